This design comes from an exercise in tuning for small area on the open sky130 flow, not from production work.
RTL that was checked went through simulation tests only; none was proved equivalent to the original.
Order is by start time. A run may have started before the one above it ended, and the first run may already hold edits.
Not every run is shown, and edits may drop behaviour that the tests do not exercise.
For runs 2 and 3, only the layout was checked, not whether the RTL still works.
The clock port is modelled as an ideal driver; clocking choices that lean on that would not hold on a real chip.
Power figures rest on the tool's default switching activity, not on a simulated workload.

**config.mk**
```make
export PLATFORM = sky130hd
export DESIGN_NAME = csc16
export DESIGN_NICKNAME = csc16
export VERILOG_FILES = /design/flow/design.v
export SDC_FILE = /design/flow/constraint.sdc
export NUM_CORES = 4
export LEC_CHECK = 0
export CAP_MARGIN = 20
export CORE_MARGIN = 2
export CORE_UTILIZATION = 40
export SLEW_MARGIN = 20
```
**constraint.sdc**
```tcl
create_clock -name core_clock -period 5.0 [get_ports {clk}]
set_input_delay 1.0000 -clock core_clock [delete_from_list [all_inputs] [get_ports {clk}]]
set_output_delay 1.0000 -clock core_clock [all_outputs]
set_load 0.01 [all_outputs]
```
**design.v**
```verilog
module csc16 (
    input  wire        clk,
    input  wire        rst,
    input  wire        cmd_valid,
    output wire        cmd_ready,
    input  wire [39:0] cmd_word,
    output wire        rsp_valid,
    output reg  [2:0]  rsp_status,
    output reg  [31:0] rsp_res,
    output reg         str_valid,
    output reg  [7:0]  str_data,
    output wire        tx_valid,
    output wire [7:0]  tx_data,
    input  wire        tx_ok,
    input  wire        tx_fail,
    output wire        rx_req,
    input  wire        rx_valid,
    input  wire [7:0]  rx_data,
    input  wire        rx_timeout,
    input  wire        rx_err
);
    localparam [2:0] ST_OK       = 3'd0;
    localparam [2:0] ST_SHORT    = 3'd1;
    localparam [2:0] ST_MISMATCH = 3'd2;
    localparam [2:0] ST_TRANSP   = 3'd3;
    localparam [2:0] ST_ILLEGAL  = 3'd4;
    localparam [7:0] OP_CLR    = 8'h00;
    localparam [7:0] OP_UPD    = 8'h01;
    localparam [7:0] OP_VAL    = 8'h02;
    localparam [7:0] OP_ENCU8  = 8'h10;
    localparam [7:0] OP_ENCU16 = 8'h11;
    localparam [7:0] OP_ENCU32 = 8'h12;
    localparam [7:0] OP_ENCS8  = 8'h14;
    localparam [7:0] OP_ENCS16 = 8'h15;
    localparam [7:0] OP_ENCS32 = 8'h16;
    localparam [7:0] OP_DECU8  = 8'h20;
    localparam [7:0] OP_DECU16 = 8'h21;
    localparam [7:0] OP_DECU32 = 8'h22;
    localparam [7:0] OP_DECS8  = 8'h24;
    localparam [7:0] OP_DECS16 = 8'h25;
    localparam [7:0] OP_DECS32 = 8'h26;
    localparam [7:0] OP_DECSTR = 8'h28;
    localparam [7:0] OP_TXCK   = 8'h30;
    localparam [7:0] OP_RXCK   = 8'h31;
    localparam [5:0] MAXSTR = 6'd48;
    localparam [2:0] S_IDLE   = 3'd0;
    localparam [2:0] S_DECODE = 3'd1;
    localparam [2:0] S_TX     = 3'd2;
    localparam [2:0] S_RX     = 3'd3;
    localparam [2:0] S_FIN    = 3'd4;
    localparam [2:0] S_RESP   = 3'd5;
    function [15:0] crc_step;
        input [15:0] s;
        input [7:0]  b;
        integer i;
        reg [15:0] t;
        begin
            t = s ^ {b, 8'h00};
            for (i = 0; i < 8; i = i + 1)
                if (t[15]) t = (t << 1) ^ 16'h1021;
                else       t = t << 1;
            crc_step = t;
        end
    endfunction
    reg [2:0]  state;
    reg [15:0] crc;
    reg [7:0]  op;
    reg [31:0] imm;
    reg [31:0] shreg;      
    reg [5:0]  count;      
    reg [5:0]  nbytes;     
    reg        feed;       
    wire [1:0] w      = op[1:0];
    wire       signd  = op[2];
    wire [5:0] width_bytes = (w == 2'd0) ? 6'd1 : (w == 2'd1) ? 6'd2 : 6'd4;
    assign cmd_ready = (state == S_IDLE);
    assign rsp_valid = (state == S_RESP);
    assign tx_valid  = (state == S_TX);
    assign tx_data   = shreg[31:24];
    assign rx_req    = (state == S_RX);
    reg [31:0] dec_value;
    always @(*) begin
        case (w)
            2'd0:    dec_value = signd ? {{24{shreg[7]}},  shreg[7:0]}  : {24'd0, shreg[7:0]};
            2'd1:    dec_value = signd ? {{16{shreg[15]}}, shreg[15:0]} : {16'd0, shreg[15:0]};
            default: dec_value = shreg;
        endcase
    end
    always @(posedge clk) begin
        if (rst) begin
            state     <= S_IDLE;
            crc       <= 16'h0000;
            str_valid <= 1'b0;
        end else begin
            str_valid <= 1'b0;
            case (state)
                S_IDLE: begin
                    if (cmd_valid) begin
                        op    <= cmd_word[39:32];
                        imm   <= cmd_word[31:0];
                        state <= S_DECODE;
                    end
                end
                S_DECODE: begin
                    rsp_status <= ST_OK;
                    rsp_res    <= 32'd0;
                    count      <= 6'd0;
                    case (op)
                        OP_CLR: begin
                            crc   <= 16'h0000;
                            state <= S_RESP;
                        end
                        OP_UPD: begin
                            crc   <= crc_step(crc, imm[7:0]);
                            state <= S_RESP;
                        end
                        OP_VAL: begin
                            rsp_res <= {16'd0, crc};
                            state   <= S_RESP;
                        end
                        OP_ENCU8, OP_ENCU16, OP_ENCU32,
                        OP_ENCS8, OP_ENCS16, OP_ENCS32: begin
                            case (w)
                                2'd0:    shreg <= {imm[7:0], 24'd0};
                                2'd1:    shreg <= {imm[15:0], 16'd0};
                                default: shreg <= imm;
                            endcase
                            count <= width_bytes;
                            feed  <= 1'b1;
                            state <= S_TX;
                        end
                        OP_TXCK: begin
                            shreg <= {crc, 16'd0};
                            count <= 6'd2;
                            feed  <= 1'b0;
                            state <= S_TX;
                        end
                        OP_DECU8, OP_DECU16, OP_DECU32,
                        OP_DECS8, OP_DECS16, OP_DECS32: begin
                            shreg  <= 32'd0;
                            nbytes <= width_bytes;
                            feed   <= 1'b1;
                            state  <= S_RX;
                        end
                        OP_DECSTR: begin
                            shreg  <= 32'd0;
                            nbytes <= MAXSTR;
                            feed   <= 1'b1;
                            state  <= S_RX;
                        end
                        OP_RXCK: begin
                            shreg  <= 32'd0;
                            nbytes <= 6'd2;
                            feed   <= 1'b0;
                            state  <= S_RX;
                        end
                        default: begin
                            rsp_status <= ST_ILLEGAL;
                            state      <= S_RESP;
                        end
                    endcase
                end
                S_TX: begin
                    if (tx_fail) begin
                        rsp_status <= ST_TRANSP;
                        state      <= S_RESP;
                    end else if (tx_ok) begin
                        if (feed)
                            crc <= crc_step(crc, shreg[31:24]);
                        shreg <= {shreg[23:0], 8'd0};
                        count <= count - 6'd1;
                        if (count == 6'd1)
                            state <= S_RESP;
                    end
                end
                S_RX: begin
                    if (rx_timeout) begin
                        rsp_status <= ST_SHORT;
                        state      <= S_RESP;
                    end else if (rx_err) begin
                        rsp_status <= ST_TRANSP;
                        state      <= S_RESP;
                    end else if (rx_valid) begin
                        if (feed)
                            crc <= crc_step(crc, rx_data);
                        shreg <= {shreg[23:0], rx_data};
                        count <= count + 6'd1;
                        if (op == OP_DECSTR) begin
                            if (rx_data == 8'h00) begin
                                rsp_res <= {26'd0, count};
                                state   <= S_RESP;
                            end else begin
                                str_valid <= 1'b1;
                                str_data  <= rx_data;
                                if (count + 6'd1 == nbytes) begin
                                    rsp_res <= {26'd0, count + 6'd1};
                                    state   <= S_RESP;
                                end
                            end
                        end else if (count + 6'd1 == nbytes) begin
                            state <= S_FIN;
                        end
                    end
                end
                S_FIN: begin
                    if (op == OP_RXCK) begin
                        if (shreg[15:0] == crc) begin
                            rsp_res <= {16'd0, shreg[15:0]};
                        end else begin
                            rsp_status <= ST_MISMATCH;
                        end
                    end else begin
                        rsp_res <= dec_value;
                    end
                    state <= S_RESP;
                end
                S_RESP: begin
                    state <= S_IDLE;
                end
                default: state <= S_IDLE;
            endcase
        end
    end
endmodule
```
**run.sh**
```bash
#!/bin/bash
# synth_recipe.tcl (not shown) runs the flow's synth.tcl, then flattens the netlist and writes it again
# the make line also repeats each setting of config.mk as NAME=value (left out here)
make -C /OpenROAD-flow-scripts/flow DESIGN_CONFIG=/design/flow/config.mk WORK_HOME=/design/flow/orfs CLKGATE_MAP_FILE= SYNTH_SCRIPT=/design/flow/synth_recipe.tcl finish
```
==> out/metrics.yaml, run 1 <==
power:
  combinationalPowerShare: 0.327
  clock_power_share: 0.269
  powerDensity_nw_per_um2: 506
  total_power_mw: 4.82
  p_sw_frac: 0.349
  sequentialPowerShare: 0.404
  peakVddDrop_v: 0.000302
  internal_power_mw: 3.14
  leakage_nw: 3.44
  switchingPower_mw: 1.68
worst_hold_path:
  hold_path_class: "reg -> reg"
  hold_path_startpoint: "crc[6]$_SDFFE_PP0P_"
timing:
  finalMaxSlewViolations: 0
  rsz0062_at_grt: "no"
  setup-tns-final_ns: 0
  hold_violations: 0
  setup_viol: 0
  slew_headroom: 0.285
  worstMarginPinSlew_ns: 1.07
  layout_worst_path_cycle_share: 0.753
  fin_skew_ns: 0.00942
  period_minus_slack_ns: 3.76
  fmax_ghz: 0.266
  holdWs_ns: 0.562
drt:
  drcViolationCount: 0
  detail-route-antenna-nets: 0
  drt_iter0_drc: 608
  vias: 5937
  vias_per_cell: 5.71
  first_pass_iters: 5
  routed_wl_um: 22800
  wl_per_cell_um: 21.9
layout:
  postLayoutCoreUtil: 0.507
  antenna_cells: 0
  final_cell_mix: "edfxtp_1, clkdlybuf4s50_1, a21oi_1, nor2_1, nand2_1"
  final_common_cell: "edfxtp_1"
  drive_above_1_share: 0.0770
  syn2layout_area_growth_pct: 23.7
  nets: 826
  design_area_sq_um: 9540
place:
  hpwl_um: 16400
  gp_congestion: 0.928
  io_buffers: 111
  dpl_cell_area_sq_um: 8950
grt:
  grt_pass1_vias: 5733
  grt_use_met1: 0.314
  grt.busiest_layer: "met2"
  antenna_found_initial: 0
  grtUsageMet2: 0.335
  grt-ovfl-total: 0
  use_met3: 0.0567
  grt_max_degree: 46
  grt_pass1_wl_um: 34300
  grt.total_usage: 0.228
clock_tree:
  cts_tree: "done"
  clk_pin_slew_ns: 0.06
  clk_path_buf_depth: 2
  h-tree-depth: 4
  cts_num_sinks: 146
  ctsResizeCount: 0
  cts_hold_repair.buffers: 0
  post_cts_buffers: 0
  cts_buffers: 17
  insertion_delay_ns: 0.43
  cts_root_buf: "clkbuf_16"
synth:
  yosysWarnings: 1
  synth_seq_cells: 146
  synth_flop_cell: "edfxtp_1"
  synthArstFlopShare: 0
  synthesis.area_per_instance_sq_um: 11.2
  synthCells: 688
  yosysUniqueCellTypes: 67
  syn_area_sq_um: 7720
  seq_area_frac_synth: 0.542
  synth_nets: 747
  synth-edff-count: 126
critical_path:
  arrival_ns: 2.76
  worst-path-max-fanout: 16
  critPathRequiredTime_ns: 4.00
  crit_type: "reg -> out"
  start_kind: "register"
  r2r-start: "count[0]$_DFFE_PP_"
  endpoint_kind: "primary output"
  critPathLaunch: "state[0]$_SDFFE_PP0P_"
flow_run:
  max-cap-violations: 0
die:
  dieArea_sq_um: 20400
  row_count: 50
  initial_utilization: 0.410
  chipWidth_um: 143
  core_area_sq_um: 18800
  io_pins: 112
  die_h_um: 143
status:
  outcome: "timing/DRC/antenna clean"
==> power by group through the flow <==
stage               logic (mW)  registers, mW  clock network [mW]
finish                    1.58           1.95                1.30
global route              1.71           1.98                1.36
CTS                       1.57           1.94                1.31
detailed placement        1.56           1.96                   0
global placement          1.55           1.96                   0
floorplan                 1.11           1.84                   0
==> layout make-up <==
cell class                 count  area, sq um
inverter                      27          101
multi-input combinational    454         3160
clock inverter                13          160
tap                          260          325
fill                        1664         9290
sequential                   146         4180
clock buffer                  18          429
timing repair buffer         121         1190
==> layer usage <==
metal	vias up	share of wire	routed length, um
li1	2694	-	-
met1	2907	0.44	9990
met2	280	0.44	10100
met3	56	0.080	1820
met4	0	0.039	897
met5	-	0	0
==> synthesized netlist by cell type, drive strengths merged, types with 3 or more instances <==
| cell type | number | area (sq um) |
|---|---|---|
| a22o | 26 | 228 |
| nand4 | 4 | 25.0 |
| o21a | 3 | 22.5 |
| nor2b | 4 | 25.0 |
| o22a | 3 | 26.3 |
| nand2b | 6 | 37.5 |
| nor2 | 49 | 186 |
| a22oi | 11 | 82.6 |
| inv | 27 | 101 |
| buf | 39 | 215 |
| ha | 3 | 37.5 |
| a21oi | 54 | 270 |
| and2 | 4 | 25.0 |
| nand2 | 43 | 164 |
| o21ai | 28 | 144 |
| xnor3 | 3 | 67.6 |
| a31oi | 3 | 18.8 |
| dfxtp | 20 | 400 |
| a21o | 10 | 75.1 |
| and3 | 5 | 31.3 |
| or2 | 3 | 18.8 |
| xnor2 | 37 | 350 |
| nor4 | 14 | 139 |
| nor3 | 12 | 65.1 |
| nand3 | 10 | 50.1 |
| clkbuf | 22 | 82.6 |
| edfxtp | 126 | 3780 |
| o22ai | 10 | 62.6 |
| xor2 | 39 | 342 |
| mux2i | 22 | 220 |
| a211oi | 4 | 30.0 |
| a221oi | 17 | 149 |
==> flip-flops by register name (all words and copies together), names as in the netlist, 4 cells and up <==
register	count
imm	32
rsp_res	32
shreg	32
crc	16
op	8
str_data	8
count	6
nbytes	4
==> through the flow <==
step	setup WS [ns]	cells
6_report	1.24	1039
5_1_grt	1.11	1039
4_1_cts	1.27	1039
3_5_place_dp	1.17	1008
3_3_place_gp	1.20	1008
2_1_floorplan	0.526	688
==> critical path: stages, from the launching register on <==
cell             delay [ns]
dfxtp_1                0.86
nand2_1                0.46
inv_2                  0.39
clkdlybuf4s50_1        0.61
==> worst paths after layout <==
| kind | cells after the start | slack [ns] | endpoint |
|---|---|---|---|
| hold / removal | 2 | 0.56 | crc[6]$_SDFFE_PP0P_ |
| setup reg to reg | 8 | 1.42 | rsp_res[21]$_DFFE_PP_ |
| setup / recovery | 3 | 1.24 | rx_req |
| hold reg to reg | 2 | 0.56 | crc[6]$_SDFFE_PP0P_ |
==> cell families (layout without fill, tap and decap cells) <==
kind of cell    after synthesis  after routing  share of synthesized area
compound gates              186            186                      0.164
simple gates                163            163                      0.108
flops                       146            146                      0.542
buf+inv                      88            179                     0.0517
xor+xnor                     79             79                     0.0984
mux                          23             23                     0.0300
fa+ha+maj                     3              3                    0.00487
==> run 2: changes to the inputs <==
==> design.v (replaced) <==
module csc16 (
    input  wire        clk,
    input  wire        rst,
    input  wire        cmd_valid,
    output wire        cmd_ready,
    input  wire [39:0] cmd_word,
    output wire        rsp_valid,
    output wire [2:0]  rsp_status,
    output wire [31:0] rsp_res,
    output wire        str_valid,
    output wire [7:0]  str_data,
    output wire        tx_valid,
    output wire [7:0]  tx_data,
    input  wire        tx_ok,
    input  wire        tx_fail,
    output wire        rx_req,
    input  wire        rx_valid,
    input  wire [7:0]  rx_data,
    input  wire        rx_timeout,
    input  wire        rx_err
);
    localparam [1:0] S_IDLE  = 2'd0;
    localparam [1:0] S_WAIT  = 2'd1;    
    localparam [1:0] S_SHIFT = 2'd2;    
    localparam [1:0] S_RESP  = 2'd3;
    reg [1:0]  state;
    reg [15:0] crc;
    reg [31:0] D;
    reg [2:0]  bitcnt;
    reg [5:0]  bytecnt;    
    reg [2:0]  status;
    reg        m_tx;       
    reg        m_ck;       
    reg        m_val;      
    reg        m_str;      
    reg        sgn;        
    wire idle  = (state == S_IDLE);
    wire wait_ = (state == S_WAIT);
    wire shift = (state == S_SHIFT);
    wire resp  = (state == S_RESP);
    wire [7:0] op = cmd_word[39:32];
    wire [1:0] w  = op[1:0];
    wire op_clr  = (op == 8'h00);
    wire op_upd  = (op == 8'h01);
    wire op_val  = (op == 8'h02);
    wire op_enc  = (op[7:4] == 4'h1) && !op[3] && (w != 2'd3);
    wire op_dec  = (op[7:4] == 4'h2) && !op[3] && (w != 2'd3);
    wire op_str  = (op == 8'h28);
    wire op_txck = (op == 8'h30);
    wire op_rxck = (op == 8'h31);
    wire op_ill  = !(op_clr | op_upd | op_val | op_enc | op_dec | op_str | op_txck | op_rxck);
    wire take = idle & cmd_valid;
    wire txc  = m_tx & !m_ck;                  
    wire txck = m_tx & m_ck;
    wire rxck = !m_tx & m_ck;
    wire rot  = !m_tx & !m_str & !m_val;       
    wire feed = !m_ck & !m_val;
    assign cmd_ready = idle;
    assign rsp_valid = resp;
    assign tx_valid  = wait_ & m_tx;
    assign rx_req    = wait_ & !m_tx;
    assign tx_data   = D[31:24] | (crc[15:8] & {8{m_ck}});
    wire rx_nz   = |rx_data;
    wire got_rx  = rx_req & rx_valid;
    wire got_tx  = tx_valid & tx_ok;
    wire fail    = (tx_valid & tx_fail) | (rx_req & (rx_timeout | rx_err));
    assign str_valid = got_rx & m_str & rx_nz;
    assign str_data  = rx_data;
    assign rsp_status = status;
    assign rsp_res    = D | {26'd0, bytecnt};
    wire       in_bit = D[31];
    wire       fb     = crc[15] ^ (feed & in_bit);
    wire [15:0] crc_sh = {crc[14:0], fb} ^ ({16{feed & fb}} & 16'h1020);
    wire       sin    = (rot & D[31]) | (m_val & crc[15]);
    wire [31:0] D_sh  = {D[30:0], sin};
    wire last_bit = (bitcnt == 3'd7);
    wire str_term = m_str & D[30];
    wire byte_end = m_str ? (str_term | (bytecnt == 6'd47)) : (bytecnt == 6'd63);
    wire mism_now = rxck & !status[0] & (D[31] ^ crc[15]);
    wire keep_end = (rot & !(status[0] | status[1] | mism_now)) | m_val;
    wire ck_half  = m_ck & (bytecnt == 6'd63);    
    reg [31:0] D_ld;
    always @(*) begin
        case (w)
            2'd0:    D_ld = {cmd_word[7:0], 24'd0};
            2'd1:    D_ld = {cmd_word[15:0], 16'd0};
            default: D_ld = cmd_word[31:0];
        endcase
        if (op_upd) D_ld = {cmd_word[7:0], 24'd0};
    end
    always @(posedge clk) begin
        if (rst) begin
            state <= S_IDLE;
            crc   <= 16'h0000;
        end else begin
            case (state)
                S_IDLE: begin
                    status  <= op_ill ? 3'd4 : 3'd0;
                    m_tx    <= op_enc | op_upd | op_txck;
                    m_ck    <= op_txck | op_rxck;
                    m_val   <= op_val;
                    m_str   <= op_str;
                    sgn     <= op_dec & op[2];
                    bitcnt  <= {2'b00, op_val};
                    if (op_enc | op_dec)
                        bytecnt <= (w == 2'd0) ? 6'd63 : (w == 2'd1) ? 6'd62 : 6'd60;
                    else if (op_upd)
                        bytecnt <= 6'd63;
                    else if (op_val | op_txck | op_rxck)
                        bytecnt <= 6'd62;
                    else
                        bytecnt <= 6'd0;
                    if (op_enc | op_upd)
                        D <= D_ld;
                    else
                        D <= {31'd0, op_val & crc[15]};
                    if (cmd_valid) begin
                        if (op_clr) crc <= 16'h0000;
                        if (op_val) crc <= {crc[14:0], crc[15]};
                        state <= (op_clr | op_ill) ? S_RESP :
                                 (op_upd | op_val) ? S_SHIFT : S_WAIT;
                    end
                end
                S_WAIT: begin
                    if (fail) begin
                        status  <= (rx_req & rx_timeout) ? 3'd1 : 3'd3;
                        D       <= 32'd0;
                        if (ck_half) begin
                            state <= S_SHIFT;
                        end else begin
                            bytecnt <= 6'd0;
                            state   <= S_RESP;
                        end
                    end else if (got_tx) begin
                        state <= S_SHIFT;
                    end else if (got_rx) begin
                        D[31:24] <= rx_data;
                        D[23:0]  <= D[23:0] | {24{sgn & rx_data[7]}} | {!rx_nz & m_str, 23'd0};
                        sgn      <= 1'b0;
                        state    <= S_SHIFT;
                    end
                end
                S_SHIFT: begin
                    crc    <= crc_sh;
                    bitcnt <= bitcnt + 3'd1;
                    if (mism_now) status[1] <= 1'b1;
                    if (last_bit) begin
                        if (!str_term) bytecnt <= bytecnt + 6'd1;
                        if (byte_end) begin
                            D     <= keep_end ? D_sh : 32'd0;
                            state <= S_RESP;
                        end else begin
                            D     <= D_sh;
                            state <= m_val ? S_SHIFT : S_WAIT;
                        end
                    end else begin
                        D <= D_sh;
                    end
                end
                S_RESP: begin
                    state <= S_IDLE;
                end
            endcase
        end
    end
endmodule
--- a/config.mk
+++ b/config.mk
@@ -5,7 +5,8 @@
 export SDC_FILE = /design/flow/constraint.sdc
 export NUM_CORES = 4
 export LEC_CHECK = 0
+export ABC_AREA = 1
 export CAP_MARGIN = 20
 export CORE_MARGIN = 2
-export CORE_UTILIZATION = 40
+export CORE_UTILIZATION = 70
 export SLEW_MARGIN = 20
==> run 2 against run 1 <==
Still clean on timing, DRC and antenna. Utilization increased by 39 points. Fmax increased by 4.5%. Synthesized area decreased by 39%. Register-to-register slack improved by 0.87 ns. Non-clock buffer count decreased by 6. Sequential share of layout area decreased by 12 points. Via count decreased by 10%. Clock power decreased by 66%. Clock skew decreased by 0.0020 ns. Sequential cell count decreased by 79. Critical path type is now in -> out. Highest routed layer unchanged.
==> out/metrics.yaml, run 2 <==
status:
  outcome: "timing/DRC/antenna clean"
clock_tree:
  cts_buffers: 9  # -8
  cts_hold_repair.buffers: 0  # unchanged
  h-tree-depth: 3  # -1
  ctsResizeCount: 0  # unchanged
  cts_tree: "done"
  cts_num_sinks: 67  # -54%
  clk_pin_slew_ns: 0.08  # +0.02 ns
  post_cts_buffers: 0  # unchanged
  insertion_delay_ns: 0.36  # -0.07 ns
  cts_root_buf: "clkbuf_8"
  clk_path_buf_depth: 2  # unchanged
synth:
  synth_top_area_share: 0.313  # -0.177
  synth_nets: 742  # -0.67%
  synth.area.top_cells: "edfxtp_1, nand2_1, o21ai_0, dfxtp_1, nor2_1"
  yosysMostFrequentCell: "nand2_1"
  syn_area_sq_um: 4700  # -39%
  synthesis.area_per_instance_sq_um: 6.92  # -38%
  yosys-top-cells-count: "nand2_1, o21ai_0, nor2_1, edfxtp_1, inv_1"
  synthCells: 679  # -1.3%
  yosysUniqueCellTypes: 36  # -46%
  yosysWarnings: 1  # unchanged
  synthArstFlopShare: 0  # unchanged
  synth_seq_cells: 67  # -54%
  synth-edff-count: 49  # -61%
  seq_area_frac_synth: 0.390  # -0.152
  post-synth-top-area-cell: "edfxtp_1"
  synth_flop_cell: "edfxtp_1"
timing:
  setup_viol: 0  # unchanged
  layout_worst_path_cycle_share: 0.720  # -0.0326
  holdWs_ns: 0.489  # -0.0732 ns
  rsz0062_at_grt: "no"
  fin_skew_ns: 0.00739  # -0.00203 ns
  setup-tns-final_ns: 0  # unchanged
  hold_violations: 0  # unchanged
  fmax_ghz: 0.278  # +4.5%
  finalMaxSlewViolations: 0  # unchanged
  worstMarginPinSlew_ns: 1.00  # -0.0662 ns
  period_minus_slack_ns: 3.60  # -0.163 ns
  slew_headroom: 0.331  # +0.0458
critical_path:
  endpoint_kind: "primary output"
  crit_type: "in -> out"
  start_kind: "primary input"
  cp_slowest_stage_delay_ns: 0.48  # -0.38 ns
  critPathRequiredTime_ns: 4.00  # about the same
  r2r_cells: 8  # unchanged
  timing.rr.end: "bytecnt[2]$_DFFE_PP_"
  arrival_ns: 2.60  # -0.16 ns
  r2r-start: "state[1]$_SDFFE_PP0P_"
  crit_chain: "clkdlybuf4s50_1, nor2_1, nand2_1, nor2_1, nor2_1, clkdlybuf4s50_1"
  crit_buf_inv: 2  # unchanged
  cpLargestDelayFamily: "buffers and inverters"
  cpMostUsedCell: "nor2_1"
  ff2ff_setup_slack_ns: 2.29  # +0.87 ns
  worst-path-max-fanout: 4  # -12
  cp_slowest_cell: "clkdlybuf4s50_1"
place:
  gp_congestion: 0.969  # +4.4%
  io_buffers: 111  # unchanged
  hpwl_um: 9780  # -40%
  dpl_cell_area_sq_um: 5560  # -38%
layout:
  nets: 810  # -1.9%
  largest_register: "D"
  final_cell_mix: "nand2_1, clkdlybuf4s50_1, o21ai_0, nor2_1"
  antenna_cells: 0  # unchanged
  final_common_cell: "nand2_1"
  postLayoutCoreUtil: 0.895  # +0.388
  syn2layout_area_growth_pct: 22.4
  design_area_sq_um: 5750  # -40%
  drive_above_1_share: 0.0638  # -0.0132
  reg.largest.list: "D (32), crc (16), bytecnt (6)"
  largest_reg_flops: 32
grt:
  grt.total_usage: 0.415  # +0.187
  grt_pass1_wl_um: 23800  # -31%
  grt_max_degree: 37  # -20%
  antenna_found_initial: 0  # unchanged
  grt_pass1_vias: 4990  # -13%
  grt-ovfl-total: 0  # unchanged
drt:
  drcViolationCount: 0  # unchanged
  wl_per_cell_um: 18.6  # -15%
  routed_wl_um: 15400  # -32%
  detail-route-antenna-nets: 0  # unchanged
  drt_iter0_drc: 988  # +63%
  first_pass_iters: 6  # +1
  vias_per_cell: 6.44  # +13%
  vias: 5338  # -10%
power:
  peakVddDrop_v: 0.000308  # +2.0%
  powerDensity_nw_per_um2: 520  # +2.8%
  leakage_nw: 2.56  # -26%
die:
  initial_utilization: 0.731  # +0.322
  chipWidth_um: 85.9  # -40%
  io_pins: 112  # unchanged
  dieArea_sq_um: 7380  # -64%
  row_count: 29  # -42%
  die_h_um: 85.9  # -40%
  core_area_sq_um: 6420  # -66%
worst_hold_path:
  holdPathStages: 2  # unchanged
  hold_path_class: "reg -> reg"
  hold_path_end: "crc[7]$_SDFFE_PP0P_"
  hold_path_startpoint: "crc[7]$_SDFFE_PP0P_"
flow_run:
  max-cap-violations: 0  # unchanged
run 2: cell types whose count changed after synthesis, sizes merged, moves of 32 or more:
cell    delta
o21ai     +62
xor2      -38
xnor2     -37
nor2      +32
a21oi     -40
nand2    +206
edfxtp    -77
run 2: kinds of logic (layout without fill, tap and decap cells):
| group | Yosys count | after routing | synth area share |
|---|---|---|---|
| xor gates and xnor gates | 1 | 1 | 0.00187 |
| buffers and inverters | 115 | 188 | 0.126 |
| DFF | 67 | 67 | 0.390 |
| adders and majority gates | 7 | 7 | 0.0186 |
| AOI/OAI and AO/OA | 123 | 123 | 0.144 |
| and+or+nand+nor | 366 | 366 | 0.319 |
run 2: through the flow:
step,std cells,setup slack (ns),power (mW)
floorplan,679,2.61,1.98
global placement,813,1.57,2.37
detailed placement,813,1.50,2.44
CTS,829,1.49,2.91
global route,829,1.32,3.14
finish,829,1.40,2.99
run 2: report_power, final:
part / switching [mW] / total [mW] / internal, mW
registers: 0.166 / 1.02 / 0.853
logic: 0.961 / 1.52 / 0.562
clock network: 0.235 / 0.444 / 0.209
total: 1.36 / 2.99 / 1.62
run 2: per-layer routing:
metal  up-vias  global-route usage  part of all wire
met5         -                   0                 0
met4         0               0.208             0.069
met3       153              0.0857              0.14
met2       560               0.712              0.47
met1      2325               0.493              0.33
li1       2300                   -                 -
run 2: final cells by class:
cell class | instances | area [sq um]
Clock inverter | 6 | 36.3
Sequential cell | 67 | 1830
Timing Repair Buffer | 115 | 1140
Inverter | 57 | 216
Multi-Input combinational cell | 497 | 2280
Clock buffer | 10 | 149
Tap cell | 77 | 96.3
Fill cell | 325 | 674
run 2: worst max-delay path by stage:
stage,cells after the start,endpoint,slack (ns),start
final,6,str_valid,1.40,rx_data[7]
after global routing,6,str_valid,1.32,rx_data[7]
after CTS,6,str_valid,1.49,rx_data[7]
after detailed placement,9,D[17]$_DFFE_PP_,1.50,cmd_word[33]
after global placement,6,str_valid,1.57,rx_data[3]
after floorplan,6,D[0]$_DFFE_PP_,2.61,rx_timeout
run 2: worst min-delay path, cell delays in order, from the launching register on:
cell     delay, ns
dfxtp_1       0.31
nor2_1        0.09
nor2_1        0.05
==> run 3: changes to the inputs <==
--- a/design.v
+++ b/design.v
@@ -54,7 +54,7 @@
     wire txck = m_tx & m_ck;
     wire rxck = !m_tx & m_ck;
     wire rot  = !m_tx & !m_str & !m_val;       
-    wire feed = !m_ck & !m_val;
+    wire feed = shift & !m_ck & !m_val;
     assign cmd_ready = idle;
     assign rsp_valid = resp;
     assign tx_valid  = wait_ & m_tx;
@@ -79,20 +79,45 @@
     wire mism_now = rxck & !status[0] & (D[31] ^ crc[15]);
     wire keep_end = (rot & !(status[0] | status[1] | mism_now)) | m_val;
     wire ck_half  = m_ck & (bytecnt == 6'd63);    
-    reg [31:0] D_ld;
-    always @(*) begin
-        case (w)
-            2'd0:    D_ld = {cmd_word[7:0], 24'd0};
-            2'd1:    D_ld = {cmd_word[15:0], 16'd0};
-            default: D_ld = cmd_word[31:0];
-        endcase
-        if (op_upd) D_ld = {cmd_word[7:0], 24'd0};
-    end
+    wire take_ld32 = idle & op_enc & w[1];
+    wire take_ld16 = idle & op_enc & (w == 2'd1);
+    wire take_ld8  = idle & ((op_enc & (w == 2'd0)) | op_upd);
+    wire take_val  = idle & op_val;
+    wire fin       = last_bit & byte_end;
+    wire d_sh      = shift & !(fin & !keep_end);
+    wire d_hdlo    = wait_ & !fail;
+    wire d_hdhi    = wait_ & !fail & !got_rx;
+    wire d_fill    = got_rx & sgn & rx_data[7];
+    wire d_mark    = got_rx & m_str & !rx_nz;
+    wire [31:0] c = cmd_word[31:0];
+    wire [31:0] D_nx;
+    assign D_nx[0] = (d_hdlo & D[0]) | (d_sh & sin) | (take_ld32 & c[0]) | d_fill | (take_val & crc[15]);
+    genvar gi;
+    generate
+        for (gi = 1; gi < 16; gi = gi + 1) begin : g_lo
+            assign D_nx[gi] = (d_hdlo & D[gi]) | (d_sh & D[gi-1]) | (take_ld32 & c[gi]) | d_fill;
+        end
+        for (gi = 16; gi < 23; gi = gi + 1) begin : g_mid
+            assign D_nx[gi] = (d_hdlo & D[gi]) | (d_sh & D[gi-1]) | (take_ld32 & c[gi]) |
+                              (take_ld16 & c[gi-16]) | d_fill;
+        end
+        for (gi = 24; gi < 32; gi = gi + 1) begin : g_hi
+            assign D_nx[gi] = (d_hdhi & D[gi]) | (d_sh & D[gi-1]) | (take_ld32 & c[gi]) |
+                              (take_ld16 & c[gi-16]) | (take_ld8 & c[gi-24]) | (got_rx & rx_data[gi-24]);
+        end
+    endgenerate
+    assign D_nx[23] = (d_hdlo & D[23]) | (d_sh & D[22]) | (take_ld32 & c[23]) |
+                      (take_ld16 & c[7]) | d_fill | d_mark;
+    wire c_sh = shift | take_val;
+    wire c_hd = !(shift | (take & (op_clr | op_val)));
+    wire [15:0] crc_nx = ({16{c_hd}} & crc) | ({16{c_sh}} & crc_sh);
     always @(posedge clk) begin
+        D <= D_nx;
         if (rst) begin
             state <= S_IDLE;
             crc   <= 16'h0000;
         end else begin
+            crc <= crc_nx;
             case (state)
                 S_IDLE: begin
                     status  <= op_ill ? 3'd4 : 3'd0;
@@ -110,21 +135,13 @@
                         bytecnt <= 6'd62;
                     else
                         bytecnt <= 6'd0;
-                    if (op_enc | op_upd)
-                        D <= D_ld;
-                    else
-                        D <= {31'd0, op_val & crc[15]};
-                    if (cmd_valid) begin
-                        if (op_clr) crc <= 16'h0000;
-                        if (op_val) crc <= {crc[14:0], crc[15]};
+                    if (cmd_valid)
                         state <= (op_clr | op_ill) ? S_RESP :
                                  (op_upd | op_val) ? S_SHIFT : S_WAIT;
-                    end
                 end
                 S_WAIT: begin
                     if (fail) begin
                         status  <= (rx_req & rx_timeout) ? 3'd1 : 3'd3;
-                        D       <= 32'd0;
                         if (ck_half) begin
                             state <= S_SHIFT;
                         end else begin
@@ -134,27 +151,19 @@
                     end else if (got_tx) begin
                         state <= S_SHIFT;
                     end else if (got_rx) begin
-                        D[31:24] <= rx_data;
-                        D[23:0]  <= D[23:0] | {24{sgn & rx_data[7]}} | {!rx_nz & m_str, 23'd0};
                         sgn      <= 1'b0;
                         state    <= S_SHIFT;
                     end
                 end
                 S_SHIFT: begin
-                    crc    <= crc_sh;
                     bitcnt <= bitcnt + 3'd1;
                     if (mism_now) status[1] <= 1'b1;
                     if (last_bit) begin
                         if (!str_term) bytecnt <= bytecnt + 6'd1;
-                        if (byte_end) begin
-                            D     <= keep_end ? D_sh : 32'd0;
+                        if (byte_end)
                             state <= S_RESP;
-                        end else begin
-                            D     <= D_sh;
+                        else
                             state <= m_val ? S_SHIFT : S_WAIT;
-                        end
-                    end else begin
-                        D <= D_sh;
                     end
                 end
                 S_RESP: begin
--- a/config.mk
+++ b/config.mk
@@ -5,8 +5,8 @@
 export SDC_FILE = /design/flow/constraint.sdc
 export NUM_CORES = 4
 export LEC_CHECK = 0
-export ABC_AREA = 1
 export CAP_MARGIN = 20
 export CORE_MARGIN = 2
-export CORE_UTILIZATION = 70
+export CORE_UTILIZATION = 60
+export CTS_BUF_LIST = sky130_fd_sc_hd__clkbuf_4
 export SLEW_MARGIN = 20
==> run 3 against run 2 <==
Die area fell by 1.1%. Global-route usage down 10 points. Largest power group unchanged. Highest routed layer unchanged. Worst hold slack lost 0.014 ns. Sequential power fell by 29%. Non-clock buffer count shrank 2. Critical path depth decreased by 1. Fmax is 4.5% lower. Still clean. First-iteration DRC count decreased by 67%.
==> out/metrics.yaml, run 3 <==
place:
  hpwl_um: 8500  # -13%
  io_buffers: 111  # unchanged
  gp_congestion: 0.872  # -10%
clock_tree:
  cts_tree: "done"
  clk_path_buf_depth: 2  # unchanged
  cts_num_sinks: 67  # unchanged
  post_cts_buffers: 0  # unchanged
  clk_pin_slew_ns: 0.12  # +0.04 ns
  insertion_delay_ns: 0.42  # +0.06 ns
  cts_hold_repair.buffers: 0  # unchanged
  cts_root_buf: "clkbuf_4"
  cts_buffers: 9  # unchanged
  ctsResizeCount: 0  # unchanged
  h-tree-depth: 3  # unchanged
die:
  core_area_sq_um: 6390  # -0.57%
  dieArea_sq_um: 7300  # -1.1%
  initial_utilization: 0.623  # -0.109
  io_pins: 112  # unchanged
  die_h_um: 85.4  # -0.58%
  chipWidth_um: 85.4  # -0.58%
  row_count: 29  # unchanged
timing:
  fin_skew_ns: 0.0150  # +0.00763 ns
  rsz0062_at_grt: "no"
  setup_viol: 0  # unchanged
  worstMarginPinSlew_ns: 0.967  # -0.0369 ns
  setup-tns-final_ns: 0  # unchanged
  slew_headroom: 0.353  # +0.0226
  layout_worst_path_cycle_share: 0.754  # +0.0338
  finalMaxSlewViolations: 0  # unchanged
  period_minus_slack_ns: 3.77  # +0.169 ns
  hold_violations: 0  # unchanged
  fmax_ghz: 0.265  # -4.5%
synth:
  yosysWarnings: 1  # unchanged
  syn_area_sq_um: 3980  # -15%
  yosys.area_share.simple: 0.157  # -0.162
  yosysMostFrequentCell: "dfxtp_1"
  synth_xor_area_frac: 0.0195  # +0.0176
  synth_comb_area_leader: "compound AO/OA/AOI/OAI gates"
  synth_nets: 513  # -31%
  synth_top_area_share: 0.252  # -0.0616
  yosys-top-cells-count: "dfxtp_1, nand2_1, o21ai_0, buf_4, inv_1"
  synth_seq_cells: 67  # unchanged
  post-synth-top-area-cell: "dfxtp_1"
  synth.area.top_cells: "dfxtp_1, edfxtp_1, buf_4, a22oi_1, o21ai_0"
  synth-edff-count: 17  # -65%
  synth_flop_cell: "dfxtp_1"
  synth_fa_ha_area_frac: 0.0220  # +0.00337
  synth-compound-area-share: 0.289  # +0.145
  synthesis.area_per_instance_sq_um: 8.84  # +28%
  seq_area_frac_synth: 0.380  # -0.00999
  synthCells: 450  # -34%
  yosys-mux-area-fraction: 0  # unchanged
  yosysUniqueCellTypes: 61  # +69%
  synthArstFlopShare: 0  # unchanged
layout:
  final_common_cell: "clkdlybuf4s50_1"
  syn2layout_area_growth_pct: 25.5
  seq_area_sq_um: 1510  # -17%
  fillers: 478  # +47%
  reg.largest.list: "D (32), crc (16), bytecnt (6)"
  antenna_cells: 0  # unchanged
  multi_input_area_sq_um: 1950  # -14%
  nets: 573  # -29%
  postLayoutCoreUtil: 0.782  # -0.113
  largest_register: "D"
  drive_above_1_share: 0.0932  # +0.0294
  final_cell_mix: "clkdlybuf4s50_1, dfxtp_1, nand2_1, o21ai_0, inv_1"
  largest_reg_flops: 32  # unchanged
drt:
  first_pass_iters: 6  # unchanged
  routed_wl_um: 11600  # -25%
  detail-route-antenna-nets: 0  # unchanged
  vias: 3856  # -28%
  wl_per_cell_um: 19.5  # +5.3%
  drt_iter0_drc: 329  # -67%
  vias_per_cell: 6.51  # +1.2%
  drcViolationCount: 0  # unchanged
power:
  leakage_nw: 1.74  # -32%
  peakVddDrop_v: 0.000398  # +29%
  powerDensity_nw_per_um2: 391  # -25%
critical_path:
  r2r_cells: 5  # -3
  crit_type: "in -> out"
  arrival_ns: 2.77  # +0.17 ns
  endpoint_kind: "primary output"
  start_kind: "primary input"
  worst-path-max-fanout: 13  # +9
  critPathRequiredTime_ns: 4.00  # about the same
grt:
  grt_pass1_wl_um: 17700  # -26%
  grt.total_usage: 0.314  # -0.101
  grt_max_degree: 27  # -27%
  grt-ovfl-total: 0  # unchanged
  antenna_found_initial: 0  # unchanged
  grt_pass1_vias: 3511  # -30%
status:
  outcome: "timing/DRC/antenna clean"
worst_hold_path:
  hold_path_class: "reg -> reg"
  holdPathStages: 2  # unchanged
flow_run:
  max-cap-violations: 0  # unchanged
==> run 3: layout make-up <==
class	count	area share
inverters	34	0.0256
clock inverters	7	0.0228
multi-input cells	285	0.390
flip-flops and latches	67	0.303
clock buffers	9	0.0135
well taps	77	0.0193
repair buffers	113	0.226
==> run 3: report_power, final <==
part	switching (mW)	total (mW)	internal, mW
clock network	0.205	0.458	0.253
logic	0.435	0.768	0.334
registers	0.0754	0.725	0.650
total	0.715	1.95	1.24
==> run 3: critical path, stage by stage <==
cell,delay [ns]
clkdlybuf4s50_1,0.50
and3b_1,0.44
nand2_1,0.11
a21oi_1,0.14
clkdlybuf4s50_1,0.58
==> run 3: cells by family (layout without fill, tap and decap cells) <==
logic type / Yosys count / after routing
compound gates: 152 / 152
simple gates: 118 / 118
buf+inv: 98 / 163
flops: 67 / 67
xor+xnor: 8 / 8
fa+ha+maj: 7 / 7
==> run 3: metal layers <==
metal  routed length, um  global-route usage
met2                5630               0.529
met1                4520               0.395
met5                   0                   0
met3                1170              0.0749
met4                 252               0.108
==> run 3: final timing paths <==
path         slack (ns)                  start                end
max                1.23               rx_valid          str_valid
min                0.48      crc[5]$_SDFF_PP0_  crc[5]$_SDFF_PP0_
max reg2reg        2.60  state[1]$_SDFFE_PP0P_      D[30]$_DFF_P_
min reg2reg        0.48      crc[5]$_SDFF_PP0_  crc[5]$_SDFF_PP0_
==> run 3: stage by stage <==
step | area, sq um | power (mW) | setup slack, ns | hold WS (ns) | instances
4_1_cts | 4990 | 1.93 | 1.25 | 0.474 | 592
3_5_place_dp | 4800 | 1.48 | 1.25 | 0.454 | 576
2_1_floorplan | 3980 | 1.21 | 2.26 | 0.432 | 450
3_3_place_gp | 4800 | 1.46 | 1.30 | 0.446 | 576
6_report | 4990 | 1.95 | 1.23 | 0.475 | 592
5_1_grt | 4990 | 2.04 | 1.14 | 0.504 | 592
==> run 4: changes to the inputs <==
--- a/design.v
+++ b/design.v
@@ -82,7 +82,7 @@
     wire take_ld32 = idle & op_enc & w[1];
     wire take_ld16 = idle & op_enc & (w == 2'd1);
     wire take_ld8  = idle & ((op_enc & (w == 2'd0)) | op_upd);
-    wire take_val  = idle & op_val;
+    wire take_val  = take & op_val;
     wire fin       = last_bit & byte_end;
     wire d_sh      = shift & !(fin & !keep_end);
     wire d_hdlo    = wait_ & !fail;
@@ -108,16 +108,16 @@
     endgenerate
     assign D_nx[23] = (d_hdlo & D[23]) | (d_sh & D[22]) | (take_ld32 & c[23]) |
                       (take_ld16 & c[7]) | d_fill | d_mark;
-    wire c_sh = shift | take_val;
-    wire c_hd = !(shift | (take & (op_clr | op_val)));
+    wire c_sh = !rst & (shift | take_val);
+    wire c_hd = !rst & !(shift | (take & (op_clr | op_val)));
     wire [15:0] crc_nx = ({16{c_hd}} & crc) | ({16{c_sh}} & crc_sh);
     always @(posedge clk) begin
-        D <= D_nx;
+        D   <= D_nx;
+        crc <= crc_nx;
+        bitcnt <= (shift | take_val) ? bitcnt + 3'd1 : 3'd0;
         if (rst) begin
             state <= S_IDLE;
-            crc   <= 16'h0000;
         end else begin
-            crc <= crc_nx;
             case (state)
                 S_IDLE: begin
                     status  <= op_ill ? 3'd4 : 3'd0;
@@ -126,7 +126,6 @@
                     m_val   <= op_val;
                     m_str   <= op_str;
                     sgn     <= op_dec & op[2];
-                    bitcnt  <= {2'b00, op_val};
                     if (op_enc | op_dec)
                         bytecnt <= (w == 2'd0) ? 6'd63 : (w == 2'd1) ? 6'd62 : 6'd60;
                     else if (op_upd)
@@ -156,7 +155,6 @@
                     end
                 end
                 S_SHIFT: begin
-                    bitcnt <= bitcnt + 3'd1;
                     if (mism_now) status[1] <= 1'b1;
                     if (last_bit) begin
                         if (!str_term) bytecnt <= bytecnt + 6'd1;
==> flow/run.sh (new file) <==
#!/bin/bash
# Layout flow: the standard flow, with the ports buffered by the smallest
# buffer cell instead of the one buffer_ports picks by default.
set -o pipefail
cp standard.sh standard_sh.txt
cp config.mk config_mk.txt
export BUFFER_PORTS_ARGS="-buffer_cell sky130_fd_sc_hd__buf_1"
bash standard.sh > standard.log 2>&1
==> standard.sh (new file) <==
#!/bin/bash
# synth_recipe.tcl (not shown) runs the flow's synth.tcl, then flattens the netlist and writes it again
# the make line also repeats each setting of config.mk as NAME=value (left out here)
make -C /OpenROAD-flow-scripts/flow DESIGN_CONFIG=/design/flow/config.mk WORK_HOME=/design/flow/orfs CLKGATE_MAP_FILE= SYNTH_SCRIPT=/design/flow/synth_recipe.tcl "${@:-finish}"
--- a/config.mk
+++ b/config.mk
@@ -8,5 +8,5 @@
 export CAP_MARGIN = 20
 export CORE_MARGIN = 2
 export CORE_UTILIZATION = 60
-export CTS_BUF_LIST = sky130_fd_sc_hd__clkbuf_4
+export CTS_BUF_LIST = sky130_fd_sc_hd__clkbuf_8
 export SLEW_MARGIN = 20
removed: run.sh
==> run 4 against run 3 <==
Sequential cell count stayed put. Fmax is 19% higher. Still clean on timing, DRC and antenna. Combinational power fell by 11%. Via count down 4.3%. Count of clock-buffer cells in the layout is 2 higher.
==> out/metrics.yaml, run 4 <==
status:
  outcome: "timing/DRC/antenna clean"
synth:
  synth_flop_cell: "dfxtp_1"
  yosys-top-cells-count: "dfxtp_1, nand2_1, buf_4, inv_1, o21ai_0"
  synth_seq_cells: 67  # unchanged
  synth-edff-count: 14  # -3
  synthesis.area_per_instance_sq_um: 9.07  # +2.7%
  synth_nets: 499  # -2.7%
  yosysUniqueCellTypes: 68  # +11%
  seq_area_frac_synth: 0.374  # -0.00555
  syn_area_sq_um: 3960  # -0.53%
  yosysWarnings: 1  # unchanged
  yosysMostFrequentCell: "dfxtp_1"
  synthArstFlopShare: 0  # unchanged
  post-synth-top-area-cell: "dfxtp_1"
  synth.area.top_cells: "dfxtp_1, edfxtp_1, buf_4, a221oi_1, nand2_1"
  synthCells: 436  # -3.1%
  synth_top_area_share: 0.268  # +0.0165
clock_tree:
  insertion_delay_ns: 0.35  # -0.07 ns
  cts_root_buf: "clkbuf_8"
  cts_tree: "done"
  clk_path_buf_depth: 2  # unchanged
  cts_buffers: 9  # unchanged
  cts_num_sinks: 67  # unchanged
  ctsResizeCount: 0  # unchanged
  h-tree-depth: 3  # unchanged
  cts_hold_repair.buffers: 0  # unchanged
  clk_pin_slew_ns: 0.08  # -0.04 ns
  post_cts_buffers: 0  # unchanged
drt:
  drcViolationCount: 0  # unchanged
  routed_wl_um: 10900  # -5.8%
  vias_per_cell: 6.36  # -2.3%
  first_pass_iters: 7  # +1
  vias: 3691  # -4.3%
  routed-wl-met3_um: 831  # -29%
  wl_met1_um: 4650  # +2.9%
  highest_layer: "met4"
  detail-route-antenna-nets: 0  # unchanged
  dr_wl_met2_um: 5170  # -8.1%
  drt_iter0_drc: 280  # -15%
  wl_per_cell_um: 18.8  # -3.9%
timing:
  setup-tns-final_ns: 0  # unchanged
  layout_worst_path_cycle_share: 0.632  # -0.122
  period_minus_slack_ns: 3.16  # -0.611 ns
  worstMarginPinSlew_ns: 0.939  # -0.0280 ns
  finalMaxSlewViolations: 0  # unchanged
  hold_violations: 0  # unchanged
  slew_headroom: 0.374  # +0.0207
  fin_skew_ns: 0.0175  # +0.00244 ns
  setup_viol: 0  # unchanged
  rsz0062_at_grt: "no"
  fmax_ghz: 0.317  # +19%
critical_path:
  endpoint_kind: "primary output"
  critPathRequiredTime_ns: 4.00  # about the same
  start_kind: "register"
  crit_type: "reg -> out"
  arrival_ns: 2.16  # -0.61 ns
  worst-path-max-fanout: 18  # +5
power:
  p_sw_frac: 0.403  # +0.0367
  clock_power_share: 0.248  # +0.013
  powerDensity_nw_per_um2: 440  # +13%
  peakVddDrop_v: 0.000321  # -19%
  leakage_nw: 1.49  # -14%
  combinationalPowerShare: 0.361  # -0.033
  sequentialPowerShare: 0.392  # +0.020
  internal_power_mw: 1.13  # -8.4%
  total_power_mw: 1.90  # -2.8%
  switchingPower_mw: 0.765  # +6.9%
die:
  io_pins: 112  # unchanged
  chipWidth_um: 85.2  # -0.26%
  die_h_um: 85.2  # -0.26%
  dieArea_sq_um: 7260  # -0.51%
  row_count: 29  # unchanged
  core_area_sq_um: 6350  # -0.57%
  initial_utilization: 0.623  # about the same
layout:
  seq_area_sq_um: 1480  # -2.0%
  fillers: 564  # +18%
  drive_above_1_share: 0.0815  # -0.0117
  antenna_cells: 0  # unchanged
  multi_input_area_sq_um: 1980  # +1.3%
  reg.largest.list: "D (32), crc (16), bytecnt (6)"
  final_common_cell: "buf_1"
  postLayoutCoreUtil: 0.679  # -0.103
  largest_register: "D"
  design_area_sq_um: 4310  # -14%
  nets: 561  # -2.1%
  syn2layout_area_growth_pct: 8.92
  final_cell_mix: "buf_1, dfxtp_1, nand2_1, inv_1, o21ai_0"
  largest_reg_flops: 32  # unchanged
grt:
  grt-ovfl-total: 0  # unchanged
  grt_pass1_wl_um: 17300  # -2.4%
  grt_pass1_vias: 3362  # -4.2%
  antenna_found_initial: 0  # unchanged
  grt.total_usage: 0.299  # -0.0147
  grt_max_degree: 27  # unchanged
worst_hold_path:
  hold_path_class: "reg -> reg"
place:
  dpl_cell_area_sq_um: 4100  # -15%
  gp_congestion: 0.893  # +2.4%
  hpwl_um: 8060  # -5.2%
  io_buffers: 111  # unchanged
flow_run:
  max-cap-violations: 0  # unchanged
==> run 4: cell count changes after synthesis, moves of 5 or more <==
cell / previous run / this run
a22oi_1: 29 / 9
a22o_1: 0 / 17
nor2_1: 22 / 5
a221o_2: 14 / 0
o21ai_0: 37 / 25
a221o_1: 3 / 11
o211ai_1: 5 / 13
o221ai_1: 8 / 1
a222oi_1: 0 / 6
a22o_2: 0 / 6
nor3_1: 8 / 3
o22ai_1: 1 / 6
==> run 4: layer usage <==
layer | global-route usage | vias up
met5 | 0 | -
met4 | 0.114 | 0
met3 | 0.0418 | 20
met2 | 0.476 | 190
met1 | 0.415 | 1736
li1 | - | 1745
==> run 4: cell families (layout without fill, tap and decap cells) <==
logic type / after synthesis / count (layout) / share of synthesized area
AO/OA/AOI/OAI: 151 / 151 / 0.300
XOR/XNOR: 10 / 10 / 0.0221
adder cells (fa/ha/maj): 7 / 7 / 0.0221
buffers and inverters: 94 / 161 / 0.127
flip-flops: 67 / 67 / 0.374
multiplexers: 1 / 1 / 0.00253
AND/OR/NAND/NOR: 106 / 106 / 0.151
==> run 4: layout make-up <==
type,instances,share of cell area
repair buffers,113,0.100
clock buffers,11,0.0351
well taps,77,0.0224
inverters,32,0.0279
clock inverters,5,0.0122
flip-flops and latches,67,0.344
multi-input cells,275,0.458
==> run 4: path summary, 6_finish.rpt <==
kind	from	slack [ns]	end	cells after the start
max	state[1]$_SDFFE_PP0P_	1.84	str_valid	6
min	bitcnt[0]$_SDFF_PP0_	0.43	bitcnt[0]$_SDFF_PP0_	1
max reg2reg	state[1]$_SDFFE_PP0P_	2.30	bytecnt[2]$_DFFE_PP_	7
min reg2reg	bitcnt[0]$_SDFF_PP0_	0.43	bitcnt[0]$_SDFF_PP0_	1
==> run 4: power by group through the flow <==
stage | clock network [mW] | registers (mW) | logic [mW]
after detailed placement | 0 | 0.752 | 0.673
after floorplan | 0 | 0.720 | 0.528
after global placement | 0 | 0.749 | 0.666
after CTS | 0.476 | 0.740 | 0.678
after global routing | 0.495 | 0.755 | 0.747
final | 0.470 | 0.743 | 0.684
==> run 4: critical path, stage by stage, from the launching register on <==
cell and delay (ns):
dfxtp_1 0.34, inv_1 0.10, ha_1 0.60, and3b_1 0.36
nand2_1 0.08, a21oi_1 0.16, buf_1 0.17
==> run 4: per-stage QoR <==
stage	instances	setup slack (ns)	hold slack, ns
3_3_place_gp	564	1.96	0.410
4_1_cts	580	1.86	0.427
6_report	580	1.84	0.426
2_1_floorplan	436	2.42	0.399
5_1_grt	580	1.64	0.435
3_5_place_dp	564	1.90	0.412
==> run 5: changes to the inputs <==
==> design.v (replaced) <==
module csc16 (
    input  wire        clk,
    input  wire        rst,
    input  wire        cmd_valid,
    output wire        cmd_ready,
    input  wire [39:0] cmd_word,
    output wire        rsp_valid,
    output wire [2:0]  rsp_status,
    output wire [31:0] rsp_res,
    output wire        str_valid,
    output wire [7:0]  str_data,
    output wire        tx_valid,
    output wire [7:0]  tx_data,
    input  wire        tx_ok,
    input  wire        tx_fail,
    output wire        rx_req,
    input  wire        rx_valid,
    input  wire [7:0]  rx_data,
    input  wire        rx_timeout,
    input  wire        rx_err
);
    localparam [1:0] S_IDLE  = 2'd0;
    localparam [1:0] S_WAIT  = 2'd1;    
    localparam [1:0] S_SHIFT = 2'd2;    
    localparam [1:0] S_RESP  = 2'd3;
    reg [1:0]  state;
    reg [15:0] crc;
    reg [31:0] D;
    reg [4:0]  cnt;        
    reg [1:0]  status;     
    reg        m_tx;       
    reg        m_ck;       
    reg        m_val;      
    reg        m_str;      
    reg        sgn;        
    wire idle  = (state == S_IDLE);
    wire wait_ = (state == S_WAIT);
    wire shift = (state == S_SHIFT);
    wire resp  = (state == S_RESP);
    wire [7:0] op = cmd_word[39:32];
    wire [1:0] w  = op[1:0];
    wire op_clr  = (op == 8'h00);
    wire op_upd  = (op == 8'h01);
    wire op_val  = (op == 8'h02);
    wire op_enc  = (op[7:4] == 4'h1) && !op[3] && (w != 2'd3);
    wire op_dec  = (op[7:4] == 4'h2) && !op[3] && (w != 2'd3);
    wire op_str  = (op == 8'h28);
    wire op_txck = (op == 8'h30);
    wire op_rxck = (op == 8'h31);
    wire op_ill  = !(op_clr | op_upd | op_val | op_enc | op_dec | op_str | op_txck | op_rxck);
    wire take     = idle & cmd_valid;
    wire take_val = take & op_val;
    wire rot  = !m_tx & !m_str & !m_val;       
    wire rxck = !m_tx & m_ck;
    wire feed = shift & !m_ck & !m_val;
    assign cmd_ready = idle;
    assign rsp_valid = resp;
    assign tx_valid  = wait_ & m_tx;
    assign rx_req    = wait_ & !m_tx;
    assign tx_data   = D[31:24] | (crc[15:8] & {8{m_ck}});
    wire rx_nz   = |rx_data;
    wire got_rx  = rx_req & rx_valid;
    wire got_tx  = tx_valid & tx_ok;
    wire fail    = (tx_valid & tx_fail) | (rx_req & (rx_timeout | rx_err));
    assign str_valid = got_rx & m_str & rx_nz;
    assign str_data  = rx_data;
    assign rsp_status = {m_tx & m_str, status};
    assign rsp_res    = D;
    wire        fb     = crc[15] ^ (feed & D[31]);
    wire [15:0] crc_sh = {crc[14:0], fb} ^ ({16{feed & fb}} & 16'h1020);
    wire        sin    = (rot & D[31]) | (m_val & crc[15]);
    wire last_bit = (cnt[2:0] == 3'd7);
    wire fin      = last_bit & (m_str ? (sgn | (D[5:0] == 6'd47)) : (cnt[4:3] == 2'd3));
    wire mism_now = rxck & !status[0] & (D[31] ^ crc[15]);
    wire ck_half  = m_ck & (cnt[4:3] == 2'd3);    
    wire take_ld32 = idle & op_enc & w[1];
    wire take_ld16 = idle & op_enc & (w == 2'd1);
    wire take_ld8  = idle & ((op_enc & (w == 2'd0)) | op_upd);
    wire d_sh_hi   = shift & !(fin & (status[1] | mism_now));
    wire d_sh_lo   = d_sh_hi & !m_str;
    wire d_hd_lo   = (wait_ & !fail) | (shift & m_str);
    wire d_hd_hi   = wait_ & !fail & !got_rx;
    wire d_fill    = got_rx & sgn & rx_data[7];
    wire d_inc     = shift & m_str & last_bit & !sgn;    
    wire [31:0] c = cmd_word[31:0];
    wire [31:0] D_nx;
    wire [5:0]  carry = {&D[4:0], &D[3:0], &D[2:0], &D[1:0], D[0], 1'b1};
    assign D_nx[0] = ((d_hd_lo & D[0]) | (d_sh_lo & sin) | (take_ld32 & c[0]) | d_fill |
                      (idle & op_val & crc[15])) ^ (d_inc & carry[0]);
    genvar gi;
    generate
        for (gi = 1; gi < 6; gi = gi + 1) begin : g_cnt
            assign D_nx[gi] = ((d_hd_lo & D[gi]) | (d_sh_lo & D[gi-1]) | (take_ld32 & c[gi]) | d_fill) ^
                              (d_inc & carry[gi]);
        end
        for (gi = 6; gi < 16; gi = gi + 1) begin : g_lo
            assign D_nx[gi] = (d_hd_lo & D[gi]) | (d_sh_lo & D[gi-1]) | (take_ld32 & c[gi]) | d_fill;
        end
        for (gi = 16; gi < 24; gi = gi + 1) begin : g_mid
            assign D_nx[gi] = (d_hd_lo & D[gi]) | (d_sh_lo & D[gi-1]) | (take_ld32 & c[gi]) |
                              (take_ld16 & c[gi-16]) | d_fill;
        end
        for (gi = 24; gi < 32; gi = gi + 1) begin : g_hi
            assign D_nx[gi] = (d_hd_hi & D[gi]) | (d_sh_hi & D[gi-1]) | (take_ld32 & c[gi]) |
                              (take_ld16 & c[gi-16]) | (take_ld8 & c[gi-24]) | (got_rx & rx_data[gi-24]);
        end
    endgenerate
    wire c_sh = !rst & (shift | take_val);
    wire c_hd = !rst & !(shift | (take & (op_clr | op_val)));
    wire [15:0] crc_nx = ({16{c_hd}} & crc) | ({16{c_sh}} & crc_sh);
    always @(posedge clk) begin
        D   <= D_nx;
        crc <= crc_nx;
        cnt[2:0] <= (shift | take_val) ? cnt[2:0] + 3'd1 : 3'd0;
        if (rst) begin
            state <= S_IDLE;
        end else begin
            case (state)
                S_IDLE: begin
                    status <= 2'd0;
                    m_tx   <= op_enc | op_upd | op_txck | op_ill;
                    m_ck   <= op_txck | op_rxck;
                    m_val  <= op_val;
                    m_str  <= op_str | op_ill;
                    sgn    <= op_dec & op[2];
                    cnt[4:3] <= {!((op_enc | op_dec) & w[1]), ((op_enc | op_dec) & (w == 2'd0)) | op_upd};
                    if (cmd_valid)
                        state <= (op_clr | op_ill) ? S_RESP :
                                 (op_upd | op_val) ? S_SHIFT : S_WAIT;
                end
                S_WAIT: begin
                    if (fail) begin
                        status <= (rx_req & rx_timeout) ? 2'd1 : 2'd3;
                        state  <= ck_half ? S_SHIFT : S_RESP;
                    end else if (got_tx) begin
                        state <= S_SHIFT;
                    end else if (got_rx) begin
                        sgn   <= m_str & !rx_nz;
                        state <= S_SHIFT;
                    end
                end
                S_SHIFT: begin
                    if (mism_now) status[1] <= 1'b1;
                    if (last_bit) begin
                        cnt[4:3] <= cnt[4:3] + 2'd1;
                        if (fin)
                            state <= S_RESP;
                        else
                            state <= m_val ? S_SHIFT : S_WAIT;
                    end
                end
                S_RESP: begin
                    state <= S_IDLE;
                end
            endcase
        end
    end
endmodule
==> flow/run.sh (replaced) <==
#!/bin/bash
# Layout flow: the standard flow (standard.sh), with the ports buffered by
# the smallest buffer cell instead of the one buffer_ports picks by default,
# and a clock tree of small buffers without dummy loads.
set -o pipefail
cp standard.sh standard_sh.txt
cp config.mk config_mk.txt
export BUFFER_PORTS_ARGS="-buffer_cell sky130_fd_sc_hd__buf_1"
export CTS_ARGS="-sink_clustering_enable -repair_clock_nets -root_buf sky130_fd_sc_hd__clkbuf_8 -buf_list sky130_fd_sc_hd__clkbuf_4 -dont_use_dummy_load"
bash standard.sh > standard.log 2>&1
--- a/config.mk
+++ b/config.mk
@@ -7,6 +7,6 @@
 export LEC_CHECK = 0
 export CAP_MARGIN = 20
 export CORE_MARGIN = 2
-export CORE_UTILIZATION = 60
-export CTS_BUF_LIST = sky130_fd_sc_hd__clkbuf_8
+export CORE_UTILIZATION = 65
+export CTS_BUF_LIST = sky130_fd_sc_hd__clkbuf_4
 export SLEW_MARGIN = 20
==> run 5 against run 4 <==
Still clean. Global-route usage is 1.5 points higher. Worst hold slack better by 0.0079 ns. Utilization rose by 8.2 points. Sequential power is about 20% lower. Wire length down 15%. Via count decreased by 8.5%. Combinational power is 46% lower. Setup slack lost 0.14 ns. Largest cell class unchanged.
==> out/metrics.yaml, run 5 <==
timing:
  worstMarginPinSlew_ns: 1.07  # +0.126 ns
  worst_slack_ns: 1.70  # -0.143 ns
  setup-tns-final_ns: 0  # unchanged
  fmax_ghz: 0.303  # -4.3%
  finalMaxSlewViolations: 0  # unchanged
  slew_headroom: 0.290  # -0.0840
  period_minus_slack_ns: 3.30  # +0.143 ns
  rsz0062_at_grt: "no"
  fin_skew_ns: 0.0244  # +0.00690 ns
  hold_violations: 0  # unchanged
  layout_worst_path_cycle_share: 0.660  # +0.0286
  holdWs_ns: 0.433  # +0.00787 ns
  setup_viol: 0  # unchanged
layout:
  syn2layout_area_growth_pct: 12.3
  largest_register: "D"
  postLayoutCoreUtil: 0.760  # +0.0815
  drive_above_1_share: 0.0543  # -0.0272
  final_cell_mix: "buf_1, dfxtp_1, nand2_1, a22o_1, a221o_1"
  reg.largest.list: "D (32), crc (16), cnt (5)"
  largest_reg_flops: 32  # unchanged
  final_common_cell: "buf_1"
  antenna_cells: 0  # unchanged
  nets: 525  # -6.4%
synth:
  post-synth-top-area-cell: "dfxtp_1"
  seq_area_frac_synth: 0.385  # +0.0105
  synthArstFlopShare: 0  # unchanged
  synth_top_area_share: 0.307  # +0.0386
  synth_seq_cells: 62  # -7.5%
  synthCells: 374  # -14%
  synth_nets: 437  # -12%
  yosys-top-cells-count: "dfxtp_1, nand2_1, a22o_1, a221o_1, nor2_1"
  yosysUniqueCellTypes: 60  # -12%
  synthesis.area_per_instance_sq_um: 9.25  # +1.9%
  synth.area.top_cells: "dfxtp_1, edfxtp_1, a22o_1, a221o_1, nand2_1"
  synth-edff-count: 9  # -5
  yosysMostFrequentCell: "dfxtp_1"
  synth_flop_cell: "dfxtp_1"
  syn_area_sq_um: 3460  # -13%
  yosysWarnings: 1  # unchanged
grt:
  grt.total_usage: 0.314  # +0.0145
  antenna_found_initial: 0  # unchanged
  grt_pass1_vias: 2975  # -12%
  grt-ovfl-total: 0  # unchanged
  grt_pass1_wl_um: 14800  # -14%
  grt_max_degree: 25  # -7.4%
worst_hold_path:
  hold_path_startpoint: "cnt[0]$_SDFF_PP0_"
  hold_path_end: "cnt[0]$_SDFF_PP0_"
  hold_path_class: "reg -> reg"
  holdPathStages: 1  # unchanged
critical_path:
  cp_slowest_stage_delay_ns: 0.56  # -0.04 ns
  cp_slowest_cell: "and3b_1"
  ff2ff_setup_slack_ns: 2.26  # -0.04 ns
  arrival_ns: 2.30  # +0.14 ns
  r2r_cells: 7  # unchanged
  worst-path-max-fanout: 16  # -2
  r2r-start: "state[1]$_SDFFE_PP0P_"
  crit_chain: "inv_1, ha_1, and3b_1, nand2_1, a21oi_1, buf_1"
  start_kind: "register"
  crit_type: "reg -> out"
  endpoint_kind: "primary output"
  timing.rr.end: "D[4]$_DFF_P_"
  critPathRequiredTime_ns: 4.00  # about the same
power:
  powerDensity_nw_per_um2: 333  # -24%
  peakVddDrop_v: 0.000358  # +11%
  total_power_mw: 1.29  # -32%
  leakage_nw: 1.58  # +5.7%
die:
  row_count: 26  # -10%
  io_pins: 112  # unchanged
  core_area_sq_um: 5110  # -20%
  chipWidth_um: 76.9  # -9.7%
  die_h_um: 76.9  # -9.7%
  dieArea_sq_um: 5920  # -18%
  initial_utilization: 0.677  # +0.0541
clock_tree:
  clk_pin_slew_ns: 0.06  # -0.02 ns
  cts_root_buf: "clkbuf_8"
  h-tree-depth: 3  # unchanged
  ctsResizeCount: 0  # unchanged
  insertion_delay_ns: 0.34  # about the same
  cts_hold_repair.buffers: 0  # unchanged
  post_cts_buffers: 0  # unchanged
  cts_num_sinks: 62  # -7.5%
  clk_path_buf_depth: 2  # unchanged
  cts_tree: "done"
  cts_buffers: 9  # unchanged
flow_run:
  max-cap-violations: 0  # unchanged
place:
  post-place-ws_ns: 1.95  # +0.0547 ns
  hpwl_um: 6840  # -15%
  gp_congestion: 0.975  # +9.1%
  io_buffers: 111  # unchanged
drt:
  wl_per_cell_um: 17.6  # -6.5%
  detail-route-antenna-nets: 0  # unchanged
  drt_iter0_drc: 421  # +50%
  routed_wl_um: 9310  # -15%
  vias_per_cell: 6.38  # +0.18%
  drcViolationCount: 0  # unchanged
  vias: 3379  # -8.5%
  first_pass_iters: 7  # unchanged
status:
  outcome: "timing/DRC/antenna clean"
[run 5: kinds of logic (layout without fill, tap and decap cells)]
family,count (synthesis),in the layout,share of synthesized area
flops,62,62,0.385
simple gates,115,115,0.174
compound gates,135,135,0.316
xor+xnor,8,8,0.0203
fa+ha+maj,7,7,0.0253
mux,3,3,0.00904
buf+inv,44,130,0.0698
[run 5: critical path, delay by kind of cell, from the launching register on]
kind	cells	cell delay (ns)
compound gates	1	0.18
flops	1	0.33
simple gates	2	0.66
buf+inv	2	0.28
fa+ha+maj	1	0.51
[run 5: worst max path at each step]
stage | from | end | slack, ns | cells past startpoint
global route | state[1]$_SDFFE_PP0P_ | str_valid | 1.57 | 6
CTS | state[1]$_SDFFE_PP0P_ | str_valid | 1.75 | 6
detailed placement | cmd_word[33] | crc[9]$_DFF_P_ | 1.95 | 5
finish | state[1]$_SDFFE_PP0P_ | str_valid | 1.70 | 6
global placement | rx_valid | str_valid | 2.02 | 5
floorplan | rx_valid | str_valid | 2.27 | 4
[run 5: stage by stage]
stage / area [sq um] / cells
finish: 3880 / 530
global route: 3880 / 530
CTS: 3880 / 530
detailed placement: 3760 / 521
global placement: 3760 / 521
floorplan: 3460 / 374
[run 5: cell type report]
| class | instances | area [sq um] |
|---|---|---|
| multi-input cells | 268 | 1890 |
| flip-flops and latches | 62 | 1330 |
| fillers | 404 | 1220 |
| repair buffers | 111 | 417 |
| clock buffers | 9 | 124 |
| well taps | 70 | 87.6 |
| inverters | 10 | 37.5 |
[run 5: power breakdown]
group | switching, mW | total (mW) | internal [mW]
Sequential | 0.0411 | 0.598 | 0.557
Clock | 0.164 | 0.324 | 0.160
Combinational | 0.242 | 0.369 | 0.127
[run 5: metal layers]
| metal | vias to the layer above | routed length [um] | global-route usage |
|---|---|---|---|
| li1 | 1599 | - | - |
| met3 | 22 | 699 | 0.0494 |
| met1 | 1573 | 4110 | 0.440 |
| met4 | 0 | 166 | 0.116 |
| met2 | 185 | 4340 | 0.489 |
| met5 | - | 0 | 0 |
==> run 6: changes to the inputs <==
--- a/flow/run.sh
+++ b/flow/run.sh
@@ -6,5 +6,5 @@
 cp standard.sh standard_sh.txt
 cp config.mk config_mk.txt
 export BUFFER_PORTS_ARGS="-buffer_cell sky130_fd_sc_hd__buf_1"
-export CTS_ARGS="-sink_clustering_enable -repair_clock_nets -root_buf sky130_fd_sc_hd__clkbuf_8 -buf_list sky130_fd_sc_hd__clkbuf_4 -dont_use_dummy_load"
+export CTS_ARGS="-sink_clustering_enable -repair_clock_nets -root_buf sky130_fd_sc_hd__clkbuf_16 -buf_list sky130_fd_sc_hd__clkbuf_16 -sink_clustering_size 64 -sink_clustering_max_diameter 400 -dont_use_dummy_load"
 bash standard.sh > standard.log 2>&1
==> run 6 against run 5 <==
Sequential share of layout area decreased by 0.87 points. Synthesized area unchanged. First-iteration DRC count decreased by 25%. Via count increased by 2.6%. Worst hold slack about the same. Design area increased by 2.6%. Largest cell class unchanged.
==> out/metrics.yaml, run 6 <==
place:
  hpwl_um: 6840  # unchanged
  dpl_cell_area_sq_um: 3760  # unchanged
  gp_congestion: 0.975  # unchanged
  io_buffers: 111  # unchanged
drt:
  drt_iter0_drc: 316  # -25%
  routed_wl_um: 9540  # +2.5%
  vias: 3467  # +2.6%
  wl_per_cell_um: 18.0  # +2.5%
  detail-route-antenna-nets: 0  # unchanged
  first_pass_iters: 6  # -1
  drcViolationCount: 0  # unchanged
  vias_per_cell: 6.54  # +2.6%
die:
  chipWidth_um: 76.9  # unchanged
  io_pins: 112  # unchanged
  dieArea_sq_um: 5920  # unchanged
  initial_utilization: 0.677  # unchanged
  core_area_sq_um: 5110  # unchanged
  die_h_um: 76.9  # unchanged
  row_count: 26  # unchanged
power:
  total_power_mw: 1.47  # +14%
  powerDensity_nw_per_um2: 369  # +11%
  peakVddDrop_v: 0.000369  # +3.2%
  leakage_nw: 1.63  # +2.9%
synth:
  yosysMostFrequentCell: "dfxtp_1"
  synth-edff-count: 9  # unchanged
  post-synth-top-area-cell: "dfxtp_1"
  synthArstFlopShare: 0  # unchanged
  synth_top_area_share: 0.307  # unchanged
  yosysWarnings: 1  # unchanged
  synthCells: 374  # unchanged
  yosys-top-cells-count: "dfxtp_1, nand2_1, a22o_1, a221o_1, nor2_1"
  synth_nets: 437  # unchanged
  synthesis.area_per_instance_sq_um: 9.25  # unchanged
  seq_area_frac_synth: 0.385  # unchanged
  yosysUniqueCellTypes: 60  # unchanged
  synth_seq_cells: 62  # unchanged
  synth_flop_cell: "dfxtp_1"
  syn_area_sq_um: 3460  # unchanged
  synth.area.top_cells: "dfxtp_1, edfxtp_1, a22o_1, a221o_1, nand2_1"
grt:
  antenna_found_initial: 0  # unchanged
  grt-ovfl-total: 0  # unchanged
  grt.total_usage: 0.323  # +0.00937
  grt_pass1_vias: 3018  # +1.4%
  grt_pass1_wl_um: 15200  # +2.4%
  grt_max_degree: 25  # unchanged
clock_tree:
  clk_path_buf_depth: 2  # unchanged
  cts_num_sinks: 62  # unchanged
  clk_pin_slew_ns: 0.05  # about the same
  ctsResizeCount: 0  # unchanged
  cts_hold_repair.buffers: 0  # unchanged
  h-tree-depth: 3  # unchanged
  cts_root_buf: "clkbuf_16"
  cts_tree: "done"
  post_cts_buffers: 0  # unchanged
  insertion_delay_ns: 0.32  # -0.02 ns
  cts_buffers: 9  # unchanged
critical_path:
  arrival_ns: 2.26  # -0.04 ns
  critPathRequiredTime_ns: 4.00  # about the same
  endpoint_kind: "primary output"
  worst-path-max-fanout: 16  # unchanged
  start_kind: "register"
  crit_type: "reg -> out"
  r2r_cells: 7  # unchanged
  crit_chain: "inv_1, ha_1, and3b_1, nand2_1, a21oi_1, buf_1"
  ff2ff_setup_slack_ns: 2.29  # +0.03 ns
  r2r-start: "state[1]$_SDFFE_PP0P_"
  crit_end: "str_valid"
  timing.rr.end: "D[4]$_DFF_P_"
  critPathLaunch: "state[1]$_SDFFE_PP0P_"
  cp_slowest_stage_delay_ns: 0.56  # about the same
  cp_slowest_cell: "and3b_1"
layout:
  largest_register: "D"
  syn2layout_area_growth_pct: 15.2
  drive_above_1_share: 0.0543  # unchanged
  final_cell_mix: "buf_1, dfxtp_1, nand2_1, a22o_1, a221o_1"
  largest_reg_flops: 32  # unchanged
  postLayoutCoreUtil: 0.780  # +0.0198
  nets: 525  # unchanged
  final_common_cell: "buf_1"
  antenna_cells: 0  # unchanged
  design_area_sq_um: 3980  # +2.6%
  reg.largest.list: "D (32), crc (16), cnt (5)"
timing:
  period_minus_slack_ns: 3.26  # -0.0418 ns
  worstMarginPinSlew_ns: 1.08  # +0.0110 ns
  setup-tns-final_ns: 0  # unchanged
  rsz0062_at_grt: "no"
  holdWs_ns: 0.433  # -0.000440 ns
  layout_worst_path_cycle_share: 0.652  # -0.00835
  hold_violations: 0  # unchanged
  slew_headroom: 0.283  # -0.00733
  fmax_ghz: 0.307  # +1.3%
  setup_viol: 0  # unchanged
  finalMaxSlewViolations: 0  # unchanged
  fin_skew_ns: 0.0156  # -0.00873 ns
status:
  outcome: "timing/DRC/antenna clean"
worst_hold_path:
  hold_path_class: "reg -> reg"
flow_run:
  max-cap-violations: 0  # unchanged
[run 6: layer usage]
| metal | up-vias | share of wire | track usage | wire length (um) |
|---|---|---|---|---|
| met4 | 0 | 0.021 | 0.107 | 199 |
| li1 | 1605 | - | - | - |
| met5 | - | 0 | 0 | 0 |
| met1 | 1629 | 0.43 | 0.447 | 4080 |
| met2 | 207 | 0.46 | 0.517 | 4400 |
| met3 | 26 | 0.091 | 0.0518 | 864 |
[run 6: cells by family after synthesis]
family,Yosys count,synth area share
adder cells (fa/ha/maj),7,0.0253
XOR/XNOR,8,0.0203
multiplexers,3,0.00904
flip-flops,62,0.385
AO/OA/AOI/OAI,135,0.316
buffers and inverters,44,0.0698
AND/OR/NAND/NOR,115,0.174
[run 6: metrics by stage]
step                std cells  worst slack, ns
finish                    530             1.74
CTS                       530             1.76
global route              530             1.57
floorplan                 374             2.27
global placement          521             2.02
detailed placement        521             1.95
[run 6: layout make-up]
class                           count  area [sq um]
Clock buffer                        9           225
Fill cell                         388          1120
Inverter                           10          37.5
Multi-Input combinational cell    268          1890
Sequential cell                    62          1330
Tap cell                           70          87.6
Timing Repair Buffer              111           417
[run 6: power by group]
group	internal (mW)	switching, mW	leakage [nW]
clock	0.313	0.184	0.111
sequential	0.558	0.0417	0.509
combinational	0.127	0.244	1.01
[run 6: worst min-delay path by stage]
stage | start | endpoint | slack [ns] | cells after the start
floorplan | cnt[0]$_SDFF_PP0_ | cnt[0]$_SDFF_PP0_ | 0.40 | 1
global placement | cnt[0]$_SDFF_PP0_ | cnt[0]$_SDFF_PP0_ | 0.41 | 1
detailed placement | cnt[0]$_SDFF_PP0_ | cnt[0]$_SDFF_PP0_ | 0.42 | 1
CTS | cnt[0]$_SDFF_PP0_ | cnt[0]$_SDFF_PP0_ | 0.43 | 1
global route | cnt[0]$_SDFF_PP0_ | cnt[0]$_SDFF_PP0_ | 0.46 | 1
finish | cnt[0]$_SDFF_PP0_ | cnt[0]$_SDFF_PP0_ | 0.43 | 1
[run 6: worst max-delay path: cells and delay by family, from the launching register on]
family                     cells  cell delay (ns)
AOI/OAI and AO/OA              1             0.18
buffers and inverters          2             0.28
DFF                            1             0.32
adders and majority gates      1             0.49
and+or+nand+nor                2             0.66
==> run 7: changes to the inputs <==
==> flow/run.sh (replaced) <==
#!/bin/bash
# Layout flow: the standard flow (standard.sh) with three changes:
#  - synthesis is synth_recipe.tcl unchanged, except that Yosys's abc step
#    maps the logic with flow/abc_area.script (area-oriented) instead of
#    ORFS's speed script; registers are mapped before abc, so they are the
#    standard synthesis's registers;
#  - the ports are buffered with the smallest buffer cell;
#  - a clock tree of small buffers without dummy loads.
# Each tool's output goes to standard.log in this folder.
set -o pipefail
cp standard.sh standard_sh.txt
cp config.mk config_mk.txt
ABC_SCRIPT="$PWD/flow/abc_area.script"
{
  echo 'proc abc {args} {'
  echo '  set i [lsearch -exact $args -script]'
  echo "  if { \$i >= 0 } { set args [lreplace \$args [expr {\$i + 1}] [expr {\$i + 1}] $ABC_SCRIPT] }"
  echo '  yosys abc {*}$args'
  echo '}'
  cat synth_recipe.tcl
} > my_synth.tcl
sed "s#SYNTH_SCRIPT=[^ ]*#SYNTH_SCRIPT=$PWD/my_synth.tcl#" standard.sh > my_standard.sh
export BUFFER_PORTS_ARGS="-buffer_cell sky130_fd_sc_hd__buf_1"
export CTS_ARGS="-sink_clustering_enable -repair_clock_nets -root_buf sky130_fd_sc_hd__clkbuf_8 -buf_list sky130_fd_sc_hd__clkbuf_4 -dont_use_dummy_load"
bash my_standard.sh > standard.log 2>&1
==> flow/abc_area.script (new file) <==
strash
&get -n
&st
&dch -f
&nf -a
&put
strash
&get -n
&st
&dch -f
&nf -a
&put
topo
dnsize -c
==> run 7 against run 6 <==
Still clean. Combinational power is 7.3% higher. Wire length decreased by 3.7%. Die area down 13%. Cell count decreased by 11%. Design area decreased by 11%. Sequential share of layout area up 4.2 points. Clock power fell by 34%. Worst hold slack lost 0.0071 ns. Count of clock-buffer cells in the layout is the same. Critical path depth stayed put. Critical endpoint unchanged. Largest power group unchanged.
==> out/metrics.yaml, run 7 <==
status:
  outcome: "timing/DRC/antenna clean"
power:
  leakage_nw: 1.43  # -12%
  powerDensity_nw_per_um2: 379  # +2.8%
  p_sw_frac: 0.368  # +0.0479
  internal_power_mw: 0.848  # -15%
  clock_power_share: 0.246  # -0.093
  switchingPower_mw: 0.493  # +5.0%
  combinationalPowerShare: 0.296  # +0.043
  peakVddDrop_v: 0.000434  # +17%
  sequentialPowerShare: 0.457  # +0.048
synth:
  synth.area.top_cells: "dfxtp_1, a222oi_1, edfxtp_1, nand2_1, a22o_1"
  yosys-top-cells-count: "dfxtp_1, nand2_1, a222oi_1, nand3_1, a22o_1"
  yosysUniqueCellTypes: 37  # -38%
  synth_seq_cells: 62  # unchanged
  synth_top_area_share: 0.356  # +0.0491
  yosysWarnings: 1  # unchanged
  synthArstFlopShare: 0  # unchanged
  synthesis.area_per_instance_sq_um: 9.68  # +4.7%
  synthCells: 308  # -18%
  synth_flop_cell: "dfxtp_1"
  synth_nets: 371  # -15%
  syn_area_sq_um: 2980  # -14%
  synth-edff-count: 9  # unchanged
  seq_area_frac_synth: 0.446  # +0.0615
  post-synth-top-area-cell: "dfxtp_1"
  yosysMostFrequentCell: "dfxtp_1"
clock_tree:
  h-tree-depth: 3  # unchanged
  cts_buffers: 9  # unchanged
  cts_tree: "done"
  cts_hold_repair.buffers: 0  # unchanged
  clk_pin_slew_ns: 0.05  # about the same
  cts_num_sinks: 62  # unchanged
  ctsResizeCount: 0  # unchanged
  insertion_delay_ns: 0.34  # +0.02 ns
  cts_root_buf: "clkbuf_8"
  post_cts_buffers: 0  # unchanged
  clk_path_buf_depth: 2  # unchanged
drt:
  vias: 3237  # -6.6%
  drt_iter0_drc: 655  # +110%
  routed_wl_um: 9190  # -3.7%
  drcViolationCount: 0  # unchanged
  vias_per_cell: 6.84  # +4.6%
  detail-route-antenna-nets: 0  # unchanged
  first_pass_iters: 8  # +2
  wl_per_cell_um: 19.4  # +7.9%
critical_path:
  endpoint_kind: "primary output"
  crit_type: "reg -> out"
  critPathRequiredTime_ns: 4.00  # about the same
  arrival_ns: 2.47  # +0.21 ns
  ff2ff_setup_slack_ns: 1.82  # -0.47 ns
  cp_slowest_stage_delay_ns: 0.54  # -0.02 ns
  r2r_cells: 7  # unchanged
  worst-path-max-fanout: 13  # -3
  r2r-start: "state[1]$_SDFFE_PP0P_"
  crit_chain: "clkinv_1, ha_1, nor2b_1, and2_0, and3_1, buf_1"
  start_kind: "register"
  timing.rr.end: "D[0]$_DFF_P_"
  cp_slowest_cell: "and2_0"
worst_hold_path:
  hold_path_class: "reg -> reg"
  hold_path_startpoint: "cnt[0]$_SDFF_PP0_"
  hold_path_end: "cnt[0]$_SDFF_PP0_"
  holdPathStages: 1  # unchanged
grt:
  grt-ovfl-total: 0  # unchanged
  grt_pass1_vias: 2861  # -5.2%
  grt.total_usage: 0.359  # +0.0358
  antenna_found_initial: 0  # unchanged
  grt_max_degree: 28  # +12%
  grt_pass1_wl_um: 14300  # -5.8%
die:
  die_h_um: 71.7  # -6.8%
  dieArea_sq_um: 5150  # -13%
  initial_utilization: 0.680  # +0.00296
  core_area_sq_um: 4380  # -14%
  chipWidth_um: 71.7  # -6.8%
  io_pins: 112  # unchanged
  row_count: 24  # -7.7%
place:
  hpwl_um: 6510  # -4.8%
  io_buffers: 111  # unchanged
  gp_congestion: 0.875  # -10%
layout:
  syn2layout_area_growth_pct: 18.7
  reg.largest.list: "D (32), crc (16), cnt (5)"
  drive_above_1_share: 0.0261  # -0.0282
  final_common_cell: "buf_1"
  fillers: 326  # -16%
  final_cell_mix: "buf_1, dfxtp_1, nand2_1, a222oi_1, nand3_1"
  nets: 486  # -7.4%
  antenna_cells: 0  # unchanged
  largest_reg_flops: 32  # unchanged
  largest_register: "D"
timing:
  fin_skew_ns: 0.0147  # -0.000944 ns
  period_minus_slack_ns: 3.47  # +0.206 ns
  setup-tns-final_ns: 0  # unchanged
  layout_worst_path_cycle_share: 0.693  # +0.0412
  slew_headroom: 0.293  # +0.0102
  hold_violations: 0  # unchanged
  setup_viol: 0  # unchanged
  worstMarginPinSlew_ns: 1.06  # -0.0192 ns
  fmax_ghz: 0.289  # -5.9%
  rsz0062_at_grt: "no"
  finalMaxSlewViolations: 0  # unchanged
  holdWs_ns: 0.426  # -0.00710 ns
flow_run:
  max-cap-violations: 0  # unchanged
-- run 7: stage by stage --
| step | instance area, sq um | utilization | setup slack [ns] | power (mW) | instances |
|---|---|---|---|---|---|
| 6_report | 3540 | 0.807 | 1.53 | 1.34 | 473 |
| 5_1_grt | 3540 | 0.807 | 1.43 | 1.40 | 473 |
| 4_1_cts | 3540 | 0.807 | 1.61 | 1.33 | 473 |
| 3_5_place_dp | 3420 | 0.779 | 1.48 | 1.01 | 464 |
| 3_3_place_gp | 3420 | 0.779 | 1.61 | 0.998 | 464 |
| 2_1_floorplan | 2980 | - | 2.02 | 0.868 | 308 |
-- run 7: worst max-delay path by stage --
stage / from / end / depth (start not counted)
4_1_cts: state[1]$_SDFFE_PP0P_ / str_valid / 6
5_1_grt: state[1]$_SDFFE_PP0P_ / str_valid / 6
3_3_place_gp: cmd_word[37] / crc[0]$_DFF_P_ / 7
3_5_place_dp: cmd_word[37] / crc[9]$_DFF_P_ / 7
6_report: state[1]$_SDFFE_PP0P_ / str_valid / 6
2_1_floorplan: state[0]$_SDFFE_PP0P_ / D[2]$_DFF_P_ / 7
-- run 7: power groups by stage --
stage / registers, mW / clock network [mW] / logic (mW)
detailed placement: 0.623 / 0 / 0.386
floorplan: 0.621 / 0 / 0.247
CTS: 0.613 / 0.329 / 0.391
global route: 0.620 / 0.345 / 0.436
global placement: 0.620 / 0 / 0.378
finish: 0.614 / 0.330 / 0.398
-- run 7: logic make-up after synthesis --
group | Yosys count | synth area share
adders and majority gates | 7 | 0.0294
and+or+nand+nor | 116 | 0.189
DFF | 62 | 0.446
buffers and inverters | 13 | 0.0264
AOI/OAI and AO/OA | 101 | 0.282
xor gates and xnor gates | 9 | 0.0264
-- run 7: metal layers --
metal / GRT usage / up-vias / routed length, um
li1: - / 1477 / -
met3: 0.0802 / 19 / 1020
met5: 0 / - / 0
met2: 0.559 / 234 / 4410
met4: 0.147 / 0 / 199
met1: 0.486 / 1507 / 3560
-- run 7: layout make-up --
| cell class | count | area [sq um] | share of cell area |
|---|---|---|---|
| Sequential cell | 62 | 1330 | 0.376 |
| Inverter | 5 | 18.8 | 0.00530 |
| Multi-Input combinational cell | 233 | 1580 | 0.445 |
| Tap cell | 52 | 65.1 | 0.0184 |
| Clock buffer | 9 | 124 | 0.0350 |
| Timing Repair Buffer | 112 | 424 | 0.120 |
-- run 7: critical path: cells and delay by family (launching register included) --
kind	cells	cell delay, ns
AND/OR/NAND/NOR	3	1.11
adder cells (fa/ha/maj)	1	0.45
flip-flops	1	0.33
buffers and inverters	2	0.24
==> run 8: changes to the inputs <==
--- a/flow/run.sh
+++ b/flow/run.sh
@@ -22,4 +22,6 @@
 sed "s#SYNTH_SCRIPT=[^ ]*#SYNTH_SCRIPT=$PWD/my_synth.tcl#" standard.sh > my_standard.sh
 export BUFFER_PORTS_ARGS="-buffer_cell sky130_fd_sc_hd__buf_1"
 export CTS_ARGS="-sink_clustering_enable -repair_clock_nets -root_buf sky130_fd_sc_hd__clkbuf_8 -buf_list sky130_fd_sc_hd__clkbuf_4 -dont_use_dummy_load"
+export POST_CTS_TCL="$PWD/flow/post_cts.tcl"
+export CLK_LEAF_BUF=sky130_fd_sc_hd__clkbuf_4
 bash my_standard.sh > standard.log 2>&1
==> flow/post_cts.tcl (new file) <==
# After CTS: the H-tree's leaf buffers drive a handful of flip-flops each;
# give them a smaller clock buffer than the tree's root.
set leaf_master [[ord::get_db] findMaster $::env(CLK_LEAF_BUF)]
set n 0
foreach inst [[ord::get_db_block] getInsts] {
  set name [$inst getName]
  if { [string match "clkbuf_*_clk" $name] && $name != "clkbuf_0_clk" } {
    $inst swapMaster $leaf_master
    incr n
  }
}
puts "post_cts: $n leaf clock buffers resized to $::env(CLK_LEAF_BUF)"
==> run 8 against run 7 <==
Still clean. Via count rose by 0.56%. Utilization shrank 1.1 points. Clock power shrank 24%. Critical path type unchanged. Critical endpoint unchanged. Highest routed layer unchanged.
==> out/metrics.yaml, run 8 <==
clock_tree:
  clk_pin_slew_ns: 0.07  # +0.02 ns
  cts_tree: "done"
  cts_num_sinks: 62  # unchanged
  insertion_delay_ns: 0.34  # about the same
layout:
  drive_above_1_share: 0.0261  # unchanged
  largest_register: "D"
  largest_reg_flops: 32  # unchanged
  postLayoutCoreUtil: 0.796  # -0.0114
  antenna_cells: 0  # unchanged
  final_common_cell: "buf_1"
  reg.largest.list: "D (32), crc (16), cnt (5)"
  fillers: 340  # +4.3%
  fin_cells: 473  # unchanged
  design_area_sq_um: 3490  # -1.4%
  multi_input_area_sq_um: 1580  # unchanged
  syn2layout_area_growth_pct: 17.0
  nets: 486  # unchanged
  seq_area_sq_um: 1330  # unchanged
  final_cell_mix: "buf_1, dfxtp_1, nand2_1, a222oi_1, nand3_1"
timing:
  period_minus_slack_ns: 3.47  # +0.00267 ns
  rsz0062_at_grt: "no"
  setup_viol: 0  # unchanged
  holdWs_ns: 0.429  # +0.00275 ns
  slew_headroom: 0.292  # -0.000458
  worstMarginPinSlew_ns: 1.06  # +0.000685 ns
  fin_skew_ns: 0.0225  # +0.00778 ns
  layout_worst_path_cycle_share: 0.694  # about the same
  hold_violations: 0  # unchanged
  finalMaxSlewViolations: 0  # unchanged
  setup-tns-final_ns: 0  # unchanged
  worst_slack_ns: 1.53  # -0.00267 ns
  fmax_ghz: 0.288  # about the same
synth:
  yosys-top-cells-count: "dfxtp_1, nand2_1, a222oi_1, nand3_1, a22o_1"
  post-synth-top-area-cell: "dfxtp_1"
  synth_comb_area_leader: "compound AO/OA/AOI/OAI gates"
  yosysMostFrequentCell: "dfxtp_1"
  synth.area.top_cells: "dfxtp_1, a222oi_1, edfxtp_1, nand2_1, a22o_1"
  seq_area_frac_synth: 0.446  # unchanged
  synthCells: 308  # unchanged
  synth_seq_cells: 62  # unchanged
  synthArstFlopShare: 0  # unchanged
  synth-compound-area-share: 0.282  # unchanged
  yosys.area_share.simple: 0.189  # unchanged
  synth_top_area_share: 0.356  # unchanged
  synth-edff-count: 9  # unchanged
  yosysUniqueCellTypes: 37  # unchanged
  synth_flop_cell: "dfxtp_1"
  synth_fa_ha_area_frac: 0.0294  # unchanged
  synth_nets: 371  # unchanged
  yosys-mux-area-fraction: 0  # unchanged
  syn_area_sq_um: 2980  # unchanged
  synthesis.area_per_instance_sq_um: 9.68  # unchanged
  yosysWarnings: 1  # unchanged
  synth_xor_area_frac: 0.0264  # unchanged
drt:
  routed_wl_um: 9180  # about the same
  detail-route-antenna-nets: 0  # unchanged
  wl_per_cell_um: 19.4  # about the same
  vias: 3255  # +0.56%
  drt_iter0_drc: 588  # -10%
  vias_per_cell: 6.88  # +0.56%
  first_pass_iters: 7  # -1
  drcViolationCount: 0  # unchanged
power:
  leakage_nw: 1.41  # -1.4%
  powerDensity_nw_per_um2: 362  # -4.6%
  peakVddDrop_v: 0.000396  # -8.7%
  total_power_mw: 1.26  # -5.9%
place:
  placed_cells: 464  # unchanged
  dpl_cell_area_sq_um: 3420  # unchanged
  gp_congestion: 0.875  # unchanged
  post-place-ws_ns: 1.48  # unchanged
  io_buffers: 111  # unchanged
  hpwl_um: 6510  # unchanged
die:
  io_pins: 112  # unchanged
  row_count: 24  # unchanged
  initial_utilization: 0.680  # unchanged
  core_area_sq_um: 4380  # unchanged
  chipWidth_um: 71.7  # unchanged
  dieArea_sq_um: 5150  # unchanged
  die_h_um: 71.7  # unchanged
grt:
  antenna_found_initial: 0  # unchanged
  grt-ovfl-total: 0  # unchanged
  grt_pass1_wl_um: 14200  # -0.29%
  grt.total_usage: 0.358  # -0.00149
  grt_max_degree: 28  # unchanged
  grt_pass1_vias: 2860  # -0.035%
critical_path:
  endpoint_kind: "primary output"
  ff2ff_setup_slack_ns: 1.80  # -0.02 ns
  timing.rr.end: "D[0]$_DFF_P_"
  crit_type: "reg -> out"
  worst-path-max-fanout: 13  # unchanged
  start_kind: "register"
  arrival_ns: 2.47  # about the same
  r2r-start: "state[1]$_SDFFE_PP0P_"
  r2r_cells: 7  # unchanged
  critPathRequiredTime_ns: 4.00  # about the same
status:
  outcome: "timing/DRC/antenna clean"
worst_hold_path:
  holdPathStages: 1  # unchanged
  hold_path_startpoint: "cnt[0]$_SDFF_PP0_"
  hold_path_class: "reg -> reg"
  hold_path_end: "cnt[0]$_SDFF_PP0_"
flow_run:
  max-cap-violations: 0  # unchanged
-- run 8: worst max-delay path by stage --
stage	startpoint	endpoint	slack, ns
after floorplan	state[0]$_SDFFE_PP0P_	D[2]$_DFF_P_	2.02
after global placement	cmd_word[37]	crc[0]$_DFF_P_	1.61
after detailed placement	cmd_word[37]	crc[9]$_DFF_P_	1.48
after global routing	state[1]$_SDFFE_PP0P_	str_valid	1.42
final	state[1]$_SDFFE_PP0P_	str_valid	1.53
-- run 8: kinds of logic after synthesis --
| group | count (synthesis) |
|---|---|
| flops | 62 |
| xor+xnor | 9 |
| compound gates | 101 |
| buf+inv | 13 |
| fa+ha+maj | 7 |
| simple gates | 116 |
-- run 8: metal layers --
metal,part of all wire,global-route usage,vias up
met5,0,0,-
met4,0.027,0.147,0
met3,0.12,0.0759,29
met2,0.47,0.560,257
met1,0.38,0.484,1492
li1,-,-,1477
-- run 8: critical path, stage by stage, from the launching register on --
cell and delay [ns]:
dfxtp_1 0.34, clkinv_1 0.08, ha_1 0.46, nor2b_1 0.30, and2_0 0.54, and3_1 0.27, buf_1 0.16
-- run 8: where the power goes --
group / switching [mW] / internal (mW)
Clock: 0.158 / 0.0930
Sequential: 0.0460 / 0.566
Combinational: 0.278 / 0.121
Total: 0.482 / 0.780
-- run 8: cell type report --
class                      instances  share of cell area
multi-input combinational        233               0.452
sequential                        62               0.381
timing repair buffer             112               0.122
clock buffer                       9              0.0212
tap                               52              0.0186
inverter                           5             0.00538

## afterwards: timing with drivers on the ports
No port has a modelled driver above. Below, the same layouts with a new extraction and two added sets of constraints. Step 1: set_driving_cell puts a clkbuf_16 on clk and a buf_2 on each other input, an assumption about the parent block. Step 2 times the ports against the registers' clock, not the clock port: input delays grow and output delays shrink by t, the midpoint of the rising clock arrivals with the driver on. Slacks: no drivers / after step 1 / after step 2; pairs: no drivers / after step 1.
run | t, ns | setup WS [ns] | worst hold slack (ns) | clock arrival spread, ns | slew at the worst register clock pin (ns)
run 1 | 0.474 | 1.237 / 1.193 / 1.159 | 0.562 / 0.562 / 0.562 | 0.010 / 0.010 | 0.06 / 0.06
run 2 | 0.389 | 1.400 / 1.373 / 1.283 | 0.489 / 0.489 / 0.489 | 0.007 / 0.008 | 0.08 / 0.08
run 3 | 0.447 | 1.231 / 1.208 / 1.208 | 0.475 / 0.475 / 0.475 | 0.015 / 0.015 | 0.12 / 0.12
run 4 | 0.374 | 1.842 / 1.809 / 1.853 | 0.426 / 0.426 / 0.426 | 0.017 / 0.017 | 0.08 / 0.08
run 5 | 0.356 | 1.699 / 1.669 / 1.871 | 0.433 / 0.433 / 0.433 | 0.024 / 0.025 | 0.07 / 0.07
run 6 | 0.349 | 1.741 / 1.707 / 1.893 | 0.433 / 0.433 / 0.433 | 0.016 / 0.015 | 0.05 / 0.05
run 7 | 0.364 | 1.535 / 1.506 / 1.377 | 0.426 / 0.426 / 0.426 | 0.015 / 0.015 | 0.07 / 0.07
run 8 | 0.358 | 1.532 / 1.504 / 1.390 | 0.429 / 0.429 / 0.429 | 0.023 / 0.023 | 0.10 / 0.10
After both steps every run listed still meets setup and hold. For run 7, which loses most, drivers alone change the setup slack by -0.029 ns; drivers and shift together by -0.158 ns.
